This design comes from an exercise in tuning for small area, a short achievable clock period and few clock cycles per item on the open sky130 flow, not from production work. Only simulation tests tie the RTL to the original design; equivalence was not proved. Order is by start time. A run may have started before the one above it ended, and the first run may already hold edits. Some runs may be left out. An edit can pass the tests and still lose a function that they never use. Power figures rest on the tool's default switching activity, not on a simulated workload.

File: design/flow/config.mk
export PLATFORM = sky130hd
export DESIGN_NAME = shay_core
export DESIGN_NICKNAME = shay_core
export VERILOG_FILES = /design/flow/design.v
export SDC_FILE = /design/flow/constraint.sdc
export NUM_CORES = 4
export LEC_CHECK = 0
export CAP_MARGIN = 20
export CORE_MARGIN = 2
export CORE_UTILIZATION = 30
export SLEW_MARGIN = 20
File: design/flow/constraint.sdc
create_clock -name core_clock -period 15.0 [get_ports {clk}]
set_input_delay 3.0000 -clock core_clock [delete_from_list [all_inputs] [get_ports {clk}]]
set_output_delay 3.0000 -clock core_clock [all_outputs]
set_load 0.01 [all_outputs]
File: design/flow/design.v
module shay_core (
    input  wire        clk,
    input  wire        rst,
    input  wire        cmd_valid,
    output wire        cmd_ready,
    input  wire [15:0] cmd,
    output wire        rsp_valid,
    input  wire        rsp_ready,
    output wire        rsp_ok,
    output wire [31:0] rsp_data,
    output wire [20:0] status
);
    localparam [2:0] S_IDLE = 3'd0,
                     S_LOAD = 3'd1,
                     S_RND  = 3'd4,
                     S_FOLD = 3'd5,
                     S_PADL = 3'd6;
    localparam [1:0] M_ACTIVE = 2'd0,
                     M_DONE   = 2'd1,
                     M_ERROR  = 2'd2;
    localparam [1:0] C_ILLEGAL  = 2'd1,
                     C_SEQUENCE = 2'd2,
                     C_TOOLARGE = 2'd3;
    localparam [63:0] LEN_MAX = 64'hFFFF_FFFF_FFFF_FFF8;
    wire [31:0] iv [0:12];
    assign iv[0]  = 32'h243F6A88;
    assign iv[1]  = 32'hB7E15162;
    assign iv[2]  = 32'h6A09E667;
    assign iv[3]  = 32'hBB67AE85;
    assign iv[4]  = 32'h3C6EF372;
    assign iv[5]  = 32'hB17217F7;
    assign iv[6]  = 32'h193EA7AA;
    assign iv[7]  = 32'h9C041F7E;
    assign iv[8]  = 32'h9E3779B9;
    assign iv[9]  = 32'hC5BF891B;
    assign iv[10] = 32'hE2DFC48D;
    assign iv[11] = 32'h544FA6D4;
    assign iv[12] = 32'h52C72113;
    reg [31:0] h   [0:12];    
    reg [31:0] wv  [0:12];    
    reg [31:0] w   [0:15];    
    reg [7:0]  blk [0:63];    
    reg [5:0]  bp;            
    reg [63:0] len;           
    reg [1:0]  fin;           
    reg [2:0]  seq;           
    reg [7:0]  j;             
    reg [1:0]  mode;
    reg [1:0]  cause;
    reg [15:0] tval;
    reg        rspv;
    reg        rspok;
    reg [31:0] rspd;
    wire busy = (seq != S_IDLE) || rspv;
    assign cmd_ready = !busy && !rst;
    assign rsp_valid = rspv;
    assign rsp_ok    = rspok;
    assign rsp_data  = rspd;
    assign status    = {tval, cause, mode, busy};
    wire [3:0] op   = cmd[15:12];
    wire [3:0] rz   = cmd[11:8];
    wire [7:0] imm8 = cmd[7:0];
    wire is_init   = (rz == 4'd0) && (op == 4'h1) && (imm8 == 8'd0);
    wire is_absorb = (rz == 4'd0) && (op == 4'h2);
    wire is_final  = (rz == 4'd0) && (op == 4'h3) && (imm8 == 8'd0);
    wire is_rdhex  = (rz == 4'd0) && (op == 4'h4) && (imm8 <= 8'd103);
    wire is_rdh    = (rz == 4'd0) && (op == 4'h5) && (imm8 <= 8'd12);
    wire is_legal  = is_init || is_absorb || is_final || is_rdhex || is_rdh;
    wire accept = cmd_valid && cmd_ready;
    wire in_error   = (mode == M_ERROR);
    wire flt_illeg  = !is_legal;
    wire flt_seq    = ((is_absorb || is_final) && (mode == M_DONE)) ||
                      (is_rdhex && (mode == M_ACTIVE));
    wire flt_large  = is_absorb && (len == LEN_MAX);
    wire fault      = !in_error && (flt_illeg || flt_seq || flt_large);
    wire [1:0] fault_cause = flt_illeg ? C_ILLEGAL : (flt_seq ? C_SEQUENCE : C_TOOLARGE);
    wire do_cmd    = accept && !in_error && !fault;
    wire do_init   = do_cmd && is_init;
    wire do_absorb = do_cmd && is_absorb;
    wire do_final  = do_cmd && is_final;
    wire do_rdhex  = do_cmd && is_rdhex;
    wire do_rdh    = do_cmd && is_rdh;
    wire [3:0]  hex_word  = imm8[6:3];
    wire [2:0]  hex_digit = imm8[2:0];
    wire [31:0] hex_src   = h[hex_word];
    wire [3:0]  hex_nib   = hex_src[(7 - hex_digit) * 4 +: 4];
    wire [7:0]  hex_char  = (hex_nib <= 4'd9) ? (8'h30 + {4'd0, hex_nib})
                                              : (8'h57 + {4'd0, hex_nib});
    wire [31:0] ra = wv[0];
    wire [31:0] rb = wv[1];
    wire [31:0] rc = wv[2];
    wire [31:0] rd = wv[3];
    wire [31:0] re = wv[4];
    wire [31:0] mix_a  = {ra[26:0], ra[31:27]} | (ra >> 7) | (ra << 7);    
    wire [31:0] mix_b  = {rb[1:0], rb[31:2]}   | (rb >> 2) | (rb << 2);    
    wire phase1 = (j < 8'd80);
    wire phase2 = (j >= 8'd80) && (j < 8'd160);
    wire [31:0] f1 = (rb & rc) | (~rb & rd);
    wire [31:0] f2 = rb ^ rc ^ rd;
    wire [31:0] f3 = (rb & rc) | (rb & rd) | (rc & rd);
    wire [31:0] fun = phase1 ? f1 : (phase2 ? f2 : f3);
    wire [31:0] kbase = phase1 ? 32'h5A827999 : (phase2 ? 32'h6ED9EBA1 : 32'h8F1BBCDC);
    wire [31:0] kj    = kbase + {24'd0, j};
    wire [31:0] temp = mix_a + fun + re + kj + w[0];
    wire [31:0] xn    = w[13] ^ w[8] ^ w[2] ^ w[0];
    wire [31:0] w_new = {xn[30:0], xn[31]} | (xn >> 3) | (xn << 3);
    wire [7:0] len_byte [0:7];
    genvar g;
    generate
        for (g = 0; g < 8; g = g + 1) begin : g_lenb
            assign len_byte[g] = len[(7 - g) * 8 +: 8];
        end
    endgenerate
    generate
        for (g = 0; g < 64; g = g + 1) begin : g_blk
            always @(posedge clk) begin
                if (do_absorb && (bp == g)) begin
                    blk[g] <= imm8;
                end else if (do_final) begin
                    if (bp == g)
                        blk[g] <= 8'h80;
                    else if (g > bp) begin
                        if ((g >= 56) && (bp <= 6'd55))
                            blk[g] <= len_byte[(g >= 56) ? (g - 56) : 0];
                        else
                            blk[g] <= 8'h00;
                    end
                end else if (seq == S_PADL) begin
                    if (g >= 56)
                        blk[g] <= len_byte[(g >= 56) ? (g - 56) : 0];
                    else
                        blk[g] <= 8'h00;
                end
            end
        end
    endgenerate
    integer i;
    always @(posedge clk) begin
        if (seq == S_LOAD) begin
            for (i = 0; i < 16; i = i + 1)
                w[i] <= {blk[4*i], blk[4*i+1], blk[4*i+2], blk[4*i+3]};
            for (i = 0; i < 13; i = i + 1)
                wv[i] <= h[i];
        end else if (seq == S_RND) begin
            for (i = 0; i < 15; i = i + 1)
                w[i] <= w[i+1];
            w[15] <= w_new;
            wv[4] <= rd;
            wv[3] <= rc;
            wv[2] <= mix_b;
            wv[1] <= ra;
            wv[0] <= temp;
        end
    end
    always @(posedge clk) begin
        if (rst) begin
            for (i = 0; i < 13; i = i + 1)
                h[i] <= iv[i];
            bp    <= 6'd0;
            len   <= 64'd0;
            fin   <= 2'd0;
            seq   <= S_IDLE;
            j     <= 8'd0;
            mode  <= M_ACTIVE;
            cause <= 2'd0;
            tval  <= 16'd0;
            rspv  <= 1'b0;
            rspok <= 1'b0;
            rspd  <= 32'd0;
        end else begin
            if (rspv && rsp_ready)
                rspv <= 1'b0;
            if (accept) begin
                if (in_error || fault) begin
                    rspv  <= 1'b1;
                    rspok <= 1'b0;
                    rspd  <= 32'd0;
                    if (fault) begin
                        mode  <= M_ERROR;
                        cause <= fault_cause;
                        tval  <= cmd;
                    end
                end else if (do_init) begin
                    for (i = 0; i < 13; i = i + 1)
                        h[i] <= iv[i];
                    len   <= 64'd0;
                    bp    <= 6'd0;
                    fin   <= 2'd0;
                    mode  <= M_ACTIVE;
                    rspv  <= 1'b1;
                    rspok <= 1'b1;
                    rspd  <= 32'd0;
                end else if (do_absorb) begin
                    len <= len + 64'd8;
                    bp  <= bp + 6'd1;
                    if (bp == 6'd63) begin
                        seq <= S_LOAD;
                        j   <= 8'd0;
                    end else begin
                        rspv  <= 1'b1;
                        rspok <= 1'b1;
                        rspd  <= 32'd0;
                    end
                end else if (do_final) begin
                    fin <= (bp <= 6'd55) ? 2'd2 : 2'd1;
                    bp  <= 6'd0;
                    seq <= S_LOAD;
                    j   <= 8'd0;
                end else if (do_rdhex) begin
                    rspv  <= 1'b1;
                    rspok <= 1'b1;
                    rspd  <= {24'd0, hex_char};
                end else if (do_rdh) begin
                    rspv  <= 1'b1;
                    rspok <= 1'b1;
                    rspd  <= h[imm8[3:0]];
                end
            end
            case (seq)
                S_LOAD: begin
                    seq <= S_RND;
                    j   <= 8'd0;
                end
                S_RND: begin
                    if (j == 8'd239) begin
                        seq <= S_FOLD;
                        j   <= 8'd0;
                    end else begin
                        j <= j + 8'd1;
                    end
                end
                S_FOLD: begin
                    for (i = 0; i < 13; i = i + 1)
                        h[i] <= h[i] + wv[i];
                    if (fin == 2'd1) begin
                        seq <= S_PADL;
                    end else begin
                        seq   <= S_IDLE;
                        rspv  <= 1'b1;
                        rspok <= 1'b1;
                        rspd  <= 32'd0;
                        if (fin == 2'd2) begin
                            fin  <= 2'd0;
                            mode <= M_DONE;
                        end
                    end
                end
                S_PADL: begin
                    fin <= 2'd2;
                    seq <= S_LOAD;
                    j   <= 8'd0;
                end
                default: ;
            endcase
        end
    end
endmodule
File: design/flow/run.sh
#!/bin/bash
# synth_recipe.tcl (not shown) runs the flow's synth.tcl, then flattens the netlist and writes it again
# the make line also repeats each setting of config.mk as NAME=value (left out here)
make -C /OpenROAD-flow-scripts/flow DESIGN_CONFIG=/design/flow/config.mk WORK_HOME=/design/flow/orfs CLKGATE_MAP_FILE= SYNTH_SCRIPT=/design/flow/synth_recipe.tcl finish
==> results of run 1 <==
## worst paths after layout
| check | from | endpoint | slack, ps | depth (start not counted) |
|---|---|---|---|---|
| min | tval[7] | tval[7] | 450 | 2 |
| min reg2reg | tval[7] | tval[7] | 450 | 2 |
| max reg2reg | j[5] | wv[0][24] | 7420 | 25 |
| max | cmd[3] | blk[37][0] | 6920 | 12 |
## through the flow
step	setup slack, ps	util [%]
after detailed placement	6240	31.8
after CTS	7250	33.8
after global routing	6960	33.8
final	6920	33.8
after floorplan	2490	-
after global placement	6450	31.8
## cell families (layout without fill, tap and decap cells)
family                   after synthesis  count (layout)
multiplexers                          71              71
buffers and inverters                869             932
AND/OR/NAND/NOR                     4476            4476
adder cells (fa/ha/maj)              628             628
flip-flops                          1990            1990
XOR/XNOR                             519             519
other                                  0               6
AO/OA/AOI/OAI                       2465            2465
## flip-flops by register name (all words and copies together) (netlist names)
signal,cells
rspv,1
tval,16
rspok,1
len,61
j,8
bp,6
seq,3
rspd,32
blk,512
wv,416
w,512
mode,2
cause,2
fin,2
h,416
## cell usage after synthesis, types with 116 or more instances
cell type	instances	area [um2]
a21o_1	215	1610
a21oi_1	636	3180
a221oi_1	116	1020
a22o_1	167	1460
a22oi_1	141	1060
clkbuf_1	464	1740
dfxtp_1	550	11000
edfxtp_1	1440	43200
fa_1	137	2740
ha_1	491	6140
inv_1	261	980
nand2_1	2332	8750
nand3_1	253	1270
nor2_1	828	3110
nor3_1	385	1930
o21ai_0	473	2370
xnor2_1	298	2610
xor2_1	221	1940
## layout make-up
type	count	area, um2
antenna	6	15.0
clock inverter	116	1200
multi-input combinational	8159	50400
tap	4773	5970
fill	36422	237000
clock buffer	278	5910
sequential	1990	54300
inverter	266	1020
timing repair buffer	272	2280
## metal layers
metal  GRT usage (%)  vias up  wire length, um
li1                -    39564                -
met1            29.3    43311           169000
met3            4.18      945            39000
met5               0        -              115
met2            33.2     4497           177000
met4            11.0       20            23300
## report_power, final
part / internal [mW] / leakage [nW] / switching (mW)
logic: 0.0790 / 23.7 / 0.254
registers: 5.82 / 18.2 / 0.00498
clock network: 3.13 / 3.48 / 2.36
## critical path, stage by stage
cell and delay (ps):
buf_4 450, buf_4 560, or2_2 500, a21o_1 290, nor3_1 90, o21bai_1 470
o2111ai_4 500, nor3_2 560, nand2_1 440, nor2_1 830, o21ai_0 590, a21o_1 430
==> results.toml, run 1 <==
[clock_network]
worst_skew_pair.late_latency_ps = 970
clockBufferDepth = 4
cts_sinks = 1990
post_cts_buffers = 0
cts_made_buffers = 218
root_buffer = "clkbuf_16"
cts.htree.levels = 4
ctsResizeCount = 0
holdBufCountCts = 0
cts_tree = "built"
path_clk_slew_ps = 60

[run]
drv_cap = 0

[placed_design]
io_buffer_count = 75
placedCellCount = 15459
dpl_cell_area_mm2 = 0.114
routabilityCongestion = 1.00
dp_hpwl_um = 285000

[synth]
synthXorXnorAreaFrac_pct = 4.22
synth_area_mm2 = 0.108
synth_edf_count = 1440
ys_ff_latch = 1990
yosysWarningCount = 5
synth_compound_area_share_pct = 15.3
synth_comb_area_leader = "simple AND/OR/NAND/NOR gates"
ys_async_sr_fraction_pct = 0
syn_inst = 11018
yosysUniqueCellTypes = 100
synth_fa_ha_area_share_pct = 8.25
synth.area.mux_share_pct = 0.705
ys_seq_area_share_pct = 50.3
synthSimpleGateAreaFrac_pct = 18.1
syn_area_per_cell_um2 = 9.78
synth-main-ff-cell = "edfxtp_1"

[detailed_routing]
viasPerCell = 5.57
drt-pass1-iter-count = 6
wire_per_inst_um = 25.8
via_count = 88337
drt_wl_total_um = 409000
ant_nets = 0
drc = 0
drt_iter0_markers = 11248

[sta]
max_freq_ghz = 0.124
rsz0062_at_grt = "false"
fin_tns_setup_ps = 0
fin_crit_sh_pct = 53.9
finalHoldWorstSlack_ps = 454
clock_skew_ps = 102
period_minus_slack_ps = 8080
tightest_slew_ps = 1210
finalSetupViolCount = 0
worst_slew_margin_rel_pct = 17.9
finalHoldViolations = 0
slew_viol_final = 0

[critical_path]
cp_data_required_time_ps = 15690
path_class = "input port to register"
cp.arrival_ps = 8780
endpoint_kind = "register"
worstSetupStartpointType = "input port"
crit_fanout = 38

[outcome]
outcome = "no timing/DRC/antenna violations"

[floorplanning]
die_height_um = 603
fp.dieW_um = 603
core_mm2 = 0.358
boundaryPins = 76
num_rows = 220
die_area_mm2 = 0.364
start_util_pct = 30.1

[power_and_ir_drop]
leakagePower_nw = 45.4
powerDensity_mw_per_mm2 = 96.2
ir_worst_vdd_v = 0.000104
p_total_mw = 11.6

[cells_and_area]
final_net_count = 11555
syn2layout_area_growth_pct = 12.4
final_common_cell = "nand2_1"
final_cell_area_mm2 = 0.121
layout_common_cells = "nand2_1, edfxtp_1, nor2_1, a21oi_1, dfxtp_1"
instances_no_fill = 15860
drive_above_1_share_pct = 6.08

[global_routing]
antenna_found_initial = 19
grt_pass1_wl_um = 588000
grt_pass1_vias = 83356
grt_max_degree = 190
grtUsageTotal_pct = 21.8
overflow = 0

[hold_path]
hold_class = "register to register"
Testbench counts, summed over its fixed seeds: cycles 91,369, bytes 13,260.
==> run 2, diff against run 1 <==
==> design/flow/design.v (replaced) <==
module shay_core (
    input  wire        clk,
    input  wire        rst,
    input  wire        cmd_valid,
    output wire        cmd_ready,
    input  wire [15:0] cmd,
    output wire        rsp_valid,
    input  wire        rsp_ready,
    output wire        rsp_ok,
    output wire [31:0] rsp_data,
    output wire [20:0] status
);
    localparam [1:0] S_IDLE = 2'd0,
                     S_RUN  = 2'd1,
                     S_FOLD = 2'd2,
                     S_PAD  = 2'd3;
    localparam [1:0] M_ACTIVE = 2'd0,
                     M_DONE   = 2'd1,
                     M_ERROR  = 2'd2;
    localparam [1:0] C_ILLEGAL  = 2'd1,
                     C_SEQUENCE = 2'd2,
                     C_TOOLARGE = 2'd3;
    localparam [1:0] R_ZERO = 2'd0,
                     R_WORD = 2'd1,
                     R_HEX  = 2'd2;
    localparam [31:0] IV0 = 32'h243F6A88, IV1 = 32'hB7E15162, IV2 = 32'h6A09E667,
                      IV3 = 32'hBB67AE85, IV4 = 32'h3C6EF372;
    reg [31:0] h0, h1, h2, h3, h4;    
    reg [31:0] a, b, c, d, e;         
    reg [31:0] w [0:15];              
    reg [60:0] lenb;                  
    reg [5:0]  nblk;                  
    reg [1:0]  seq;
    reg [6:0]  rc;                    
    reg        fin;                   
    reg [1:0]  mode;
    reg [1:0]  cause;
    reg [15:0] tval;
    reg        rspv;
    reg        rspok;
    reg [1:0]  rtype;
    reg [3:0]  widx;
    reg [2:0]  nsel;
    wire [5:0] bp = lenb[5:0];        
    wire [2:0] gq = bp[5:3];          
    wire [2:0] gr = bp[2:0];          
    wire busy = (seq != S_IDLE) || rspv;
    assign cmd_ready = !busy && !rst;
    assign rsp_valid = rspv;
    assign rsp_ok    = rspok;
    assign status    = {tval, cause, mode, busy};
    wire [3:0] op   = cmd[15:12];
    wire [3:0] rz   = cmd[11:8];
    wire [7:0] imm8 = cmd[7:0];
    wire is_init   = (rz == 4'd0) && (op == 4'h1) && (imm8 == 8'd0);
    wire is_absorb = (rz == 4'd0) && (op == 4'h2);
    wire is_final  = (rz == 4'd0) && (op == 4'h3) && (imm8 == 8'd0);
    wire is_rdhex  = (rz == 4'd0) && (op == 4'h4) && (imm8 <= 8'd103);
    wire is_rdh    = (rz == 4'd0) && (op == 4'h5) && (imm8 <= 8'd12);
    wire is_legal  = is_init || is_absorb || is_final || is_rdhex || is_rdh;
    wire accept = cmd_valid && cmd_ready;
    wire in_error   = (mode == M_ERROR);
    wire flt_illeg  = !is_legal;
    wire flt_seq    = ((is_absorb || is_final) && (mode == M_DONE)) ||
                      (is_rdhex && (mode == M_ACTIVE));
    wire flt_large  = is_absorb && (&lenb);
    wire fault      = !in_error && (flt_illeg || flt_seq || flt_large);
    wire [1:0] fault_cause = flt_illeg ? C_ILLEGAL : (flt_seq ? C_SEQUENCE : C_TOOLARGE);
    wire do_cmd    = accept && !in_error && !fault;
    wire do_init   = do_cmd && is_init;
    wire do_absorb = do_cmd && is_absorb;
    wire do_final  = do_cmd && is_final;
    wire do_rdhex  = do_cmd && is_rdhex;
    wire do_rdh    = do_cmd && is_rdh;
    reg [31:0] ivk;
    always @(*) begin
        case (widx)
            4'd5:    ivk = 32'hB17217F7;
            4'd6:    ivk = 32'h193EA7AA;
            4'd7:    ivk = 32'h9C041F7E;
            4'd8:    ivk = 32'h9E3779B9;
            4'd9:    ivk = 32'hC5BF891B;
            4'd10:   ivk = 32'hE2DFC48D;
            4'd11:   ivk = 32'h544FA6D4;
            default: ivk = 32'h52C72113;
        endcase
    end
    reg [31:0] hword;
    always @(*) begin
        case (widx)
            4'd0:    hword = h0;
            4'd1:    hword = h1;
            4'd2:    hword = h2;
            4'd3:    hword = h3;
            4'd4:    hword = h4;
            default: hword = ivk << nblk;
        endcase
    end
    wire [3:0] hex_nib  = hword[(7 - nsel) * 4 +: 4];
    wire [7:0] hex_char = (hex_nib <= 4'd9) ? (8'h30 + {4'd0, hex_nib})
                                            : (8'h57 + {4'd0, hex_nib});
    assign rsp_data = (rtype == R_WORD) ? hword :
                      (rtype == R_HEX)  ? {24'd0, hex_char} : 32'd0;
    function [31:0] mix_5_7(input [31:0] n);
        mix_5_7 = {n[26:0], n[31:27]} | (n >> 7) | (n << 7);
    endfunction
    function [31:0] mix_30_2(input [31:0] n);
        mix_30_2 = {n[1:0], n[31:2]} | (n >> 2) | (n << 2);
    endfunction
    function [31:0] mix_1_3(input [31:0] n);
        mix_1_3 = {n[30:0], n[31]} | (n >> 3) | (n << 3);
    endfunction
    wire ph1 = (rc < 7'd40);
    wire ph2 = !ph1 && (rc < 7'd80);
    function [31:0] fsel(input p1, input p2, input [31:0] x, input [31:0] y, input [31:0] z);
        fsel = p1 ? ((x & y) | (~x & z)) :
               p2 ? (x ^ y ^ z) :
                    ((x & y) | (x & z) | (y & z));
    endfunction
    wire [31:0] kbase = ph1 ? 32'h5A827999 : (ph2 ? 32'h6ED9EBA1 : 32'h8F1BBCDC);
    wire [31:0] k0 = kbase + {24'd0, rc, 1'b0};
    wire [31:0] k1 = kbase + {24'd0, rc, 1'b1};
    wire [31:0] mb  = mix_30_2(b);
    wire [31:0] t0  = mix_5_7(a) + fsel(ph1, ph2, b, c, d) + e + k0 + w[0];
    wire [31:0] f1  = fsel(ph1, ph2, a, mb, c);
    wire [31:0] s1  = f1 ^ d ^ k1;
    wire [31:0] c1  = ((f1 & d) | (f1 & k1) | (d & k1)) << 1;
    wire [31:0] s2  = s1 ^ c1 ^ w[1];
    wire [31:0] c2  = ((s1 & c1) | (s1 & w[1]) | (c1 & w[1])) << 1;
    wire [31:0] m0  = mix_5_7(t0);
    wire [31:0] s3  = s2 ^ c2 ^ m0;
    wire [31:0] c3  = ((s2 & c2) | (s2 & m0) | (c2 & m0)) << 1;
    wire [31:0] t1  = s3 + c3;
    wire [31:0] wn0 = mix_1_3(w[13] ^ w[8] ^ w[2] ^ w[0]);
    wire [31:0] wn1 = mix_1_3(w[14] ^ w[9] ^ w[3] ^ w[1]);
    wire win_shift = (seq == S_RUN) || (seq == S_PAD) ||
                     ((do_absorb || do_final) && (gr == 3'd0));
    integer i;
    genvar g;
    always @(posedge clk) begin
        if (win_shift)
            for (i = 0; i < 14; i = i + 1)
                w[i] <= w[i + 2];
    end
    wire [63:0] len  = {lenb, 3'b000};
    wire [63:0] tail = {w[14], w[15]};
    reg  [63:0] tail_n;
    integer p;
    always @(*) begin
        tail_n = tail;
        if (seq == S_RUN)
            tail_n = {wn0, wn1};
        else if (seq == S_PAD)
            tail_n = (rc[2:0] == 3'd7) ? len : 64'd0;
        else if (do_absorb) begin
            for (p = 0; p < 8; p = p + 1)
                if (gr == p) tail_n[63 - 8 * p -: 8] = imm8;
        end else if (do_final) begin
            for (p = 0; p < 8; p = p + 1)
                if (gr == p)     tail_n[63 - 8 * p -: 8] = 8'h80;
                else if (p > gr) tail_n[63 - 8 * p -: 8] = 8'h00;
        end
    end
    always @(posedge clk) begin
        w[14] <= tail_n[63:32];
        w[15] <= tail_n[31:0];
    end
    always @(posedge clk) begin
        if (rst) begin
            h0 <= IV0; h1 <= IV1; h2 <= IV2; h3 <= IV3; h4 <= IV4;
            a  <= IV0; b  <= IV1; c  <= IV2; d  <= IV3; e  <= IV4;
            lenb  <= 61'd0;
            nblk  <= 6'd0;
            seq   <= S_IDLE;
            rc    <= 7'd0;
            fin   <= 1'b0;
            mode  <= M_ACTIVE;
            cause <= 2'd0;
            tval  <= 16'd0;
            rspv  <= 1'b0;
            rspok <= 1'b0;
            rtype <= R_ZERO;
            widx  <= 4'd0;
            nsel  <= 3'd0;
        end else begin
            if (rspv && rsp_ready)
                rspv <= 1'b0;
            if (accept) begin
                rspv  <= 1'b1;
                rspok <= do_cmd;
                rtype <= do_rdh ? R_WORD : (do_rdhex ? R_HEX : R_ZERO);
                widx  <= is_rdhex ? {1'b0, imm8[6:3]} : imm8[3:0];
                nsel  <= imm8[2:0];
                if (fault) begin
                    mode  <= M_ERROR;
                    cause <= fault_cause;
                    tval  <= cmd;
                end
                if (do_init) begin
                    h0 <= IV0; h1 <= IV1; h2 <= IV2; h3 <= IV3; h4 <= IV4;
                    a  <= IV0; b  <= IV1; c  <= IV2; d  <= IV3; e  <= IV4;
                    lenb <= 61'd0;
                    nblk <= 6'd0;
                    mode <= M_ACTIVE;
                end
                if (do_absorb) begin
                    lenb <= lenb + 61'd1;
                    if (bp == 6'd63) begin
                        seq <= S_RUN;
                        rc  <= 7'd0;
                    end
                end
                if (do_final) begin
                    mode <= M_DONE;
                    if (gq == 3'd7) begin
                        seq <= S_RUN;
                        rc  <= 7'd0;
                        fin <= 1'b1;
                    end else begin
                        seq <= S_PAD;
                        rc  <= {4'd0, gq + 3'd1};
                        fin <= 1'b0;
                    end
                end
            end
            case (seq)
                S_RUN: begin
                    a <= t1;
                    b <= t0;
                    c <= mix_30_2(a);
                    d <= mb;
                    e <= c;
                    if (rc == 7'd119)
                        seq <= S_FOLD;
                    rc <= rc + 7'd1;
                end
                S_FOLD: begin
                    h0 <= h0 + a; h1 <= h1 + b; h2 <= h2 + c; h3 <= h3 + d; h4 <= h4 + e;
                    a  <= h0 + a; b  <= h1 + b; c  <= h2 + c; d  <= h3 + d; e  <= h4 + e;
                    if (!nblk[5])
                        nblk <= nblk + 6'd1;
                    if (fin) begin
                        seq <= S_PAD;
                        rc  <= 7'd0;
                        fin <= 1'b0;
                    end else begin
                        seq <= S_IDLE;
                    end
                end
                S_PAD: begin
                    if (rc[2:0] == 3'd7) begin
                        seq <= S_RUN;
                        rc  <= 7'd0;
                    end else begin
                        rc <= rc + 7'd1;
                    end
                end
                default: ;
            endcase
        end
    end
endmodule
==> run 2 against run 1 <==
Net effect: largest cell class is now multi-input combinational cells; routed wire length shrank 44%; critical endpoint is now a[31]; maximum frequency fell by 28%; still clean; count of clock-buffer cells in the layout fell by 150; critical path depth rose by 26; highest routed layer unchanged; worst setup slack got worse by 3100 ps; synthesized cell count decreased by 43%; sequential share of layout area shrank 9.1 points; clock power is 53% lower; hold slack got worse by 43 ps; largest power group unchanged.
==> results.toml, run 2 <==
[critical_path]
slowest_delay_ps = 590
critPathTopFamily = "compound AO/OA/AOI/OAI gates"
critPathMostFrequentCell = "fa_1"
endpoint_kind = "register"
cp_data_required_time_ps = 15680
crit_fanout = 54
reg2reg_to = "a[31]"
cp.arrival_ps = 11880
rr_worst_depth = 38
critPathBufInv = 7
worstSetupStartpointType = "register"
reg2reg_slack_ps = 3800
path_class = "register to register"
cp_slowest_cell = "dfxtp_1"
regToRegStartpoint = "rc[4]"

[hold_path]
whs_path_depth = 0
hold_start = "w[4][25]"
hold_class = "register to register"
worstHoldEndpoint = "w[2][25]"

[detailed_routing]
ant_nets = 0
viasPerCell = 5.63
wire_per_inst_um = 25.5
drt_wl_total_um = 230000
drt_iter0_markers = 6993
via_count = 50811
drc = 0
drt-pass1-iter-count = 9

[sta]
fin_crit_sh_pct = 74.7
finalHoldViolations = 0
fin_tns_setup_ps = 0
slew_viol_final = 0
clock_skew_ps = 49.6
rsz0062_at_grt = "false"
max_freq_ghz = 0.0893
worst_slew_margin_rel_pct = 19.2
period_minus_slack_ps = 11200
tightest_slew_ps = 1210
finalSetupViolCount = 0

[floorplanning]
die_area_mm2 = 0.204
fp.dieW_um = 452
start_util_pct = 30.1
core_mm2 = 0.199
die_height_um = 452
num_rows = 164
boundaryPins = 76

[clock_network]
holdBufCountCts = 0
clockBufferDepth = 3
root_buffer = "clkbuf_16"
cts_made_buffers = 102
cts_tree = "built"
path_clk_slew_ps = 70
worst_skew_pair.late_latency_ps = 760
cts_sinks = 940
post_cts_buffers = 0
cts.htree.levels = 3
ctsResizeCount = 0

[placed_design]
io_buffer_count = 75
dp_hpwl_um = 174000
routabilityCongestion = 0.980

[synth]
synthXorXnorAreaFrac_pct = 6.73
synth_fa_ha_area_share_pct = 13.9
synthSimpleGateAreaFrac_pct = 14.3
syn_inst = 6311
synth_compound_area_share_pct = 19.1
ys_seq_area_share_pct = 39.8
post-synth-top-count-cell = "nand2_1"
synthTopCellsByArea = "edfxtp_1, dfxtp_1, fa_1, ha_1, xnor2_1"
synth_top_area_cell = "edfxtp_1"
synth_top_area_share_pct = 25.6
yosysUniqueCellTypes = 115
synth_comb_area_leader = "compound AO/OA/AOI/OAI gates"
synth-main-ff-cell = "edfxtp_1"
netlist_top_cells_count = "nand2_1, nor2_1, edfxtp_1"
syn_area_per_cell_um2 = 9.53
synth.area.mux_share_pct = 1.17
ys_async_sr_fraction_pct = 0
synth_edf_count = 512
synth_area_mm2 = 0.0601
yosysWarningCount = 2
ys_ff_latch = 940

[outcome]
outcome = "no timing/DRC/antenna violations"

[power_and_ir_drop]
ir_worst_vdd_v = 0.0000911
sw_frac_of_total_pct = 24.6
intPower_mw = 4.23
pwr-share-clk_pct = 45.7
pwr-share-seq_pct = 48.2
switchingPower_mw = 1.38
p_comb_share_pct = 6.1
leakagePower_nw = 24.9
powerDensity_mw_per_mm2 = 83.5

[cells_and_area]
final_common_cell = "nand2_1"
layout_common_cells = "nand2_1, nor2_1, edfxtp_1, a21oi_1, dfxtp_1"
largest_reg_flops = 512
final_net_count = 6819
regMostFlops = "w"
top_regs = "w: 512 flops, lenb: 61 flops"
syn2layout_area_growth_pct = 11.7
fillCellCount = 20325
fin_util_pct = 33.7
drive_above_1_share_pct = 5.83

[global_routing]
grtUsageTotal_pct = 21.9
antenna_found_initial = 5
grt_pass1_wl_um = 332000
overflow = 0
grt_max_degree = 211
grt_pass1_vias = 47915

[run]
drv_cap = 0
==> run 2: logic make-up after synthesis <==
kind of cell,Yosys count
and+or+nand+nor,1856
AOI/OAI and AO/OA,1735
DFF,940
buffers and inverters,733
adders and majority gates,521
xor gates and xnor gates,462
muxes,62
other,2
==> run 2: per-layer routing <==
metal | part of all wire [%] | global-route usage [%] | vias to the layer above
met2 | 42 | 32.1 | 2718
met4 | 5.2 | 9.67 | 4
li1 | - | - | 22620
met1 | 43 | 30.6 | 24922
met5 | 0.010 | 0 | -
met3 | 10 | 4.95 | 547
==> run 2: power groups by stage <==
stage | clock network [mW] | logic, mW | registers (mW)
finish | 2.56 | 0.344 | 2.70
global route | 2.69 | 0.358 | 2.70
CTS | 2.60 | 0.335 | 2.70
detailed placement | 0 | 0.334 | 2.76
global placement | 0 | 0.333 | 2.76
floorplan | 0 | 0.201 | 2.75
==> run 2: area by class of cell <==
class	count	area [um2]	area share, %
antenna	2	5.00	0.00745
timing repair buffer	173	1540	2.29
inverter	422	1590	2.36
multi-input combinational	4639	33400	49.7
clock buffer	128	2720	4.05
sequential	940	24000	35.7
clock inverter	62	656	0.976
tap	2656	3320	4.95
==> run 2: worst max path at each step <==
| stage | startpoint | to | slack, ps | depth (start not counted) |
|---|---|---|---|---|
| floorplan | cmd[0] | w[14][24] | 3720 | 13 |
| global placement | rc[4] | a[31] | 4090 | 37 |
| detailed placement | rc[4] | a[31] | 3940 | 37 |
| CTS | rc[4] | a[31] | 3860 | 37 |
| global route | rc[4] | a[31] | 3060 | 37 |
| finish | rc[4] | a[31] | 3800 | 38 |
==> run 2: per-stage QoR <==
step | std cells | instance area, um2 | total power, mW | setup WS (ps) | hold WS, ps
finish | 9022 | 67100 | 5.61 | 3800 | 410
global route | 9020 | 67100 | 5.75 | 3060 | 416
CTS | 9018 | 67100 | 5.64 | 3860 | 411
detailed placement | 8828 | 63700 | 3.09 | 3940 | 405
global placement | 8827 | 63700 | 3.09 | 4090 | 400
floorplan | 6312 | 60100 | 2.95 | 3720 | 400
Testbench counts for the RTL of run 2, summed over its fixed seeds: cycles 60,258, bytes 13,260.
==> run 3, diff against run 2 <==
==> design/flow/design.v (replaced) <==
module shay_core (
    input  wire        clk,
    input  wire        rst,
    input  wire        cmd_valid,
    output wire        cmd_ready,
    input  wire [15:0] cmd,
    output wire        rsp_valid,
    input  wire        rsp_ready,
    output wire        rsp_ok,
    output wire [31:0] rsp_data,
    output wire [20:0] status
);
    localparam [1:0] S_IDLE = 2'd0,
                     S_RUN  = 2'd1,
                     S_FOLD = 2'd2,
                     S_LOAD = 2'd3;
    localparam [1:0] M_ACTIVE = 2'd0,
                     M_DONE   = 2'd1,
                     M_ERROR  = 2'd2;
    localparam [1:0] C_ILLEGAL  = 2'd1,
                     C_SEQUENCE = 2'd2,
                     C_TOOLARGE = 2'd3;
    localparam [31:0] IV0 = 32'h243F6A88, IV1 = 32'hB7E15162, IV2 = 32'h6A09E667,
                      IV3 = 32'hBB67AE85, IV4 = 32'h3C6EF372;
    reg [31:0] h0, h1, h2, h3, h4;    
    reg [31:0] a, b, c, d, e;         
    reg [31:0] w [0:15];              
    reg [7:0]  bb [0:63];             
    reg [60:0] lenb;                  
    reg [5:0]  nblk;                  
    reg [1:0]  seq;
    reg [6:0]  rc;                    
    reg        pend;                  
    reg        fin2;                  
    reg        hold;                  
    reg [1:0]  mode;
    reg [1:0]  cause;
    reg [15:0] tval;
    reg        rspv;
    reg        rspok;
    reg [3:0]  widx;
    reg [2:0]  nsel;
    reg        hrd;                   
    reg [31:0] rspd;
    wire [5:0] bp = lenb[5:0];        
    wire [2:0] gq = bp[5:3];          
    wire busy = rspv || hold || pend;
    assign cmd_ready = !busy && !rst;
    assign rsp_valid = rspv;
    assign rsp_ok    = rspok;
    assign status    = {tval, cause, mode, busy};
    wire [3:0] op   = cmd[15:12];
    wire [3:0] rz   = cmd[11:8];
    wire [7:0] imm8 = cmd[7:0];
    wire is_init   = (rz == 4'd0) && (op == 4'h1) && (imm8 == 8'd0);
    wire is_absorb = (rz == 4'd0) && (op == 4'h2);
    wire is_final  = (rz == 4'd0) && (op == 4'h3) && (imm8 == 8'd0);
    wire is_rdhex  = (rz == 4'd0) && (op == 4'h4) && (imm8 <= 8'd103);
    wire is_rdh    = (rz == 4'd0) && (op == 4'h5) && (imm8 <= 8'd12);
    wire is_legal  = is_init || is_absorb || is_final || is_rdhex || is_rdh;
    wire accept = cmd_valid && cmd_ready;
    wire in_error   = (mode == M_ERROR);
    wire flt_illeg  = !is_legal;
    wire flt_seq    = ((is_absorb || is_final) && (mode == M_DONE)) ||
                      (is_rdhex && (mode == M_ACTIVE));
    wire flt_large  = is_absorb && (&lenb);
    wire fault      = !in_error && (flt_illeg || flt_seq || flt_large);
    wire [1:0] fault_cause = flt_illeg ? C_ILLEGAL : (flt_seq ? C_SEQUENCE : C_TOOLARGE);
    wire do_cmd    = accept && !in_error && !fault;
    wire do_init   = do_cmd && is_init;
    wire do_absorb = do_cmd && is_absorb;
    wire do_final  = do_cmd && is_final;
    wire do_rdhex  = do_cmd && is_rdhex;
    wire do_rdh    = do_cmd && is_rdh;
    wire       rel_rdh = hold && !pend && (seq == S_IDLE);    
    wire [3:0] sidx    = rel_rdh ? widx : (is_rdhex ? {1'b0, imm8[6:3]} : imm8[3:0]);
    wire [2:0] snib    = rel_rdh ? nsel : imm8[2:0];
    wire       shex    = !rel_rdh && do_rdhex;
    wire       sword   = rel_rdh || do_rdh;
    reg [31:0] ivk;
    always @(*) begin
        case (sidx)
            4'd5:    ivk = 32'hB17217F7;
            4'd6:    ivk = 32'h193EA7AA;
            4'd7:    ivk = 32'h9C041F7E;
            4'd8:    ivk = 32'h9E3779B9;
            4'd9:    ivk = 32'hC5BF891B;
            4'd10:   ivk = 32'hE2DFC48D;
            4'd11:   ivk = 32'h544FA6D4;
            default: ivk = 32'h52C72113;
        endcase
    end
    reg [31:0] hword;
    always @(*) begin
        case (sidx)
            4'd0:    hword = h0;
            4'd1:    hword = h1;
            4'd2:    hword = h2;
            4'd3:    hword = h3;
            4'd4:    hword = h4;
            default: hword = ivk << nblk;
        endcase
    end
    wire [3:0] hex_nib  = hword[(7 - snib) * 4 +: 4];
    wire [7:0] hex_char = (hex_nib <= 4'd9) ? (8'h30 + {4'd0, hex_nib})
                                            : (8'h57 + {4'd0, hex_nib});
    wire [31:0] rsp_val = sword ? hword : (shex ? {24'd0, hex_char} : 32'd0);
    assign rsp_data = rspd;
    function [31:0] mix_5_7(input [31:0] n);
        mix_5_7 = {n[26:0], n[31:27]} | (n >> 7) | (n << 7);
    endfunction
    function [31:0] mix_30_2(input [31:0] n);
        mix_30_2 = {n[1:0], n[31:2]} | (n >> 2) | (n << 2);
    endfunction
    function [31:0] mix_1_3(input [31:0] n);
        mix_1_3 = {n[30:0], n[31]} | (n >> 3) | (n << 3);
    endfunction
    function [31:0] fsel(input p1, input p2, input [31:0] x, input [31:0] y, input [31:0] z);
        fsel = p1 ? ((x & y) | (~x & z)) :
               p2 ? (x ^ y ^ z) :
                    ((x & y) | (x & z) | (y & z));
    endfunction
    function [31:0] kconst(input [6:0] r, input lsb);
        kconst = ((r < 7'd40) ? 32'h5A827999 : (r < 7'd80) ? 32'h6ED9EBA1 : 32'h8F1BBCDC)
                 + {24'd0, r, lsb};
    endfunction
    reg ph1, ph2;
    always @(posedge clk) begin
        if (seq == S_RUN) begin
            ph1 <= (rc < 7'd39);
            ph2 <= (rc >= 7'd39) && (rc < 7'd79);
        end else begin
            ph1 <= 1'b1;
            ph2 <= 1'b0;
        end
    end
    reg  [31:0] p;
    reg  [31:0] k1;                   
    wire [31:0] ma  = mix_5_7(a);
    wire [31:0] mb  = mix_30_2(b);
    wire [31:0] mc  = mix_30_2(a);
    wire [31:0] t0;
    shay_add32 u_add_t0 (.x(ma), .y(p), .s(t0));
    wire [31:0] f1  = fsel(ph1, ph2, a, mb, c);
    wire [31:0] s1  = f1 ^ d ^ k1;
    wire [31:0] c1  = ((f1 & d) | (f1 & k1) | (d & k1)) << 1;
    wire [31:0] s2  = s1 ^ c1 ^ w[1];
    wire [31:0] c2  = ((s1 & c1) | (s1 & w[1]) | (c1 & w[1])) << 1;
    wire [31:0] m0  = mix_5_7(t0);
    wire [31:0] s3  = s2 ^ c2 ^ m0;
    wire [31:0] c3  = ((s2 & c2) | (s2 & m0) | (c2 & m0)) << 1;
    wire [31:0] t1;
    shay_add32 u_add_t1 (.x(s3), .y(c3), .s(t1));
    wire        run = (seq == S_RUN);
    wire        np1 = run ? (rc < 7'd39) : 1'b1;
    wire        np2 = run && (rc >= 7'd39) && (rc < 7'd79);
    wire [31:0] pf  = run ? fsel(np1, np2, t0, mc, mb) : fsel(1'b1, 1'b0, b, c, d);
    wire [31:0] pe  = run ? c : e;
    wire [31:0] pw  = run ? w[2] : {bb[0], bb[1], bb[2], bb[3]};
    wire [31:0] pk  = run ? kconst(rc + 7'd1, 1'b0) : 32'h5A827999;
    wire [31:0] ps1 = pe ^ pw ^ pk;
    wire [31:0] pc1 = ((pe & pw) | (pe & pk) | (pw & pk)) << 1;
    wire [31:0] ps2 = ps1 ^ pc1 ^ pf;
    wire [31:0] pc2 = ((ps1 & pc1) | (ps1 & pf) | (pc1 & pf)) << 1;
    wire [31:0] pn;
    shay_add32 u_add_p (.x(ps2), .y(pc2), .s(pn));
    always @(posedge clk) begin
        p  <= pn;
        k1 <= run ? kconst(rc + 7'd1, 1'b1) : 32'h5A82799A;
    end
    wire [31:0] fsum = h0 + a;
    wire [31:0] wn0 = mix_1_3(w[13] ^ w[8] ^ w[2] ^ w[0]);
    wire [31:0] wn1 = mix_1_3(w[14] ^ w[9] ^ w[3] ^ w[1]);
    integer i;
    genvar g;
    always @(posedge clk) begin
        if (run) begin
            for (i = 0; i < 14; i = i + 1)
                w[i] <= w[i + 2];
            w[14] <= wn0;
            w[15] <= wn1;
        end else begin
            for (i = 0; i < 16; i = i + 1)
                w[i] <= {bb[4*i], bb[4*i+1], bb[4*i+2], bb[4*i+3]};
        end
    end
    wire [63:0] len   = {lenb, 3'b000};
    wire        load  = (seq == S_LOAD);
    wire        lenb2 = load && fin2;           
    generate
        for (g = 0; g < 64; g = g + 1) begin : g_bb
            always @(posedge clk) begin
                if (do_absorb && (bp == g))
                    bb[g] <= imm8;
                else if (do_final && (g >= bp)) begin
                    if (g == bp)
                        bb[g] <= 8'h80;
                    else if ((g >= 56) && (gq != 3'd7))
                        bb[g] <= len[(63 - g) * 8 +: 8];
                    else
                        bb[g] <= 8'h00;
                end else if (lenb2) begin
                    if (g >= 56)
                        bb[g] <= len[(63 - g) * 8 +: 8];
                    else
                        bb[g] <= 8'h00;
                end
            end
        end
    endgenerate
    wire start_blk = (do_absorb && (bp == 6'd63)) || do_final;
    always @(posedge clk) begin
        if (rst) begin
            h0 <= IV0; h1 <= IV1; h2 <= IV2; h3 <= IV3; h4 <= IV4;
            a  <= IV0; b  <= IV1; c  <= IV2; d  <= IV3; e  <= IV4;
            lenb  <= 61'd0;
            nblk  <= 6'd0;
            seq   <= S_IDLE;
            rc    <= 7'd0;
            pend  <= 1'b0;
            fin2  <= 1'b0;
            hold  <= 1'b0;
            mode  <= M_ACTIVE;
            cause <= 2'd0;
            tval  <= 16'd0;
            rspv  <= 1'b0;
            rspok <= 1'b0;
            widx  <= 4'd0;
            nsel  <= 3'd0;
            hrd   <= 1'b0;
            rspd  <= 32'd0;
        end else begin
            if (rspv && rsp_ready)
                rspv <= 1'b0;
            case (seq)
                S_IDLE: begin
                    if (pend)
                        seq <= S_LOAD;
                end
                S_LOAD: begin
                    seq  <= S_RUN;
                    rc   <= 7'd0;
                    pend <= fin2;
                    fin2 <= 1'b0;
                end
                S_RUN: begin
                    a <= t1;
                    b <= t0;
                    c <= mc;
                    d <= mb;
                    e <= c;
                    if (rc == 7'd119) begin
                        seq <= S_FOLD;
                        rc  <= 7'd0;
                    end else
                        rc <= rc + 7'd1;
                end
                default: begin  
                    h0 <= h1; h1 <= h2; h2 <= h3; h3 <= h4; h4 <= fsum;
                    a  <= b;  b  <= c;  c  <= d;  d  <= e;  e  <= fsum;
                    rc <= rc + 7'd1;
                    if (rc[2]) begin
                        if (!nblk[5])
                            nblk <= nblk + 6'd1;
                        seq <= pend ? S_LOAD : S_IDLE;
                        if (hold && !pend && !hrd) begin
                            hold <= 1'b0;
                            rspv <= 1'b1;
                        end
                    end
                end
            endcase
            if (rel_rdh) begin
                hold <= 1'b0;
                rspv <= 1'b1;
                rspd <= rsp_val;
            end
            if (accept) begin
                rspd  <= rsp_val;
                rspv  <= 1'b1;
                rspok <= do_cmd;
                widx  <= is_rdhex ? {1'b0, imm8[6:3]} : imm8[3:0];
                nsel  <= imm8[2:0];
                if (fault) begin
                    mode  <= M_ERROR;
                    cause <= fault_cause;
                    tval  <= cmd;
                end
                if (do_init) begin
                    h0 <= IV0; h1 <= IV1; h2 <= IV2; h3 <= IV3; h4 <= IV4;
                    a  <= IV0; b  <= IV1; c  <= IV2; d  <= IV3; e  <= IV4;
                    lenb <= 61'd0;
                    nblk <= 6'd0;
                    mode <= M_ACTIVE;
                    seq  <= S_IDLE;
                end
                if (do_absorb)
                    lenb <= lenb + 61'd1;
                if (start_blk) begin
                    pend <= 1'b1;
                    if (seq == S_IDLE)
                        seq <= S_LOAD;
                end
                if (do_final) begin
                    mode <= M_DONE;
                    fin2 <= (gq == 3'd7);
                end
                if (do_final || (do_rdh && seq != S_IDLE)) begin
                    rspv <= 1'b0;
                    hold <= 1'b1;
                    hrd  <= do_rdh;
                end
            end
        end
    end
endmodule
module shay_add32 (
    input  wire [31:0] x,
    input  wire [31:0] y,
    output wire [31:0] s
);
    assign s = x + y;
endmodule
==> design/flow/flow/run.sh (new file) <==
#!/bin/bash
# Standard ORFS layout (standard.sh) with a tighter setup repair target:
# repair_timing aims for 8.5 ns of setup slack at the design's 15 ns clock.
set -euo pipefail
bash standard.sh SETUP_SLACK_MARGIN=8.5 finish > flow_standard.log 2>&1
==> design/flow/standard.sh (new file) <==
#!/bin/bash
# synth_recipe.tcl (not shown) runs the flow's synth.tcl, then flattens the netlist and writes it again
# the make line also repeats each setting of config.mk as NAME=value (left out here)
make -C /OpenROAD-flow-scripts/flow DESIGN_CONFIG=/design/flow/config.mk WORK_HOME=/design/flow/orfs CLKGATE_MAP_FILE= SYNTH_SCRIPT=/design/flow/synth_recipe.tcl "${@:-finish}"
--- a/design/flow/config.mk
+++ b/design/flow/config.mk
@@ -9,3 +9,5 @@
 export CORE_MARGIN = 2
 export CORE_UTILIZATION = 30
 export SLEW_MARGIN = 20
+export SYNTH_HIERARCHICAL = 1
+export SYNTH_MINIMUM_KEEP_SIZE = 0
removed: design/flow/run.sh
==> run 3 against run 2 <==
Net effect: sequential share of layout area rose by 3.2 points; maximum frequency rose by 62%; sequential power rose by 59%; hold slack improved by 30 ps; area after synthesis rose by 31%; largest power group unchanged.
==> results.toml, run 3 <==
[synth]
netlist_top_cells_count = "dfxtp_1, nor2_1, nand2_1"
ys_seq_area_share_pct = 45.7
synth-main-ff-cell = "dfxtp_1"
synth_top_area_cell = "dfxtp_1"
ys_ff_latch = 1541
synth_edf_count = 512
synth_top_area_share_pct = 26.2
syn_inst = 7840
yosysUniqueCellTypes = 113
ys_async_sr_fraction_pct = 0
synth_area_mm2 = 0.0787
synthTopCellsByArea = "dfxtp_1, edfxtp_1, mux2_2, fa_1, mux2i_1"
syn_area_per_cell_um2 = 10.0
yosysWarningCount = 65
post-synth-top-count-cell = "dfxtp_1"

[placed_design]
dp_hpwl_um = 213000
io_buffer_count = 75
routabilityCongestion = 0.960
placedCellCount = 11088

[global_routing]
grtUsageMet3_pct = 4.19
grt_use_met2_pct = 34.5
grt_max_degree = 210
overflow = 0
gr-usage-met1_pct = 28.5
grt_pass1_wl_um = 429000
grtUsageTotal_pct = 21.7
grt_pass1_vias = 61096
antenna_found_initial = 9
gr-max-usage-layer = "met2"

[cells_and_area]
final_common_cell = "dfxtp_1"
regArea_mm2 = 0.0360
layout_common_cells = "dfxtp_1, nor2_1, nand2_1, edfxtp_1, mux2_2"
instances_no_fill = 11561
top_regs = "bb: 512 flops, w: 512 flops, lenb: 61 flops"
fillCellCount = 26109
syn2layout_area_growth_pct = 17.8
final_net_count = 8282
multiInputGateArea_mm2 = 0.0414
drive_above_1_share_pct = 19.0

[detailed_routing]
drt-pass1-iter-count = 6
viasPerCell = 5.49
via_count = 63518
drc = 0
drt_wl_total_um = 300000
wire_per_inst_um = 25.9
drt_iter0_markers = 6829
ant_nets = 0

[floorplanning]
start_util_pct = 30.1
fp.dieW_um = 516
core_mm2 = 0.262
num_rows = 188
die_height_um = 516
die_area_mm2 = 0.266
boundaryPins = 76

[critical_path]
endpoint_kind = "register"
path_class = "input port to register"
crit_fanout = 7
regToRegStartpoint = "a[27]"
worstSetupStartpointType = "input port"
rr_worst_depth = 26
cp.arrival_ps = 7540
cp_data_required_time_ps = 15650
reg2reg_slack_ps = 8640
reg2reg_to = "p[31]"

[sta]
tightest_slew_ps = 1180
fin_crit_sh_pct = 46.0
max_freq_ghz = 0.145
worst_slew_margin_rel_pct = 20.4
rsz0062_at_grt = "true"
finalHoldWorstSlack_ps = 440
slew_viol_final = 0
finalHoldViolations = 0
clock_skew_ps = 49.3
period_minus_slack_ps = 6890
fin_tns_setup_ps = 0
finalSetupViolCount = 0

[hold_path]
whs_path_depth = 1
hold_class = "register to register"
hold_start = "w[6][17]"
worstHoldEndpoint = "w[4][17]"

[clock_network]
root_buffer = "clkbuf_16"
cts_tree = "built"
worst_skew_pair.late_latency_ps = 840
cts_made_buffers = 163
clockBufferDepth = 3
cts_sinks = 1541
path_clk_slew_ps = 60
cts.htree.levels = 4
holdBufCountCts = 0

[outcome]
outcome = "no timing/DRC/antenna violations"

[power_and_ir_drop]
powerDensity_mw_per_mm2 = 99.3
leakagePower_nw = 33.5
ir_worst_vdd_v = 0.000106

[run]
drv_cap = 0
-- run 3: kinds of logic after synthesis --
family	count (synthesis)	synth area share (%)
AO/OA/AOI/OAI	1647	14.3
XOR/XNOR	370	4.14
adder cells (fa/ha/maj)	364	7.84
buffers and inverters	881	4.27
flip-flops	1541	45.7
multiplexers	720	9.91
other	2	0.00954
AND/OR/NAND/NOR	2315	13.8
-- run 3: worst max-delay path: stages --
cell	delay, ps
buf_8	90
or4_4	620
o41ai_4	350
buf_4	200
a21o_4	140
buf_12	120
nor3_4	50
buf_6	120
a221o_1	300
a2111o_1	440
buf_6	150
o211ai_1	280
o211ai_1	190
o21ai_1	170
nand3_2	100
a221o_1	400
inv_4	120
ha_4	150
nor2_4	40
a31oi_4	220
nand4b_1	160
o211ai_1	100
-- run 3: worst max-delay path by stage --
| stage | from | endpoint | slack [ps] | cells past startpoint |
|---|---|---|---|---|
| floorplan | cmd[12] | rspd[1] | 7830 | 20 |
| finish | cmd[9] | rspd[1] | 8110 | 22 |
| global route | cmd[9] | rspd[1] | 8050 | 22 |
| CTS | cmd[11] | rspd[1] | 8260 | 21 |
| global placement | cmd[8] | rspd[0] | 5340 | 17 |
| detailed placement | cmd[8] | rspd[6] | 5390 | 17 |
-- run 3: repair_timing --
item / CTS / global route
setup buffers: 100 / 48
gates cloned: 12 / 0
pin swaps: 66 / 38
gates resized for setup: 375 / 230
endpoints found under the setup margin: 1038 / 519
-- run 3: power breakdown --
| group | total, mW | internal, mW | switching [mW] | leakage [nW] |
|---|---|---|---|---|
| logic | 0.656 | 0.242 | 0.414 | 17.8 |
| registers | 4.29 | 4.29 | 0.00647 | 13.0 |
| clock network | 4.25 | 2.45 | 1.80 | 2.75 |
-- run 3: final cells by class --
cell class / instances / area share [%]
multi-input combinational: 5428 / 44.7
sequential: 1541 / 38.9
clock buffer: 228 / 5.14
tap: 3515 / 4.75
timing repair buffer: 379 / 3.86
inverter: 385 / 1.70
clock inverter: 78 / 0.969
antenna: 7 / 0.0189
-- run 3: metrics by stage --
stage	power (mW)	setup WS [ps]	util, %	cell area (um2)
after floorplan	4.74	7830	-	78900
after global placement	4.93	5340	31.9	83300
after detailed placement	4.93	5390	31.9	83400
after CTS	9.20	8260	34.9	91400
after global routing	9.44	8050	35.4	92700
final	9.20	8110	35.4	92700
-- run 3: Yosys stat by module (local to each module, per instance) --
module / copies in the design / flip-flops and latches / cell area (um2) / cells inside
shay_core: 1 / 1541 / 73500 / 7117
shay_add32: 3 / 0 / 1740 / 241
-- run 3: metal layers --
metal,vias to the layer above,wire [um]
li1,28090,-
met1,31662,123000
met2,3059,136000
met3,705,24900
met4,2,15700
met5,-,14
Testbench counts for the RTL of run 3, summed over its fixed seeds: cycles 42,822, bytes 13,260.
==> run 4, diff against run 3 <==
--- a/design/flow/design.v
+++ b/design/flow/design.v
@@ -39,9 +39,10 @@
     reg        rspv;
     reg        rspok;
     reg [3:0]  widx;
-    reg [2:0]  nsel;
     reg        hrd;                   
     reg [31:0] rspd;
+    reg        rhex;                  
+    reg [2:0]  rnib;                  
     wire [5:0] bp = lenb[5:0];        
     wire [2:0] gq = bp[5:3];          
     wire busy = rspv || hold || pend;
@@ -73,10 +74,9 @@
     wire do_rdhex  = do_cmd && is_rdhex;
     wire do_rdh    = do_cmd && is_rdh;
     wire       rel_rdh = hold && !pend && (seq == S_IDLE);    
-    wire [3:0] sidx    = rel_rdh ? widx : (is_rdhex ? {1'b0, imm8[6:3]} : imm8[3:0]);
-    wire [2:0] snib    = rel_rdh ? nsel : imm8[2:0];
-    wire       shex    = !rel_rdh && do_rdhex;
-    wire       sword   = rel_rdh || do_rdh;
+    wire       op_hex  = !rel_rdh && (op == 4'h4);
+    wire [3:0] sidx    = rel_rdh ? widx : (op_hex ? {1'b0, imm8[6:3]} : imm8[3:0]);
+    wire       rsp_g   = rel_rdh || do_rdh || do_rdhex;
     reg [31:0] ivk;
     always @(*) begin
         case (sidx)
@@ -101,11 +101,11 @@
             default: hword = ivk << nblk;
         endcase
     end
-    wire [3:0] hex_nib  = hword[(7 - snib) * 4 +: 4];
+    wire [31:0] rsp_val = hword & {32{rsp_g}};
+    wire [3:0] hex_nib  = rspd[(7 - rnib) * 4 +: 4];
     wire [7:0] hex_char = (hex_nib <= 4'd9) ? (8'h30 + {4'd0, hex_nib})
                                             : (8'h57 + {4'd0, hex_nib});
-    wire [31:0] rsp_val = sword ? hword : (shex ? {24'd0, hex_char} : 32'd0);
-    assign rsp_data = rspd;
+    assign rsp_data = rhex ? {24'd0, hex_char} : rspd;
     function [31:0] mix_5_7(input [31:0] n);
         mix_5_7 = {n[26:0], n[31:27]} | (n >> 7) | (n << 7);
     endfunction
@@ -226,9 +226,10 @@
             rspv  <= 1'b0;
             rspok <= 1'b0;
             widx  <= 4'd0;
-            nsel  <= 3'd0;
             hrd   <= 1'b0;
             rspd  <= 32'd0;
+            rhex  <= 1'b0;
+            rnib  <= 3'd0;
         end else begin
             if (rspv && rsp_ready)
                 rspv <= 1'b0;
@@ -274,13 +275,15 @@
                 hold <= 1'b0;
                 rspv <= 1'b1;
                 rspd <= rsp_val;
+                rhex <= 1'b0;
             end
             if (accept) begin
                 rspd  <= rsp_val;
+                rhex  <= do_rdhex;
+                rnib  <= imm8[2:0];
                 rspv  <= 1'b1;
                 rspok <= do_cmd;
-                widx  <= is_rdhex ? {1'b0, imm8[6:3]} : imm8[3:0];
-                nsel  <= imm8[2:0];
+                widx  <= imm8[3:0];
                 if (fault) begin
                     mode  <= M_ERROR;
                     cause <= fault_cause;
==> run 4 against run 3 <==
Net effect: non-clock buffer count down 144; global-route usage decreased by 1.5 points; routed wire length down 6.9%; count of clock-buffer cells in the layout fell by 2; flip-flop and latch count shrank 2; core utilization fell by 1.0 points; sequential power is essentially flat; clock skew increased by 9.1 ps; largest cell class unchanged; highest routed layer unchanged.
==> results.toml, run 4 <==
[synth]
synth-main-ff-cell = "dfxtp_1"
syn_area_per_cell_um2 = 10.2
synth_comb_area_leader = "compound AO/OA/AOI/OAI gates"
synthXorXnorAreaFrac_pct = 4.28
yosysWarningCount = 65
syn_inst = 7674
synth_top_area_share_pct = 26.2
synth_area_mm2 = 0.0785
ys_seq_area_share_pct = 45.8
synthTopCellsByArea = "dfxtp_1, edfxtp_1, mux2_2, fa_1, mux2i_1"
ys_ff_latch = 1539
post-synth-top-count-cell = "dfxtp_1"
yosysUniqueCellTypes = 106
netlist_top_cells_count = "dfxtp_1, nand2_1, nor2_1"
synth_fa_ha_area_share_pct = 7.86
synth_top_area_cell = "dfxtp_1"
synth.area.mux_share_pct = 10.4
ys_async_sr_fraction_pct = 0
synthSimpleGateAreaFrac_pct = 13.4
synth_compound_area_share_pct = 14.0
synth_edf_count = 512

[cells_and_area]
layout_common_cells = "dfxtp_1, nand2_1, nor2_1, edfxtp_1, mux2_2"
fillCellCount = 25974
drive_above_1_share_pct = 15.4
syn2layout_area_growth_pct = 13.9
final_net_count = 7973
final_common_cell = "dfxtp_1"
fin_util_pct = 34.4
top_regs = "bb: 512 flops, w: 512 flops, lenb: 61 flops"

[floorplanning]
start_util_pct = 30.2
die_height_um = 515
boundaryPins = 76
num_rows = 187
die_area_mm2 = 0.266
fp.dieW_um = 515
core_mm2 = 0.260

[clock_network]
cts_sinks = 1539
cts_made_buffers = 157
cts.htree.levels = 4
clockBufferDepth = 3
path_clk_slew_ps = 60
root_buffer = "clkbuf_16"
worst_skew_pair.late_latency_ps = 840
cts_tree = "built"

[detailed_routing]
drc = 0
wire_per_inst_um = 24.9
drt_wl_total_um = 279000
drt-pass1-iter-count = 7
ant_nets = 0
drt_iter0_markers = 6873
viasPerCell = 5.44
via_count = 61044

[power_and_ir_drop]
powerDensity_mw_per_mm2 = 99.3
sw_frac_of_total_pct = 24.4
switchingPower_mw = 2.17
leakagePower_nw = 32.5
pwr-share-seq_pct = 48.3
intPower_mw = 6.71
p_comb_share_pct = 6.4
pwr-share-clk_pct = 45.3
ir_worst_vdd_v = 0.0000771

[outcome]
outcome = "no timing/DRC/antenna violations"

[critical_path]
cp_slowest_cell = "buf_2"
endpoint_kind = "primary output"
worstSetupStartpointType = "input port"
crit_chain = "buf_2 > buf_12 > nor2_4 > buf_6"
critPathBufInv = 3
reg2reg_to = "a[31]"
rr_worst_depth = 25
cp_data_required_time_ps = 12000
regToRegStartpoint = "a[27]"
reg2reg_slack_ps = 8590
crit_fanout = 2
critPathTopFamily = "buffers and inverters"
slowest_delay_ps = 150
path_class = "input port to primary output"
cp.arrival_ps = 3480

[hold_path]
worstHoldEndpoint = "w[10][24]"
whs_path_depth = 1
hold_start = "w[12][24]"
hold_class = "register to register"

[run]
drv_cap = 0

[placed_design]
routabilityCongestion = 0.939
io_buffer_count = 75
dp_hpwl_um = 197000
dp_slack_ps = 6570

[sta]
finalHoldWorstSlack_ps = 427
rsz0062_at_grt = "true"
period_minus_slack_ps = 6480
fin_crit_sh_pct = 43.2
max_freq_ghz = 0.154
finalHoldViolations = 0
setup_slack_ps = 8520
fin_tns_setup_ps = 0
finalSetupViolCount = 0
slew_viol_final = 0
worst_slew_margin_rel_pct = 8.86
clock_skew_ps = 58.4
tightest_slew_ps = 1330

[global_routing]
overflow = 0
grtUsageTotal_pct = 20.3
grt_max_degree = 173
grt_pass1_wl_um = 403000
antenna_found_initial = 15
gr-usage-met1_pct = 27.7
grtUsageMet3_pct = 3.61
grt_use_met2_pct = 31.2
gr-max-usage-layer = "met2"
grt_pass1_vias = 58585
==> run 4: metrics by stage <==
step           instance area, um2  total power [mW]  instances
6_report                    89400              8.88      11222
5_1_grt                     89400              9.12      11219
4_1_cts                     88600              8.89      11193
3_3_place_gp                82700              4.90      10872
3_5_place_dp                82700              4.91      10872
2_1_floorplan               78500              4.71       7680
==> run 4: kinds of logic (layout without fill, tap and decap cells) <==
family	Yosys count	in the layout
flip-flops	1539	1539
AO/OA/AOI/OAI	1605	1608
AND/OR/NAND/NOR	2173	2173
multiplexers	746	746
other	2	12
adder cells (fa/ha/maj)	364	364
XOR/XNOR	382	382
buffers and inverters	863	902
==> run 4: repair_timing <==
item | 4_1_cts | 5_1_grt
cloned | 2 | 3
gates resized for setup | 134 | 131
endpoints found under the setup margin | 831 | 416
hold buffers | 0 | 0
pin swaps | 8 | 14
setup buffers | 27 | 21
==> run 4: modules after synthesis, one instance, submodules excluded <==
module | cells inside | area (um2)
shay_core | 6951 | 73200
shay_add32 | 241 | 1740
==> run 4: worst max-delay path by stage <==
stage	slack, ps	cells after the start	to	startpoint
after CTS	8470	10	e[4]	cmd[7]
after global placement	6720	11	bb[29][3]	cmd[8]
after global routing	8470	10	rsp_data[6]	rnib[0]
final	8520	4	cmd_ready	rst
after floorplan	8610	2	cmd_ready	rst
after detailed placement	6570	11	bb[29][0]	cmd[8]
==> run 4: layout make-up <==
type / instances / area, um2 / area share, %
Clock inverter: 66 / 905 / 1.01
Timing Repair Buffer: 235 / 2110 / 2.37
Antenna cell: 4 / 10.0 / 0.0112
Tap cell: 3496 / 4370 / 4.89
Clock buffer: 226 / 4360 / 4.88
Sequential cell: 1539 / 36000 / 40.3
Inverter: 375 / 1530 / 1.71
Multi-Input combinational cell: 5281 / 40100 / 44.8
==> run 4: power by group through the flow <==
stage | combinational, mW | sequential, mW | clock (mW)
CTS | 0.539 | 4.29 | 4.06
detailed placement | 0.523 | 4.38 | 0
floorplan | 0.326 | 4.38 | 0
finish | 0.570 | 4.29 | 4.02
global placement | 0.518 | 4.38 | 0
global route | 0.604 | 4.29 | 4.23
==> run 4: layer usage <==
layer / wire [um] / part of all wire (%)
met1: 118000 / 42
met2: 123000 / 44
met3: 23700 / 8.5
met4: 14000 / 5.0
met5: 21 / 0.0075
==> run 4: worst register-to-register path, stage by stage (launching register included) <==
cell and delay, ps:
dfxtp_4 380, clkinvlp_4 190, nand2_1 90, ha_1 230
fa_1 420, a21o_1 230, a31o_2 280, nand4_1 130
a21oi_2 90, buf_4 150, a21bo_2 220, xor2_2 130
buf_4 220, or3_1 410, fa_1 470, ha_1 460
nand2_1 260, a21o_1 250, a22oi_4 150, buf_12 150
a311oi_4 120, o311a_1 350, or3_1 430, a221o_1 310
o21ai_0 80, nor2_1 50
Testbench counts for the RTL of run 4, summed over its fixed seeds: cycles 42,822, bytes 13,260.
==> run 5, diff against run 4 <==
--- a/design/flow/design.v
+++ b/design/flow/design.v
@@ -53,26 +53,30 @@
     wire [3:0] op   = cmd[15:12];
     wire [3:0] rz   = cmd[11:8];
     wire [7:0] imm8 = cmd[7:0];
-    wire is_init   = (rz == 4'd0) && (op == 4'h1) && (imm8 == 8'd0);
-    wire is_absorb = (rz == 4'd0) && (op == 4'h2);
-    wire is_final  = (rz == 4'd0) && (op == 4'h3) && (imm8 == 8'd0);
-    wire is_rdhex  = (rz == 4'd0) && (op == 4'h4) && (imm8 <= 8'd103);
-    wire is_rdh    = (rz == 4'd0) && (op == 4'h5) && (imm8 <= 8'd12);
+    wire rz0  = (rz == 4'd0);
+    wire imm0 = (imm8 == 8'd0);
+    wire is_init   = rz0 && (op == 4'h1) && imm0;
+    wire is_absorb = rz0 && (op == 4'h2);
+    wire is_final  = rz0 && (op == 4'h3) && imm0;
+    wire is_rdhex  = rz0 && (op == 4'h4) && (imm8 <= 8'd103);
+    wire is_rdh    = rz0 && (op == 4'h5) && (imm8 <= 8'd12);
     wire is_legal  = is_init || is_absorb || is_final || is_rdhex || is_rdh;
     wire accept = cmd_valid && cmd_ready;
     wire in_error   = (mode == M_ERROR);
+    wire m_active   = (mode == M_ACTIVE);
+    wire m_done     = (mode == M_DONE);
+    wire abs_ok     = m_active && !(&lenb);    
     wire flt_illeg  = !is_legal;
-    wire flt_seq    = ((is_absorb || is_final) && (mode == M_DONE)) ||
-                      (is_rdhex && (mode == M_ACTIVE));
-    wire flt_large  = is_absorb && (&lenb);
-    wire fault      = !in_error && (flt_illeg || flt_seq || flt_large);
+    wire flt_seq    = ((is_absorb || is_final) && m_done) || (is_rdhex && m_active);
     wire [1:0] fault_cause = flt_illeg ? C_ILLEGAL : (flt_seq ? C_SEQUENCE : C_TOOLARGE);
-    wire do_cmd    = accept && !in_error && !fault;
-    wire do_init   = do_cmd && is_init;
-    wire do_absorb = do_cmd && is_absorb;
-    wire do_final  = do_cmd && is_final;
-    wire do_rdhex  = do_cmd && is_rdhex;
-    wire do_rdh    = do_cmd && is_rdh;
+    wire go        = accept && !in_error;
+    wire do_init   = go && is_init;
+    wire do_absorb = go && abs_ok && is_absorb;
+    wire do_final  = go && m_active && is_final;
+    wire do_rdhex  = go && m_done && is_rdhex;
+    wire do_rdh    = go && is_rdh;
+    wire do_cmd    = do_init || do_absorb || do_final || do_rdhex || do_rdh;
+    wire fault     = go && !do_cmd;
     wire       rel_rdh = hold && !pend && (seq == S_IDLE);    
     wire       op_hex  = !rel_rdh && (op == 4'h4);
     wire [3:0] sidx    = rel_rdh ? widx : (op_hex ? {1'b0, imm8[6:3]} : imm8[3:0]);
@@ -136,6 +140,7 @@
     end
     reg  [31:0] p;
     reg  [31:0] k1;                   
+    reg  [31:0] kp;                   
     wire [31:0] ma  = mix_5_7(a);
     wire [31:0] mb  = mix_30_2(b);
     wire [31:0] mc  = mix_30_2(a);
@@ -157,7 +162,7 @@
     wire [31:0] pf  = run ? fsel(np1, np2, t0, mc, mb) : fsel(1'b1, 1'b0, b, c, d);
     wire [31:0] pe  = run ? c : e;
     wire [31:0] pw  = run ? w[2] : {bb[0], bb[1], bb[2], bb[3]};
-    wire [31:0] pk  = run ? kconst(rc + 7'd1, 1'b0) : 32'h5A827999;
+    wire [31:0] pk  = run ? kp : 32'h5A827999;
     wire [31:0] ps1 = pe ^ pw ^ pk;
     wire [31:0] pc1 = ((pe & pw) | (pe & pk) | (pw & pk)) << 1;
     wire [31:0] ps2 = ps1 ^ pc1 ^ pf;
@@ -167,6 +172,7 @@
     always @(posedge clk) begin
         p  <= pn;
         k1 <= run ? kconst(rc + 7'd1, 1'b1) : 32'h5A82799A;
+        kp <= run ? kconst(rc + 7'd2, 1'b0) : 32'h5A82799B;
     end
     wire [31:0] fsum = h0 + a;
     wire [31:0] wn0 = mix_1_3(w[13] ^ w[8] ^ w[2] ^ w[0]);
@@ -189,23 +195,13 @@
     wire        lenb2 = load && fin2;           
     generate
         for (g = 0; g < 64; g = g + 1) begin : g_bb
-            always @(posedge clk) begin
-                if (do_absorb && (bp == g))
-                    bb[g] <= imm8;
-                else if (do_final && (g >= bp)) begin
-                    if (g == bp)
-                        bb[g] <= 8'h80;
-                    else if ((g >= 56) && (gq != 3'd7))
-                        bb[g] <= len[(63 - g) * 8 +: 8];
-                    else
-                        bb[g] <= 8'h00;
-                end else if (lenb2) begin
-                    if (g >= 56)
-                        bb[g] <= len[(63 - g) * 8 +: 8];
-                    else
-                        bb[g] <= 8'h00;
-                end
-            end
+            wire [7:0] lbyte = (g >= 56) ? len[(63 - g) * 8 +: 8] : 8'h00;
+            wire [7:0] pbyte = (g == bp) ? 8'h80 : ((gq != 3'd7) ? lbyte : 8'h00);
+            wire [7:0] dbyte = lenb2 ? lbyte : (op[0] ? pbyte : imm8);
+            wire       we    = lenb2 || (do_absorb && (bp == g)) || (do_final && (g >= bp));
+            always @(posedge clk)
+                if (we)
+                    bb[g] <= dbyte;
         end
     endgenerate
     wire start_blk = (do_absorb && (bp == 6'd63)) || do_final;
--- a/design/flow/config.mk
+++ b/design/flow/config.mk
@@ -7,7 +7,9 @@
 export LEC_CHECK = 0
 export CAP_MARGIN = 20
 export CORE_MARGIN = 2
-export CORE_UTILIZATION = 30
+export CORE_UTILIZATION = 45
+export CTS_CLUSTER_DIAMETER = 80
+export CTS_CLUSTER_SIZE = 20
 export SLEW_MARGIN = 20
 export SYNTH_HIERARCHICAL = 1
 export SYNTH_MINIMUM_KEEP_SIZE = 0
==> run 5 against run 4 <==
Net effect: area after synthesis down 2.6%; non-clock buffer count increased by 52; critical path type is now input port to register; critical path depth rose by 6; cell area down 5.7%; first-iteration DRC count decreased by 13%; power is 14% lower; hold slack got worse by 4.0 ps.
==> results.toml, run 5 <==
[cells_and_area]
drive_above_1_share_pct = 15.2
instances_no_fill = 9642
final_common_cell = "dfxtp_1"
syn2layout_area_growth_pct = 10.3
fin_util_pct = 49.9
top_regs = "bb: 512 flops, w: 512 flops, lenb: 61 flops"
layout_common_cells = "dfxtp_1, nand2_1, edfxtp_1, nor2_1, mux2_2"
final_net_count = 7728

[clock_network]
clockBufferDepth = 3
worst_skew_pair.late_latency_ps = 800
cts_sinks = 1561
cts_made_buffers = 103
root_buffer = "clkbuf_16"
path_clk_slew_ps = 80
cts_tree = "built"
cts.htree.levels = 3
holdBufCountCts = 0

[detailed_routing]
drt-pass1-iter-count = 7
drc = 0
drt_wl_total_um = 270000
viasPerCell = 6.00
ant_nets = 0
wire_per_inst_um = 28.0
drt_iter0_markers = 5982
via_count = 57808

[global_routing]
grt_pass1_vias = 55700
grt_pass1_wl_um = 390000
grtUsageTotal_pct = 30.4
antenna_found_initial = 7
overflow = 0
grt_max_degree = 202

[run]
drv_cap = 0

[critical_path]
slowest_delay_ps = 650
endpoint_kind = "register"
cp_slowest_cell = "or4_1"
critPathBufInv = 2
crit_chain = "clkdlybuf4s50_1 > or4_1 > or4_1 > nor2_1 > nand2b_1 > nand2_1 > nand2b_1 > or3_1 > o21ai_0 > buf_4"
path_class = "input port to register"
cp_data_required_time_ps = 15480
cp.arrival_ps = 7000
worstSetupStartpointType = "input port"
crit_fanout = 8
critPathTopFamily = "simple AND/OR/NAND/NOR gates"

[power_and_ir_drop]
switchingPower_mw = 1.82
p_comb_share_pct = 3.8
p_total_mw = 7.61
pwr-share-seq_pct = 57.3
ir_worst_vdd_v = 0.000119
intPower_mw = 5.79
pwr-share-clk_pct = 38.9
sw_frac_of_total_pct = 23.9
leakagePower_nw = 31.1
powerDensity_mw_per_mm2 = 90.3

[synth]
synth_top_area_cell = "dfxtp_1"
synth-main-ff-cell = "dfxtp_1"
yosysWarningCount = 9
synth_top_area_share_pct = 27.5
synthTopCellsByArea = "dfxtp_1, edfxtp_1, mux2_2, fa_1, nand2_1"
ys_ff_latch = 1561
netlist_top_cells_count = "dfxtp_1, nand2_1, edfxtp_1"
syn_inst = 7354
ys_async_sr_fraction_pct = 0
ys_seq_area_share_pct = 47.6
synth_area_mm2 = 0.0764
syn_area_per_cell_um2 = 10.4
synth_edf_count = 512
post-synth-top-count-cell = "dfxtp_1"
yosysUniqueCellTypes = 109

[hold_path]
hold_class = "register to register"

[placed_design]
routabilityCongestion = 0.955
placedCellCount = 9392
io_buffer_count = 75
dp_hpwl_um = 195000

[outcome]
outcome = "no timing/DRC/antenna violations"

[sta]
max_freq_ghz = 0.153
clock_skew_ps = 58.1
slew_viol_final = 0
fin_tns_setup_ps = 0
tightest_slew_ps = 1180
finalHoldWorstSlack_ps = 423
finalSetupViolCount = 0
worst_slew_margin_rel_pct = 20.3
rsz0062_at_grt = "true"
finalHoldViolations = 0
fin_crit_sh_pct = 43.5
period_minus_slack_ps = 6520

[floorplanning]
start_util_pct = 45.2
die_height_um = 416
boundaryPins = 76
fp.dieW_um = 416
core_mm2 = 0.169
num_rows = 151
die_area_mm2 = 0.173
## run 5: power by group through the flow
| stage | Combinational (mW) | Clock, mW | Sequential (mW) |
|---|---|---|---|
| detailed placement | 0.272 | 0 | 4.46 |
| finish | 0.288 | 2.96 | 4.36 |
| CTS | 0.280 | 3.02 | 4.36 |
| floorplan | 0.154 | 0 | 4.46 |
| global placement | 0.272 | 0 | 4.46 |
| global route | 0.303 | 3.16 | 4.36 |
## run 5: per-stage QoR
| step | setup slack, ps | cell area [um2] |
|---|---|---|
| after floorplan | 8540 | 76500 |
| after global placement | 7330 | 79700 |
| after detailed placement | 7300 | 79700 |
| after CTS | 8360 | 83600 |
| after global routing | 8390 | 84300 |
| final | 8480 | 84300 |
## run 5: metal layers
layer	up-vias	wire length [um]	global-route usage, %
met1	28933	115000	41.1
li1	26093	-	-
met5	-	140	0.445
met3	538	18400	5.00
met4	6	13900	13.2
met2	2238	122000	48.2
## run 5: Yosys stat by module, one instance, submodules excluded
| module | times used | cells | area (um2) |
|---|---|---|---|
| shay_add32 | 3 | 241 | 1740 |
| shay_core | 1 | 6631 | 71200 |
## run 5: layout make-up
cell class / instances / area (um2)
clock buffer: 148 / 2780
timing repair buffer: 287 / 2530
sequential: 1561 / 36400
multi-input combinational: 5019 / 37800
clock inverter: 40 / 526
inverter: 366 / 1480
tap: 2218 / 2780
fill: 15456 / 84800
antenna: 3 / 7.51
## run 5: path summary, 6_finish.rpt
kind	from	endpoint	slack (ps)	cells past startpoint
worst max-delay path	cmd[8]	bb[25][1]	8480	10
worst min-delay path	w[5][31]	w[3][31]	420	1
worst max register to register	a[25]	a[31]	8660	25
worst min register to register	w[5][31]	w[3][31]	420	1
## run 5: logic make-up after synthesis
family	count (synthesis)	synth area share, %
simple gates	1894	11.3
compound gates	1634	14.2
flops	1561	47.6
buf+inv	782	3.93
mux	730	10.4
xor+xnor	379	4.36
fa+ha+maj	372	8.19
other cells	2	0.00982
## run 5: worst register-to-register path, cell delays in order (launching register included)
cell        delay [ps]
dfxtp_2            400
clkinvlp_4          90
buf_4              190
nand3_1            180
ha_2               500
nand2_1            110
o21ai_0            270
a22o_1             220
a311oi_4            80
buf_4              180
o311a_1            320
or3_4              440
or2_2              320
fa_1               510
ha_4               330
o211ai_1           130
o21ai_2            270
o21bai_4           110
a22oi_4            300
a311oi_4           180
o311a_1            360
or3_1              370
a22oi_2            130
nor2_1              50
a21oi_1            150
nor2_1              50
## run 5: what timing repair did
| item | in CTS | in global routing |
|---|---|---|
| gates cloned | 2 | 2 |
| resized for setup | 91 | 132 |
| setup buffers | 24 | 31 |
| pin swaps | 6 | 22 |
| endpoints found under the setup margin | 93 | 95 |
Testbench counts for the RTL of run 5, summed over its fixed seeds: cycles 42,822, bytes 13,260.
==> run 6, diff against run 5 <==
--- a/design/flow/config.mk
+++ b/design/flow/config.mk
@@ -7,9 +7,10 @@
 export LEC_CHECK = 0
 export CAP_MARGIN = 20
 export CORE_MARGIN = 2
-export CORE_UTILIZATION = 45
+export CORE_UTILIZATION = 55
 export CTS_CLUSTER_DIAMETER = 80
 export CTS_CLUSTER_SIZE = 20
+export PLACE_DENSITY = 0.7
 export SLEW_MARGIN = 20
 export SYNTH_HIERARCHICAL = 1
 export SYNTH_MINIMUM_KEEP_SIZE = 0
==> run 6 against run 5 <==
Net effect: routed wire length down 3.6%; core utilization up 11 points; still clean; via count up 0.81%; critical path type is now input port to primary output; synthesized cell count unchanged; clock skew down 8.0 ps; count of clock-buffer cells in the layout down 3; clock power down 5%; largest cell class unchanged; critical path depth down 6; sequential share of layout area up 0.46 points; largest power group unchanged; critical endpoint is now cmd_ready.
==> results.toml, run 6 <==
[clock_network]
cts_made_buffers = 96
root_buffer = "clkbuf_16"
cts.htree.levels = 3
worst_skew_pair.late_latency_ps = 780
cts_sinks = 1561
clockBufferDepth = 3
path_clk_slew_ps = 80
cts_tree = "built"
holdBufCountCts = 0

[run]
drv_cap = 0

[cells_and_area]
layout_common_cells = "dfxtp_1, nand2_1, edfxtp_1, nor2_1, mux2_2"
top_regs = "bb: 512 flops, w: 512 flops, lenb: 61 flops"
final_net_count = 7709
multiInputGateArea_mm2 = 0.0377
regArea_mm2 = 0.0364
fin_util_pct = 60.6
fillCellCount = 11299
drive_above_1_share_pct = 14.7
instances_no_fill = 9193
final_common_cell = "dfxtp_1"
syn2layout_area_growth_pct = 9.11

[critical_path]
path_class = "input port to primary output"
reg2reg_to = "p[31]"
endpoint_kind = "primary output"
regToRegStartpoint = "a[7]"
rr_worst_depth = 21
cp.arrival_ps = 3650
crit_fanout = 3
reg2reg_slack_ps = 8460
cp_data_required_time_ps = 12000
worstSetupStartpointType = "input port"

[outcome]
outcome = "no timing/DRC/antenna violations"

[floorplanning]
start_util_pct = 55.5
die_height_um = 377
core_mm2 = 0.138
fp.dieW_um = 377
num_rows = 136
die_area_mm2 = 0.142
boundaryPins = 76

[sta]
clock_skew_ps = 50.1
tightest_slew_ps = 1240
worst_slew_margin_rel_pct = 16.6
rsz0062_at_grt = "true"
fin_crit_sh_pct = 44.3
finalHoldWorstSlack_ps = 427
period_minus_slack_ps = 6650
fin_tns_setup_ps = 0
finalHoldViolations = 0
slew_viol_final = 0
finalSetupViolCount = 0
max_freq_ghz = 0.150

[synth]
synth_top_area_cell = "dfxtp_1"
synthSimpleGateAreaFrac_pct = 11.3
synth-main-ff-cell = "dfxtp_1"
ys_seq_area_share_pct = 47.6
synth_top_area_share_pct = 27.5
post-synth-top-count-cell = "dfxtp_1"
synthTopCellsByArea = "dfxtp_1, edfxtp_1, mux2_2, fa_1, nand2_1"
synth_fa_ha_area_share_pct = 8.19
synth_compound_area_share_pct = 14.2
synth_edf_count = 512
syn_area_per_cell_um2 = 10.4
yosysUniqueCellTypes = 109
synthXorXnorAreaFrac_pct = 4.36
syn_inst = 7354
netlist_top_cells_count = "dfxtp_1, nand2_1, edfxtp_1"
synth_comb_area_leader = "compound AO/OA/AOI/OAI gates"
synth_area_mm2 = 0.0764
synth.area.mux_share_pct = 10.4
ys_async_sr_fraction_pct = 0
yosysWarningCount = 9
ys_ff_latch = 1561

[global_routing]
grt_pass1_wl_um = 375000
grtUsageTotal_pct = 35.7
overflow = 0
grt_pass1_vias = 55386
antenna_found_initial = 6
grt_max_degree = 111

[detailed_routing]
drc = 0
dr_wl_met2_um = 119000
drt_iter0_markers = 6482
drt_wl_total_um = 260000
viasPerCell = 6.34
met1_length_um = 105000
drt-pass1-iter-count = 6
highest_layer = "met5"
ant_nets = 0
wire_per_inst_um = 28.3
via_count = 58276
wl_met3_um = 21800

[power_and_ir_drop]
p_total_mw = 7.44
ir_worst_vdd_v = 0.000105
leakagePower_nw = 31.0
powerDensity_mw_per_mm2 = 89.2

[hold_path]
hold_start = "w[15][1]"
hold_class = "register to register"
whs_path_depth = 1
worstHoldEndpoint = "w[13][1]"

[placed_design]
dp_hpwl_um = 188000
io_buffer_count = 75
routabilityCongestion = 0.985
placedCellCount = 8964
## run 6: cell counts after synthesis
No cell type changed its count.
## run 6: timing repair
item / 4_1_cts / 5_1_grt
gates resized for setup: 119 / 92
setup buffers: 20 / 27
pin swaps: 8 / 10
endpoints found under the setup margin: 103 / 106
cloned: 1 / 3
## run 6: how the worst max path moves through the flow
| stage | from | endpoint | depth (start not counted) |
|---|---|---|---|
| floorplan | rst | cmd_ready | 1 |
| global placement | cmd[12] | rspd[12] | 11 |
| detailed placement | cmd[12] | rspd[9] | 12 |
| CTS | rst | cmd_ready | 4 |
| global route | rst | cmd_ready | 4 |
| finish | rst | cmd_ready | 4 |
## run 6: stage by stage
step	cell area, um2	setup slack [ps]
3_5_place_dp	79100	7240
4_1_cts	82800	8140
5_1_grt	83400	8330
2_1_floorplan	76500	8540
6_report	83400	8350
3_3_place_gp	79100	7270
## run 6: cells by family after synthesis
family                     after synthesis
xor gates and xnor gates               379
buffers and inverters                  782
muxes                                  730
and+or+nand+nor                       1894
DFF                                   1561
other                                    2
adders and majority gates              372
AOI/OAI and AO/OA                     1634
## run 6: worst max-delay path: stages
cell and delay (ps):
buf_12 100, buf_12 110, nor4_4 250, buf_2 180
## run 6: per-module statistics from Yosys (local to each module, per instance)
| module | flops+latches | area (um2) | cells inside |
|---|---|---|---|
| shay_core | 1561 | 71200 | 6631 |
| shay_add32 | 0 | 1740 | 241 |
## run 6: routing by layer
| layer | vias to the layer above | GRT usage [%] |
|---|---|---|
| li1 | 26048 | - |
| met2 | 2717 | 56.8 |
| met1 | 28958 | 47.4 |
| met4 | 8 | 16.5 |
| met5 | - | 0.617 |
| met3 | 545 | 6.45 |
## run 6: cell type report
class                      instances  share of cell area [%]
antenna                            3                 0.00900
clock buffer                     145                    3.16
clock inverter                    30                   0.507
inverter                         366                    1.78
multi-input combinational       5017                    45.2
sequential                      1561                    43.7
tap                             1794                    2.69
timing repair buffer             277                    2.96
## run 6: power breakdown
group / internal [mW] / switching (mW)
Sequential: 4.36 / 0.00570
Combinational: 0.0801 / 0.201
Clock: 1.28 / 1.52
==> run 7, diff against run 6 <==
--- a/design/flow/design.v
+++ b/design/flow/design.v
@@ -42,7 +42,7 @@
     reg        hrd;                   
     reg [31:0] rspd;
     reg        rhex;                  
-    reg [2:0]  rnib;                  
+    reg [3:0]  rnv;                   
     wire [5:0] bp = lenb[5:0];        
     wire [2:0] gq = bp[5:3];          
     wire busy = rspv || hold || pend;
@@ -106,7 +106,8 @@
         endcase
     end
     wire [31:0] rsp_val = hword & {32{rsp_g}};
-    wire [3:0] hex_nib  = rspd[(7 - rnib) * 4 +: 4];
+    wire [3:0]  nib_val = hword[(7 - imm8[2:0]) * 4 +: 4];
+    wire [3:0] hex_nib  = rnv;
     wire [7:0] hex_char = (hex_nib <= 4'd9) ? (8'h30 + {4'd0, hex_nib})
                                             : (8'h57 + {4'd0, hex_nib});
     assign rsp_data = rhex ? {24'd0, hex_char} : rspd;
@@ -225,7 +226,7 @@
             hrd   <= 1'b0;
             rspd  <= 32'd0;
             rhex  <= 1'b0;
-            rnib  <= 3'd0;
+            rnv   <= 4'd0;
         end else begin
             if (rspv && rsp_ready)
                 rspv <= 1'b0;
@@ -276,7 +277,7 @@
             if (accept) begin
                 rspd  <= rsp_val;
                 rhex  <= do_rdhex;
-                rnib  <= imm8[2:0];
+                rnv   <= nib_val;
                 rspv  <= 1'b1;
                 rspok <= do_cmd;
                 widx  <= imm8[3:0];
--- a/design/flow/config.mk
+++ b/design/flow/config.mk
@@ -7,10 +7,9 @@
 export LEC_CHECK = 0
 export CAP_MARGIN = 20
 export CORE_MARGIN = 2
-export CORE_UTILIZATION = 55
+export CORE_UTILIZATION = 45
 export CTS_CLUSTER_DIAMETER = 80
 export CTS_CLUSTER_SIZE = 20
-export PLACE_DENSITY = 0.7
 export SLEW_MARGIN = 20
 export SYNTH_HIERARCHICAL = 1
 export SYNTH_MINIMUM_KEEP_SIZE = 0
==> run 7 against run 6 <==
Net effect: still clean; synthesized cell count grew 0.53%; core utilization decreased by 10 points; via count rose by 0.51%; power is 5.5% higher; largest cell class unchanged.
==> results.toml, run 7 <==
[critical_path]
cp_data_required_time_ps = 15460
regToRegStartpoint = "a[14]"
slowest_delay_ps = 590
rr_worst_depth = 23
path_class = "input port to register"
endpoint_kind = "register"
cp_slowest_cell = "nor2_1"
crit_chain = "clkdlybuf4s50_1 > nor4_2 > nand4_1 > or2_1 > inv_1 > nand2_1 > or4_1 > buf_4 > nor2_1 > a21oi_1 > o31a_1 > o21ai_0 > buf_4"
reg2reg_to = "a[31]"
critPathMostFrequentCell = "buf_4"
reg2reg_slack_ps = 8650
crit_fanout = 20
worstSetupStartpointType = "input port"
cp.arrival_ps = 7010

[clock_network]
clockBufferDepth = 3
cts_made_buffers = 107
cts_sinks = 1565
cts.htree.levels = 3
path_clk_slew_ps = 90
cts_tree = "built"
root_buffer = "clkbuf_16"
worst_skew_pair.late_latency_ps = 830

[sta]
fin_tns_setup_ps = 0
clock_skew_ps = 98.7
tightest_slew_ps = 1090
slew_viol_final = 0
finalHoldViolations = 0
finalSetupViolCount = 0
worst_slew_margin_rel_pct = 25.4
fin_crit_sh_pct = 43.7
setup_slack_ps = 8450
rsz0062_at_grt = "false"
period_minus_slack_ps = 6550
finalHoldWorstSlack_ps = 408
max_freq_ghz = 0.153

[placed_design]
dp_hpwl_um = 198000
io_buffer_count = 75
placedCellCount = 9422
routabilityCongestion = 0.955
dp_slack_ps = 6490

[global_routing]
grt_pass1_wl_um = 392000
antenna_found_initial = 9
grt_pass1_vias = 54800
grt_max_degree = 207
grtUsageTotal_pct = 30.5
overflow = 0

[cells_and_area]
syn2layout_area_growth_pct = 10.8
top_regs = "bb: 512 flops, w: 512 flops, lenb: 61 flops"
layout_common_cells = "dfxtp_1, nand2_1, edfxtp_1, nor2_1, mux2_2"
final_net_count = 7763
final_common_cell = "dfxtp_1"
drive_above_1_share_pct = 15.3
instances_no_fill = 9681

[floorplanning]
core_mm2 = 0.169
num_rows = 151
fp.dieW_um = 417
start_util_pct = 45.3
boundaryPins = 76
die_height_um = 417
die_area_mm2 = 0.174

[synth]
ys_ff_latch = 1565
ys_async_sr_fraction_pct = 0
yosysWarningCount = 9
synth_area_mm2 = 0.0767
netlist_top_cells_count = "dfxtp_1, nand2_1, edfxtp_1"
synthTopCellsByArea = "dfxtp_1, edfxtp_1, mux2_2, fa_1, nand2_1"
yosysUniqueCellTypes = 102
synth_edf_count = 512
post-synth-top-count-cell = "dfxtp_1"
syn_area_per_cell_um2 = 10.4
syn_inst = 7393
ys_seq_area_share_pct = 47.5
synth_top_area_share_pct = 27.5
synth-main-ff-cell = "dfxtp_1"
synth_top_area_cell = "dfxtp_1"

[detailed_routing]
drt_wl_total_um = 273000
wire_per_inst_um = 28.2
drc = 0
viasPerCell = 6.05
via_count = 58574
drt-pass1-iter-count = 9
drt_iter0_markers = 7130
ant_nets = 0

[hold_path]
whs_path_depth = 1
worstHoldEndpoint = "w[3][19]"
hold_start = "w[5][19]"
hold_class = "register to register"

[power_and_ir_drop]
ir_worst_vdd_v = 0.000137
leakagePower_nw = 31.7
p_total_mw = 7.85
powerDensity_mw_per_mm2 = 92.4

[run]
drv_cap = 0

[outcome]
outcome = "no timing/DRC/antenna violations"
[run 7: cell count changes after synthesis, sizes merged, moves of 13 or more]
| cell | change |
|---|---|
| nand2 | -33 |
| a22oi | -24 |
| nor3 | -21 |
| a211oi | +17 |
| o21ai | +17 |
| nor2 | +16 |
| inv | +14 |
| mux2i | +14 |
| a21oi | +13 |
| nand2b | -13 |
[run 7: worst max path at each step]
| stage | start | end | slack [ps] |
|---|---|---|---|
| CTS | rst | cmd_ready | 8460 |
| global route | a[28] | a[31] | 8450 |
| detailed placement | cmd[12] | rnv[2] | 6490 |
| floorplan | cmd[8] | bb[2][0] | 8590 |
| global placement | cmd[12] | rnv[2] | 6480 |
| finish | cmd[8] | bb[25][6] | 8450 |
[run 7: final cells by class]
class	instances	area (um2)
Tap cell	2218	2780
Inverter	379	1540
Clock inverter	41	617
Timing Repair Buffer	303	2740
Clock buffer	156	2950
Sequential cell	1565	36500
Fill cell	15319	84500
Antenna cell	1	2.50
Multi-Input combinational cell	5018	37900
[run 7: what timing repair did]
item	4_1_cts	5_1_grt
endpoints found under the setup margin	213	58
gates cloned	1	2
setup buffers	25	30
gates resized for setup	146	103
pin swaps	12	24
hold buffers	0	0
[run 7: cells by family (layout without fill, tap and decap cells)]
group	after synthesis	count (layout)	synth area share, %
flops	1565	1565	47.5
compound gates	1666	1666	14.4
simple gates	1847	1847	10.9
other cells	2	9	0.00979
xor+xnor	382	382	4.38
fa+ha+maj	370	370	8.13
mux	745	745	10.6
buf+inv	816	879	4.10
[run 7: modules after synthesis, one instance, submodules excluded]
module | times used | cells inside | flip-flops and latches
shay_core | 1 | 6670 | 1565
shay_add32 | 3 | 241 | 0
[run 7: power by group]
part | total (mW) | switching (mW) | leakage, nW | internal (mW)
clock network | 3.13 | 1.65 | 1.71 | 1.48
logic | 0.344 | 0.244 | 16.6 | 0.100
registers | 4.37 | 0.00689 | 13.4 | 4.37
[run 7: through the flow]
step	area [um2]	util, %
2_1_floorplan	76700	-
3_3_place_gp	80000	47.2
3_5_place_dp	80000	47.2
4_1_cts	84300	49.7
5_1_grt	85000	50.2
6_report	85000	50.2
[run 7: per-layer routing]
layer	track usage [%]	vias up	wire length, um	share of wire [%]
met5	0.750	-	207	0.076
met4	12.7	7	13300	4.9
met3	4.51	460	20600	7.5
met2	45.6	2452	118000	43
met1	44.1	29419	121000	44
li1	-	26236	-	-
[run 7: worst max-delay path, delay by kind of cell]
kind / cells / cell delay [ps]
AO/OA/AOI/OAI: 3 / 760
buffers and inverters: 4 / 1030
AND/OR/NAND/NOR: 6 / 2180
Testbench counts for the RTL of run 7, summed over its fixed seeds: cycles 42,822, bytes 13,260.
==> run 8, diff against run 7 <==
--- a/design/flow/design.v
+++ b/design/flow/design.v
@@ -45,7 +45,8 @@
     reg [3:0]  rnv;                   
     wire [5:0] bp = lenb[5:0];        
     wire [2:0] gq = bp[5:3];          
-    wire busy = rspv || hold || pend;
+    reg  busy_r;
+    wire busy = busy_r;
     assign cmd_ready = !busy && !rst;
     assign rsp_valid = rspv;
     assign rsp_ok    = rspok;
@@ -206,6 +207,40 @@
         end
     endgenerate
     wire start_blk = (do_absorb && (bp == 6'd63)) || do_final;
+    reg rspv_n, hold_n, pend_n;
+    always @(*) begin
+        rspv_n = rspv;
+        hold_n = hold;
+        pend_n = pend;
+        if (rspv && rsp_ready)
+            rspv_n = 1'b0;
+        if (seq == S_LOAD)
+            pend_n = fin2;
+        if (seq == S_FOLD && rc[2] && hold && !pend && !hrd) begin
+            hold_n = 1'b0;
+            rspv_n = 1'b1;
+        end
+        if (rel_rdh) begin
+            hold_n = 1'b0;
+            rspv_n = 1'b1;
+        end
+        if (accept) begin
+            rspv_n = 1'b1;
+            if (start_blk)
+                pend_n = 1'b1;
+            if (do_final || (do_rdh && seq != S_IDLE)) begin
+                rspv_n = 1'b0;
+                hold_n = 1'b1;
+            end
+        end
+        if (rst) begin
+            rspv_n = 1'b0;
+            hold_n = 1'b0;
+            pend_n = 1'b0;
+        end
+    end
+    always @(posedge clk)
+        busy_r <= rspv_n || hold_n || pend_n;
     always @(posedge clk) begin
         if (rst) begin
             h0 <= IV0; h1 <= IV1; h2 <= IV2; h3 <= IV3; h4 <= IV4;
--- a/design/flow/config.mk
+++ b/design/flow/config.mk
@@ -7,9 +7,10 @@
 export LEC_CHECK = 0
 export CAP_MARGIN = 20
 export CORE_MARGIN = 2
-export CORE_UTILIZATION = 45
-export CTS_CLUSTER_DIAMETER = 80
-export CTS_CLUSTER_SIZE = 20
+export CORE_UTILIZATION = 55
+export CTS_CLUSTER_DIAMETER = 90
+export CTS_CLUSTER_SIZE = 25
+export PLACE_DENSITY = 0.7
 export SLEW_MARGIN = 20
 export SYNTH_HIERARCHICAL = 1
 export SYNTH_MINIMUM_KEEP_SIZE = 0
==> run 8 against run 7 <==
Net effect: critical endpoint is now lenb[59]; maximum frequency is 0.94% lower; cell area is 1.7% lower; largest cell class unchanged; still clean; count of clock-buffer cells in the layout down 40; clock power fell by about 20%; sequential share of layout area is 0.78 points higher; via count fell by 0.55%; critical path depth down 2; global-route usage rose by 3.6 points; synthesized cell count shrank 0.30%.
==> results.toml, run 8 <==
[critical_path]
critPathBufInv = 1
slowest_delay_ps = 620
worstSetupStartpointType = "input port"
cp_slowest_cell = "or4_4"
cp.arrival_ps = 7290
critPathTopFamily = "simple AND/OR/NAND/NOR gates"
cp_data_required_time_ps = 15680
path_class = "input port to register"
crit_fanout = 7
crit_chain = "clkdlybuf4s50_1 > or4_4 > or3_1 > or4_4 > nor3_4 > o211a_4 > nand4b_4 > nor4_4 > nand2b_2 > or3_1 > a21oi_1"
endpoint_kind = "register"

[cells_and_area]
final_net_count = 7688
fillCellCount = 11634
final_common_cell = "dfxtp_1"
layout_common_cells = "dfxtp_1, nand2_1, edfxtp_1, nor2_1, mux2_2"
top_regs = "bb: 512 flops, w: 512 flops, lenb: 61 flops"
syn2layout_area_growth_pct = 8.44
drive_above_1_share_pct = 14.7
regArea_mm2 = 0.0365
multiInputGateArea_mm2 = 0.0382

[sta]
finalSetupViolCount = 0
clock_skew_ps = 43.4
fin_tns_setup_ps = 0
slew_viol_final = 0
worst_slew_margin_rel_pct = 18.5
period_minus_slack_ps = 6610
rsz0062_at_grt = "true"
tightest_slew_ps = 1190
finalHoldViolations = 0
max_freq_ghz = 0.151
finalHoldWorstSlack_ps = 444
fin_crit_sh_pct = 44.1

[synth]
synth_edf_count = 512
synth-main-ff-cell = "dfxtp_1"
synth_area_mm2 = 0.0770
post-synth-top-count-cell = "dfxtp_1"
ys_seq_area_share_pct = 47.4
ys_async_sr_fraction_pct = 0
synth_top_area_cell = "dfxtp_1"
yosysWarningCount = 9
syn_inst = 7371
synthTopCellsByArea = "dfxtp_1, edfxtp_1, mux2_2, fa_1, mux2i_1"
synth_top_area_share_pct = 27.4
ys_ff_latch = 1566
yosysUniqueCellTypes = 106
netlist_top_cells_count = "dfxtp_1, nand2_1, edfxtp_1"
syn_area_per_cell_um2 = 10.4

[clock_network]
worst_skew_pair.late_latency_ps = 760
path_clk_slew_ps = 110
cts_made_buffers = 78
clockBufferDepth = 3
cts_tree = "built"
cts.htree.levels = 3
cts_sinks = 1566
root_buffer = "clkbuf_16"

[outcome]
outcome = "no timing/DRC/antenna violations"

[detailed_routing]
drt_wl_total_um = 251000
viasPerCell = 6.31
via_count = 58252
drc = 0
drt-pass1-iter-count = 8
drt_iter0_markers = 7926
ant_nets = 0
wire_per_inst_um = 27.2

[floorplanning]
die_height_um = 378
num_rows = 137
fp.dieW_um = 378
core_mm2 = 0.139
boundaryPins = 76
start_util_pct = 55.3
die_area_mm2 = 0.143

[global_routing]
grt_max_degree = 212
grt_pass1_vias = 53969
grtUsageTotal_pct = 34.2
overflow = 0
antenna_found_initial = 10
grt_pass1_wl_um = 362000

[hold_path]
hold_class = "register to register"

[placed_design]
routabilityCongestion = 1.00
dp_hpwl_um = 181000
io_buffer_count = 75

[power_and_ir_drop]
powerDensity_mw_per_mm2 = 86.7
leakagePower_nw = 31.2
ir_worst_vdd_v = 0.0000864

[run]
drv_cap = 0
==> run 8: cell count changes after synthesis, moves of 14 or more <==
cell / before / now
nand2_1: 734 / 697
nand4_1: 49 / 35
nor3_1: 58 / 76
nand3_1: 162 / 106
buf_1: 29 / 43
mux2i_1: 274 / 316
nor2_1: 490 / 509
==> run 8: power by group <==
| group | switching [mW] | total [mW] | internal [mW] |
|---|---|---|---|
| logic | 0.242 | 0.344 | 0.102 |
| registers | 0.00884 | 4.38 | 4.37 |
| clock network | 1.46 | 2.51 | 1.05 |
==> run 8: repair_timing <==
action | 4_1_cts | 5_1_grt
setup buffers | 20 | 40
gates resized for setup | 124 | 142
endpoints found under the setup margin | 655 | 272
pin swaps | 11 | 31
hold buffers | 0 | 0
gates cloned | 0 | 4
==> run 8: cell families after synthesis <==
kind of cell | count (synthesis) | share of synthesized area, %
compound gates | 1649 | 14.2
simple gates | 1799 | 10.6
fa+ha+maj | 369 | 8.09
flops | 1566 | 47.4
mux | 796 | 11.4
other cells | 2 | 0.00975
xor+xnor | 377 | 4.31
buf+inv | 813 | 4.07
==> run 8: per-layer routing <==
metal  GRT usage, %  share of wire, %  up-vias
li1               -                 -    25976
met1           48.9                42    28711
met2           50.4                43     3020
met3           6.61               9.9      535
met4           14.6               5.2       10
met5              0             0.025        -
==> run 8: cell type report <==
cell class | instances | share of cell area [%]
Clock inverter | 22 | 0.420
Inverter | 379 | 1.84
Timing Repair Buffer | 273 | 2.84
Clock buffer | 116 | 2.55
Tap cell | 1876 | 2.81
Antenna cell | 4 | 0.0120
Multi-Input combinational cell | 5001 | 45.8
Sequential cell | 1566 | 43.7
==> run 8: metrics by stage <==
stage                     cell area (um2)  utilization (%)  power [mW]  instances  setup slack [ps]
after floorplan                     77000                -        4.67       7377              8350
after global placement              79600             57.2        4.80       9031              6570
after detailed placement            79600             57.2        4.80       9031              6500
after CTS                           82600             59.4        7.25       9189              8240
after global routing                83500             60.0        7.42       9233              8350
final                               83500             60.0        7.24       9237              8390
==> run 8: path summary, 6_finish.rpt <==
check	start	end	slack (ps)	cells after the start
worst max-delay path	cmd[8]	lenb[59]	8390	11
worst min register to register	w[6][9]	w[4][9]	440	1
worst max register to register	a[27]	p[31]	8630	26
worst min-delay path	w[6][9]	w[4][9]	440	1
==> run 8: Yosys stat by module (local to each module, per instance) <==
module      cell area (um2)  flip-flops and latches
shay_add32             1740                       0
shay_core             71800                    1566
Testbench counts for the RTL of run 8, summed over its fixed seeds: cycles 42,822, bytes 13,260.
==> run 9, diff against run 8 <==
--- a/design/flow/design.v
+++ b/design/flow/design.v
@@ -40,6 +40,8 @@
     reg        rspok;
     reg [3:0]  widx;
     reg        hrd;                   
+    reg        init_d;                
+    reg        abs_d;                 
     reg [31:0] rspd;
     reg        rhex;                  
     reg [3:0]  rnv;                   
@@ -259,6 +261,8 @@
             rspok <= 1'b0;
             widx  <= 4'd0;
             hrd   <= 1'b0;
+            init_d <= 1'b0;
+            abs_d  <= 1'b0;
             rspd  <= 32'd0;
             rhex  <= 1'b0;
             rnv   <= 4'd0;
@@ -322,15 +326,11 @@
                     tval  <= cmd;
                 end
                 if (do_init) begin
-                    h0 <= IV0; h1 <= IV1; h2 <= IV2; h3 <= IV3; h4 <= IV4;
-                    a  <= IV0; b  <= IV1; c  <= IV2; d  <= IV3; e  <= IV4;
-                    lenb <= 61'd0;
-                    nblk <= 6'd0;
-                    mode <= M_ACTIVE;
-                    seq  <= S_IDLE;
+                    mode   <= M_ACTIVE;
+                    init_d <= 1'b1;
                 end
                 if (do_absorb)
-                    lenb <= lenb + 61'd1;
+                    abs_d <= 1'b1;
                 if (start_blk) begin
                     pend <= 1'b1;
                     if (seq == S_IDLE)
@@ -346,6 +346,18 @@
                     hrd  <= do_rdh;
                 end
             end
+            if (init_d) begin
+                h0 <= IV0; h1 <= IV1; h2 <= IV2; h3 <= IV3; h4 <= IV4;
+                a  <= IV0; b  <= IV1; c  <= IV2; d  <= IV3; e  <= IV4;
+                lenb   <= 61'd0;
+                nblk   <= 6'd0;
+                seq    <= S_IDLE;
+                init_d <= 1'b0;
+            end
+            if (abs_d) begin
+                lenb  <= lenb + 61'd1;
+                abs_d <= 1'b0;
+            end
         end
     end
 endmodule
--- a/design/flow/config.mk
+++ b/design/flow/config.mk
@@ -8,8 +8,8 @@
 export CAP_MARGIN = 20
 export CORE_MARGIN = 2
 export CORE_UTILIZATION = 55
-export CTS_CLUSTER_DIAMETER = 90
-export CTS_CLUSTER_SIZE = 25
+export CTS_CLUSTER_DIAMETER = 80
+export CTS_CLUSTER_SIZE = 20
 export PLACE_DENSITY = 0.7
 export SLEW_MARGIN = 20
 export SYNTH_HIERARCHICAL = 1
==> run 9 against run 8 <==
Net effect: still clean on timing, DRC and antenna; via count grew 5.9%; first-iteration DRC count shrank 8.8%; routed wire length grew 11%; sequential power is essentially flat; hold slack gained 9.2 ps; cell count grew 4.8%; core utilization grew 0.80 points; cell area grew 3.2%; register-to-register slack lost 100 ps; largest cell class unchanged.
==> results.toml, run 9 <==
[outcome]
outcome = "no timing/DRC/antenna violations"

[global_routing]
overflow = 0
antenna_found_initial = 14
grtUsageTotal_pct = 37.0
grt_pass1_wl_um = 398000
grt_max_degree = 153
grt_pass1_vias = 57117

[cells_and_area]
syn2layout_area_growth_pct = 9.48
fillCellCount = 11877
drive_above_1_share_pct = 14.5
layout_common_cells = "dfxtp_1, nand2_1, nor2_1, edfxtp_1, mux2_2"
top_regs = "bb: 512 flops, w: 512 flops, lenb: 61 flops"
final_common_cell = "dfxtp_1"
final_net_count = 8089

[critical_path]
worstSetupStartpointType = "input port"
regToRegStartpoint = "a[8]"
rr_worst_depth = 21
reg2reg_to = "a[29]"
crit_start = "cmd[9]"
critPathMostFrequentCell = "nand2_1"
cp_slowest_cell = "o211ai_1"
reg2reg_slack_ps = 8530
cp.arrival_ps = 6880
path_class = "input port to register"
endpoint_kind = "register"
crit_fanout = 8
slowest_delay_ps = 990
crit_end = "bb[8][5]"
cp_data_required_time_ps = 15360
crit_chain = "clkdlybuf4s50_1 > nor4_1 > nor4b_1 > nand2_1 > a31o_2 > nand2_1 > nand2_1 > o211ai_1"

[clock_network]
cts_tree = "built"
holdBufCountCts = 0
path_clk_slew_ps = 80
cts.htree.levels = 3
cts_sinks = 1568
clockBufferDepth = 3
root_buffer = "clkbuf_16"
worst_skew_pair.late_latency_ps = 760
cts_made_buffers = 102

[detailed_routing]
drt-pass1-iter-count = 7
wire_per_inst_um = 28.7
ant_nets = 0
via_count = 61698
drt_iter0_markers = 7227
drt_wl_total_um = 278000
drc = 0
viasPerCell = 6.37

[power_and_ir_drop]
intPower_mw = 5.83
pwr-share-seq_pct = 57.1
p_comb_share_pct = 4.7
powerDensity_mw_per_mm2 = 89.1
pwr-share-clk_pct = 38.3
leakagePower_nw = 31.4
sw_frac_of_total_pct = 24.1
ir_worst_vdd_v = 0.000125
switchingPower_mw = 1.86

[sta]
fin_crit_sh_pct = 43.5
period_minus_slack_ps = 6520
finalHoldWorstSlack_ps = 453
clock_skew_ps = 35.2
fin_tns_setup_ps = 0
worst_slew_margin_rel_pct = 11.1
max_freq_ghz = 0.153
finalHoldViolations = 0
finalSetupViolCount = 0
rsz0062_at_grt = "true"
setup_slack_ps = 8480
tightest_slew_ps = 1320
slew_viol_final = 0

[floorplanning]
die_height_um = 382
num_rows = 138
fp.dieW_um = 382
die_area_mm2 = 0.146
core_mm2 = 0.142
start_util_pct = 55.5
boundaryPins = 76

[synth]
ys_seq_area_share_pct = 46.4
synthTopCellsByArea = "dfxtp_1, edfxtp_1, mux2_2, fa_1, mux2i_1"
yosysUniqueCellTypes = 115
yosysWarningCount = 9
synth_edf_count = 512
ys_async_sr_fraction_pct = 0
synth_area_mm2 = 0.0787
ys_ff_latch = 1568
netlist_top_cells_count = "dfxtp_1, nand2_1, nor2_1"
synth_top_area_cell = "dfxtp_1"
synth_top_area_share_pct = 26.9
synth-main-ff-cell = "dfxtp_1"
syn_area_per_cell_um2 = 10.2
post-synth-top-count-cell = "dfxtp_1"
syn_inst = 7729

[run]
drv_cap = 0

[placed_design]
dp_slack_ps = 7080
routabilityCongestion = 1.02
dp_hpwl_um = 203000
io_buffer_count = 75

[hold_path]
hold_class = "register to register"
-- run 9: cell types whose count changed after synthesis, moves of 22 or more --
cell | previous run | this run
o211ai_1 | 98 | 210
nand2_1 | 697 | 789
nor2_1 | 509 | 601
a221oi_1 | 93 | 15
a22oi_1 | 119 | 42
nand3_1 | 106 | 166
inv_1 | 359 | 402
xor2_1 | 169 | 128
nor2b_1 | 89 | 56
or2_2 | 65 | 36
a21oi_1 | 376 | 398
-- run 9: cell families (layout without fill, tap and decap cells) --
logic type	after synthesis	after routing	synth area share, %
and+or+nand+nor	2061	2061	11.9
xor gates and xnor gates	325	325	3.63
buffers and inverters	851	899	4.32
AOI/OAI and AO/OA	1735	1736	14.7
adders and majority gates	369	369	7.92
muxes	818	818	11.2
DFF	1568	1568	46.4
other	2	13	0.00954
-- run 9: how the worst min path moves through the flow --
stage / to / startpoint / depth (start not counted)
2_1_floorplan: rspd[18] / rspd[18] / 2
3_3_place_gp: w[5][4] / w[7][4] / 1
3_5_place_dp: w[13][4] / w[15][4] / 1
4_1_cts: w[5][7] / w[7][7] / 1
5_1_grt: w[5][7] / w[7][7] / 1
6_report: w[5][7] / w[7][7] / 1
-- run 9: modules after synthesis (local to each module, per instance) --
module,area (um2),cells inside,copies in the design,flip-flops and latches
shay_core,72600,6904,1,1568
shay_add32,2050,275,3,0
-- run 9: power groups by stage --
stage               clock network, mW  logic (mW)  registers (mW)
finish                           2.94       0.361            4.38
global route                     3.12       0.375            4.38
CTS                              2.97       0.333            4.38
detailed placement                  0       0.324            4.48
global placement                    0       0.324            4.48
floorplan                           0       0.186            4.48
-- run 9: per-stage QoR --
stage          cell area, um2  utilization [%]  instances  power [mW]
3_5_place_dp            81400             57.4       9418        4.81
3_3_place_gp            81400             57.4       9417        4.81
5_1_grt                 86200             60.8       9674        7.87
4_1_cts                 85200             60.1       9633        7.68
6_report                86200             60.8       9679        7.68
2_1_floorplan           78700                -       7735        4.67
-- run 9: layout make-up --
class / count / area, um2 / area share (%)
well taps: 1890 / 2360 / 2.74
clock inverters: 39 / 539 / 0.626
inverters: 404 / 1580 / 1.83
multi-input cells: 5317 / 39700 / 46.0
clock buffers: 149 / 2740 / 3.18
repair buffers: 307 / 2710 / 3.14
flip-flops and latches: 1568 / 36600 / 42.4
diodes: 5 / 12.5 / 0.0145
-- run 9: critical path: cells and delay by family --
| kind | cells | cell delay (ps) |
|---|---|---|
| buffers and inverters | 1 | 420 |
| AO/OA/AOI/OAI | 2 | 1440 |
| AND/OR/NAND/NOR | 5 | 2010 |
-- run 9: routing by layer --
layer	GRT usage (%)	up-vias	share of wire, %
met4	18.8	10	6.2
met1	51.3	30592	42
met2	55.6	3020	43
met3	6.41	604	8.7
met5	0	-	0.026
li1	-	27472	-
-- run 9: timing repair --
item	in CTS	in global routing
gates resized for setup	88	137
endpoints found under the setup margin	77	48
setup buffers	24	37
gates cloned	3	1
pin swaps	5	21
Testbench counts for the RTL of run 9, summed over its fixed seeds: cycles 42,822, bytes 13,260.
==> run 10, diff against run 9 <==
==> design/flow/config.mk (replaced) <==
export PLATFORM = sky130hd
export DESIGN_NAME = shay_core
export DESIGN_NICKNAME = shay_core
export VERILOG_FILES = /design/flow/design.v
export SDC_FILE = /design/flow/constraint.sdc
export NUM_CORES = 4
export LEC_CHECK = 0
export CAP_MARGIN = 20
export CORE_MARGIN = 2
export CORE_UTILIZATION = 65
export CTS_CLUSTER_DIAMETER = 90
export CTS_CLUSTER_SIZE = 25
export PLACE_DENSITY = 0.8
export SLEW_MARGIN = 20
export SYNTH_HIERARCHICAL = 1
export SYNTH_MINIMUM_KEEP_SIZE = 0
==> run 10 against run 9 <==
Net effect: cell area shrank 1.7%; largest cell class unchanged; clock skew increased by 17 ps; sequential power about the same; count of clock-buffer cells in the layout decreased by 37; routed wire length down 1.6%; critical path depth up 9; register-to-register slack improved by 80 ps; maximum frequency increased by 0.78%.
==> results.toml, run 10 <==
[outcome]
outcome = "no timing/DRC/antenna violations"

[detailed_routing]
wire_per_inst_um = 29.3
drt_wl_total_um = 273000
via_count = 62373
wl_met3_um = 30500
ant_nets = 0
met1_length_um = 105000
drt_iter0_markers = 9054
drt-pass1-iter-count = 9
drc = 0
dr_wl_met2_um = 118000
highest_layer = "met5"
viasPerCell = 6.68

[critical_path]
path_class = "input port to register"
endpoint_kind = "register"
cp.arrival_ps = 7090
worstSetupStartpointType = "input port"
crit_fanout = 15
reg2reg_slack_ps = 8610
cp_data_required_time_ps = 15620

[synth]
ys_async_sr_fraction_pct = 0
synthTopCellsByArea = "dfxtp_1, edfxtp_1, mux2_2, fa_1, mux2i_1"
ys_seq_area_share_pct = 46.4
post-synth-top-count-cell = "dfxtp_1"
ys_ff_latch = 1568
synth_area_mm2 = 0.0787
yosysWarningCount = 9
synth_top_area_cell = "dfxtp_1"
synth_top_area_share_pct = 26.9
yosysUniqueCellTypes = 115
syn_area_per_cell_um2 = 10.2
synth-main-ff-cell = "dfxtp_1"
syn_inst = 7729
netlist_top_cells_count = "dfxtp_1, nand2_1, nor2_1"
synth_edf_count = 512

[clock_network]
cts_sinks = 1568
root_buffer = "clkbuf_16"
clockBufferDepth = 3
worst_skew_pair.late_latency_ps = 750
cts.htree.levels = 3
cts_tree = "built"
path_clk_slew_ps = 100
cts_made_buffers = 77

[sta]
fin_tns_setup_ps = 0
tightest_slew_ps = 1260
finalSetupViolCount = 0
fin_crit_sh_pct = 43.1
slew_viol_final = 0
clock_skew_ps = 52.3
finalHoldWorstSlack_ps = 449
rsz0062_at_grt = "true"
max_freq_ghz = 0.155
setup_slack_ps = 8530
period_minus_slack_ps = 6470
finalHoldViolations = 0
worst_slew_margin_rel_pct = 15.0

[power_and_ir_drop]
ir_worst_vdd_v = 0.000157
p_total_mw = 7.22
powerDensity_mw_per_mm2 = 85.3
leakagePower_nw = 30.9

[run]
drv_cap = 0

[cells_and_area]
layout_common_cells = "dfxtp_1, nand2_1, nor2_1, edfxtp_1, mux2_2"
top_regs = "bb: 512 flops, w: 512 flops, lenb: 61 flops"
final_common_cell = "dfxtp_1"
syn2layout_area_growth_pct = 7.58
final_net_count = 8050
drive_above_1_share_pct = 13.6

[placed_design]
dp_hpwl_um = 197000
dp_slack_ps = 7260
io_buffer_count = 75
routabilityCongestion = 1.04

[global_routing]
grt_pass1_vias = 58981
grt_pass1_wl_um = 396000
antenna_found_initial = 15
grtUsageTotal_pct = 42.9
overflow = 0
grt_max_degree = 219

[floorplanning]
fp.dieW_um = 352
die_height_um = 352
die_area_mm2 = 0.124
start_util_pct = 65.6
num_rows = 127
boundaryPins = 76
core_mm2 = 0.120

[hold_path]
hold_class = "register to register"
## run 10: cell count changes in the layout (fill, tap and decap cells not counted), moves of 4 or more
cell,previous run,this run
o21ai_0,395,400
buf_4,209,193
dfxtp_2,25,17
clkbuf_1,46,35
clkinv_8,11,3
o21ai_1,35,31
clkbuf_16,103,77
dfxtp_4,5,10
## run 10: layer usage
metal | GRT usage [%] | up-vias
li1 | - | 27303
met1 | 57.1 | 30438
met2 | 63.8 | 3815
met3 | 10.2 | 803
met4 | 26.0 | 14
met5 | 0 | -
## run 10: cell families after synthesis
| logic type | after synthesis | share of synthesized area, % |
|---|---|---|
| DFF | 1568 | 46.4 |
| other | 2 | 0.00954 |
| buffers and inverters | 851 | 4.32 |
| xor gates and xnor gates | 325 | 3.63 |
| AOI/OAI and AO/OA | 1735 | 14.7 |
| muxes | 818 | 11.2 |
| adders and majority gates | 369 | 7.92 |
| and+or+nand+nor | 2061 | 11.9 |
## run 10: per-module statistics from Yosys (local to each module, per instance)
module	copies in the design	flops+latches	cells
shay_add32	3	0	275
shay_core	1	1568	6904
## run 10: cell type report
type	count	area, um2
repair buffers	293	2570
flip-flops and latches	1568	36600
clock inverters	23	360
inverters	404	1570
well taps	1612	2020
diodes	8	20.0
fillers	8707	35300
clock buffers	112	2060
multi-input cells	5317	39500
## run 10: per-stage QoR
stage	cells	utilization [%]	area, um2
final	9337	70.6	84700
after CTS	9294	70.0	83900
after floorplan	7735	-	78700
after detailed placement	9130	67.5	81000
after global placement	9129	67.5	81000
after global routing	9329	70.6	84700
## run 10: what timing repair did
action,CTS,global route
hold endpoints to repair,0,0
cloned,3,0
setup buffers,26,31
gates resized for setup,86,116
pin swaps,6,20
setup endpoints to repair,57,45
hold buffers,0,0
## run 10: final timing paths
check        startpoint   endpoint  depth (start not counted)
max             cmd[12]     rnv[3]                         17
min           w[12][23]  w[10][23]                          1
max reg2reg        a[6]      p[30]                         22
min reg2reg   w[12][23]  w[10][23]                          1
## run 10: report_power, final
group	switching (mW)	internal (mW)	total [mW]
Clock	1.45	1.04	2.49
Sequential	0.00732	4.38	4.38
Combinational	0.247	0.0996	0.347
Total	1.71	5.51	7.22
## run 10: worst max-delay path, cell delays in order
cell and delay (ps):
clkdlybuf4s50_1 410, buf_6 180, nor4b_4 340, buf_2 290
buf_4 160, mux2_2 360, o21ai_0 160, buf_4 180
a21oi_1 120, a221oi_4 470, buf_4 200, inv_1 30
mux4_2 460, o211ai_1 350, nand3_1 150, a21oi_2 140
o41ai_1 70

## what the ideal ports hide
In the flow no input, the clock included, has a driving cell. The finished layouts below were timed again as built, in two steps. Step 1 (the two cells are an assumption about what drives the block):
set clk [get_ports {clk}]
set_driving_cell -lib_cell sky130_fd_sc_hd__clkbuf_16 $clk
set_driving_cell -lib_cell sky130_fd_sc_hd__buf_2 [delete_from_list [all_inputs] $clk]
Step 2 times the ports against the registers' clock, not the clock port: input delays grow and output delays shrink by t, the midpoint of the rising clock arrivals with the driver on. Three values: no drivers, after step 1, after step 2; two values: the first two.
run | t, ns | setup WS [ns] | slew at the worst register clock pin (ns) | worst data-port slew with drivers (ns) | cell pins on the clock port's net
run 1 | 1.016 | 6.917 / 6.904 / 5.889 | 0.07 / 0.07 | 0.12 | 1
run 2 | 0.816 | 3.800 / 3.800 / 3.800 | 0.07 / 0.07 | 0.05 | 1
run 3 | 0.902 | 8.106 / 8.148 / 7.246 | 0.08 / 0.08 | 0.06 | 1
run 4 | 0.895 | 8.522 / 8.502 / 7.711 | 0.07 / 0.07 | 0.05 | 1
run 5 | 0.859 | 8.478 / 8.436 / 7.685 | 0.09 / 0.09 | 0.21 | 1
run 6 | 0.837 | 8.354 / 8.306 / 7.795 | 0.09 / 0.09 | 0.06 | 1
run 7 | 0.869 | 8.451 / 8.499 / 7.642 | 0.09 / 0.09 | 0.13 | 1
run 8 | 0.810 | 8.389 / 8.445 / 7.635 | 0.11 / 0.11 | 0.06 | 1
run 9 | 0.828 | 8.479 / 8.481 / 7.707 | 0.09 / 0.09 | 0.10 | 1
run 10 | 0.806 | 8.529 / 8.578 / 7.779 | 0.11 / 0.11 | 0.09 | 1
After both steps setup and hold are still met in every run listed. The setup slack of run 1, which loses most, moves by -0.013 ns with the drivers and by -1.028 ns with both steps.
